Context: an optimization exercise on an open-source flow, tuned for small area and a short achievable clock period. The choices shown serve that exercise and are no tape-out recipe.
Where RTL was checked, it was by simulation tests only, not by an equivalence proof against the original.
Order is by start time. A run may have started before the one above it ended, and the first run may already hold edits.
The series may have gaps, and a smaller design here may also do less where the tests do not look.
Only the layout flow was run in runs 2 to 6; the RTL was not checked for function there.
No activity file was given, so power comes from the tool's default toggle rates.

File: design/flow/run.sh
#!/bin/bash
# synth_recipe.tcl (not shown) runs the flow's synth.tcl, then flattens the netlist and writes it again
# the make line also repeats each setting of config.mk as NAME=value (left out here)
make -C /OpenROAD-flow-scripts/flow DESIGN_CONFIG=/design/flow/config.mk WORK_HOME=/design/flow/orfs CLKGATE_MAP_FILE= SYNTH_SCRIPT=/design/flow/synth_recipe.tcl finish
File: design/flow/config.mk
export PLATFORM = sky130hd
export DESIGN_NAME = sab_unpack
export DESIGN_NICKNAME = sab_unpack
export VERILOG_FILES = /design/flow/design.v
export SDC_FILE = /design/flow/constraint.sdc
export NUM_CORES = 4
export LEC_CHECK = 0
export CAP_MARGIN = 20
export CORE_MARGIN = 2
export CORE_UTILIZATION = 40
export SLEW_MARGIN = 20
File: design/flow/constraint.sdc
create_clock -name core_clock -period 10.5 [get_ports {clk}]
set_input_delay 2.1000 -clock core_clock [delete_from_list [all_inputs] [get_ports {clk}]]
set_output_delay 2.1000 -clock core_clock [all_outputs]
set_load 0.01 [all_outputs]
File: design/flow/design.v
module sab_unpack (
    input  wire        clk,
    input  wire        rst,
    input  wire        in_valid,
    input  wire [31:0] in_word,
    input  wire [31:0] in_layout,
    output reg         out_valid,
    output reg         out_err,
    output reg  [4:0]  out_width,
    output reg  [31:0] out_iqi,
    output reg  [31:0] out_iqq,
    output reg  [63:0] out_i,
    output reg  [63:0] out_q
);
    reg        v_r;
    reg [31:0] word_r;
    reg [31:0] layout_r;
    always @(posedge clk) begin
        if (rst)
            v_r <= 1'b0;
        else
            v_r <= in_valid;
        word_r   <= in_word;
        layout_r <= in_layout;
    end
    wire [7:0] mi = layout_r[31:24];
    wire [7:0] li = layout_r[23:16];
    wire [7:0] mq = layout_r[15:8];
    wire [7:0] lq = layout_r[7:0];
    wire [7:0] span_i = mi - li;
    wire [7:0] span_q = mq - lq;
    wire legal = (mi > li) && (mq > lq) && (span_i == span_q) &&
                 (span_i >= 8'd2) && (mi <= 8'd31) && (mq <= 8'd31);
    wire [7:0] width8 = span_i - 8'd1;
    wire [4:0] width  = width8[4:0];
    wire [31:0] mask = (32'd1 << width) - 32'd1;
    wire [31:0] i_raw = (word_r >> li) & mask;
    wire [31:0] q_raw = (word_r >> lq) & mask;
    function [31:0] sext;
        input [31:0] raw;
        input [4:0]  w;
        input [31:0] m;
        begin
            if (raw[w - 5'd1])
                sext = raw | ~m;
            else
                sext = raw;
        end
    endfunction
    wire [31:0] i_s = sext(i_raw, width, mask);
    wire [31:0] q_s = sext(q_raw, width, mask);
    function [63:0] to_f64;
        input [31:0] v;
        input [4:0]  w;
        reg          s;
        reg [31:0]   a;
        reg [4:0]    p;
        reg [10:0]   e;
        reg [52:0]   m;
        integer      b;
        begin
            s = v[31];
            a = s ? (32'd0 - v) : v;
            p = 5'd0;
            for (b = 0; b < 32; b = b + 1)
                if (a[b])
                    p = b[4:0];
            e = 11'd1023 + {6'd0, p} - {6'd0, w} + 11'd1;
            m = {21'd0, a} << (6'd52 - {1'b0, p});
            if (a == 32'd0)
                to_f64 = 64'd0;
            else
                to_f64 = {s, e, m[51:0]};
        end
    endfunction
    wire [63:0] i_f = to_f64(i_s, width);
    wire [63:0] q_f = to_f64(q_s, width);
    always @(posedge clk) begin
        if (rst)
            out_valid <= 1'b0;
        else
            out_valid <= v_r;
        out_err   <= ~legal;
        out_width <= width;
        out_iqi   <= i_s;
        out_iqq   <= q_s;
        out_i     <= i_f;
        out_q     <= q_f;
    end
endmodule
==> results of run 1 <==
path summary, 6_finish.rpt:
kind,startpoint,endpoint,cells past startpoint
min reg2reg,v_r,out_valid,1
min,v_r,out_valid,1
max,layout_r[17],out_i[16],38
max reg2reg,layout_r[17],out_i[16],38
layer usage:
metal  vias to the layer above  GRT usage [%]
li1                      11640              -
met1                     12370          43.10
met2                      1543          56.61
met3                       365          5.407
met4                         6          20.62
met5                         -              0
flip-flops by register name (all words and copies together), names as in the netlist, 5 cells and up:
register	count
out_iqi	32
out_iqq	32
out_q	63
out_i	63
out_width	5
word_r	32
layout_r	32
per-stage QoR:
| stage | hold slack (ps) | cells |
|---|---|---|
| after floorplan | 413.8 | 2916 |
| after global placement | 434.9 | 3939 |
| after detailed placement | 454.7 | 3939 |
| after CTS | 463.6 | 3988 |
| after global routing | 482.0 | 3999 |
| final | 463.8 | 3999 |
worst max-delay path: cells and delay by family (launching register included):
family,cells,cell delay (ps)
flip-flops,1,380
adder cells (fa/ha/maj),4,1280
XOR/XNOR,2,600
multiplexers,2,680
AO/OA/AOI/OAI,14,3330
AND/OR/NAND/NOR,7,2310
buffers and inverters,9,1340
what timing repair did:
item | in CTS | in global routing
pin swaps | 0 | 4
endpoints found under the hold margin | 0 | 0
resized for setup | 7 | 66
endpoints found under the setup margin | 42 | 93
setup buffers | 0 | 11
synth_stat cells, drive strengths merged (33+ instances only):
| master | count |
|---|---|
| buf | 78 |
| nor3 | 109 |
| and3 | 37 |
| nor2 | 266 |
| clkbuf | 112 |
| a21oi | 142 |
| ha | 36 |
| nand3 | 92 |
| dfxtp | 262 |
| inv | 93 |
| o211ai | 45 |
| nand2b | 34 |
| o21ai | 163 |
| mux2i | 191 |
| a211oi | 41 |
| xnor2 | 82 |
| nor4 | 39 |
| or3 | 33 |
| nand2 | 228 |
| and2 | 38 |
| o22ai | 106 |
| mux2 | 65 |
| a31oi | 51 |
cell families (layout without fill, tap and decap cells):
group / count (synthesis) / count (layout) / share of synthesized area (%)
other: 1 / 16 / 0.01643
multiplexers: 285 / 285 / 14.57
XOR/XNOR: 111 / 111 / 4.551
flip-flops: 262 / 262 / 22.99
adder cells (fa/ha/maj): 43 / 43 / 2.544
AO/OA/AOI/OAI: 911 / 911 / 28.23
AND/OR/NAND/NOR: 997 / 997 / 21.67
buffers and inverters: 291 / 618 / 5.434
cells in the final DEF (no fill, tap or decap), drive strengths merged, types with 39 or more instances in the layout:
master,synthesis,layout
nor4,39,39
inv,93,94
a21oi,142,142
dfxtp,262,262
a211oi,41,41
a31oi,51,51
clkdlybuf4s50,0,265
nand3,92,92
mux2,65,65
nand2,228,228
xnor2,82,82
nor2,266,266
nor3,109,109
buf,78,203
mux2i,191,191
o22ai,106,106
o21ai,163,163
o211ai,45,45
area by class of cell:
cell class | instances | area [sq um]
inverter | 101 | 389.1
clock buffer | 32 | 734.5
multi-input combinational | 2363 | 16790
fill | 5522 | 27770
tap | 756 | 945.9
timing repair buffer | 468 | 4247
clock inverter | 17 | 262.8
sequential | 262 | 5248
==> flow_summary.toml, run 1 <==
[status]
status = "no timing/DRC/antenna violations"

[floorplanning]
fp.dieW_um = 242.8
core-area_sq_um = 56390
boundaryPins = 266
die_height_um = 242.8
row_count = 87
dieArea_sq_um = 58970
start_util_pct = 40.47

[placed_design]
numPortBuffers = 265
placed_area_sq_um = 27160
gp_congestion = 1.103
hpwl_um = 87120
place_ws_ps = -335.7

[logic_synthesis]
yosys.area.top_type = "dfxtp_1"
syn_area_per_cell_sq_um = 7.866
ys_ff_latch = 262
async_flop_share_pct = 0
synth_area_leaders = "dfxtp_1 (23%), mux2i_1 (8.2%), nor2_1 (4.4%), nand2_1 (3.7%), a21oi_1 (3.1%)"
netlist_area_sq_um = 22820
yosysWarnings = 1
synth_top_area_share_pct = 22.99
synth-main-ff-cell = "dfxtp_1"
synth_cell_types = 126
synth_seq_area_share_pct = 22.99
synth-edff-count = 0
synthesis.instances = 2901

[drt]
drc = 0
wl_um = 108000
met2_length_um = 48550
first_iter_violations = 2770
highest_layer = "met5"
wl_met3_um = 8976
routedWlPerCell_um = 27.02
first_pass_iters = 6
wl_met1_um = 42480
final_antenna_net_count = 0
vias_per_cell = 6.482
vias = 25920

[clocking]
cts_buffers = 27
path_clk_slew_ps = 60
cts_sinks = 262
ctsLongestPathBuffers = 3
h-tree-depth = 1
tritoncts = "done"
clock_latency_ps = 600
root_buffer = "clkbuf_16"
cts-hold-fix-buffers = 0

[layout]
nets = 3332
syn_to_final_growth_pct = 25.43
fin_util_pct = 50.76
drive_above_1_share_pct = 15.36
fin_area_sq_um = 28620
antenna_cells = 0

[sta]
fin_skew_ps = 34.88
max_clock_freq_mhz = 98.95
post-route-period-util_pct = 96.25
slew_viol_final = 0
finalSetupTns_ps = 0
maxSlewHeadroom_pct = 22.19
tightest_slew_ps = 1155
finalHoldViolCount = 0
setup_viol = 0
finalCriticalPeriod_ps = 10110
finalWorstSetupSlack_ps = 393.5

[critical_path]
critPathMaxFanout = 34
cp.arrival_ps = 10580
cpPeakStageDelay_ps = 600
crit_type = "register to register"
worst_path_most_repeated_cell = "inv_1"
reg2reg_setup_slack_ps = 390
cp_slowest_cell = "fa_1"
crit_required_ps = 10970
cp-end-kind = "register"
worst_setup_path_start_kind = "register"

[min_path]
hp-class = "register to register"

[grt]
grt.total_usage_pct = 34.66
grt_pass1_vias = 24390
grt.overflow.total = 0
grt_max_degree = 45
grt_first_pass_wirelength_um = 157500
antenna_found_initial = 2

[run]
cap_viol_max_count = 0
Power of run 1 is left out: the tool's default activity adds up to more than one toggle a clock period on the data nets, which glitch-free logic cannot reach.
==> run 2: changes to the inputs <==
==> design/flow/design.v (replaced) <==
module sab_unpack (
    input  wire        clk,
    input  wire        rst,
    input  wire        in_valid,
    input  wire [31:0] in_word,
    input  wire [31:0] in_layout,
    output reg         out_valid,
    output reg         out_err,
    output reg  [4:0]  out_width,
    output wire [31:0] out_iqi,
    output wire [31:0] out_iqq,
    output wire [63:0] out_i,
    output wire [63:0] out_q
);
    wire [4:0] mi = in_layout[28:24];
    wire [4:0] li = in_layout[20:16];
    wire [4:0] mq = in_layout[12:8];
    wire [4:0] lq = in_layout[4:0];
    wire hi_zero = ~|{in_layout[31:29], in_layout[23:21],
                      in_layout[15:13], in_layout[7:5]};
    wire [5:0] span_i = {1'b0, mi} - {1'b0, li};
    wire [5:0] span_q = {1'b0, mq} - {1'b0, lq};
    wire legal = hi_zero && (span_i == span_q) && !span_i[5] &&
                 (span_i[4:1] != 4'd0);
    wire [4:0] width = span_i[4:0] - 5'd1;
    function [29:0] extract;
        input [31:0] w;
        input [4:0]  m;
        input [4:0]  l;
        reg   [33:0] wx;
        reg          s;
        reg   [31:0] g;
        integer      j;
        begin
            wx = {w, 2'b00};
            s  = wx[m];
            for (j = 0; j < 32; j = j + 1)
                g[j] = (j + 2 <= m) ? w[j] : s;
            extract = ($signed(g) >>> l);
        end
    endfunction
    reg [29:0] iqi_r;
    reg [29:0] iqq_r;
    always @(posedge clk) begin
        if (rst)
            out_valid <= 1'b0;
        else
            out_valid <= in_valid;
        out_err   <= ~legal;
        out_width <= width;
        iqi_r     <= extract(in_word, mi, li);
        iqq_r     <= extract(in_word, mq, lq);
    end
    function [63:0] to_f64;
        input [29:0] v;
        input [4:0]  w;
        reg          s;
        reg   [29:0] a;
        reg   [4:0]  lz;
        reg   [29:0] n;
        reg          nz;
        reg   [4:0]  e;
        integer      b;
        begin
            s  = v[29];
            a  = s ? (30'd0 - v) : v;
            nz = |a;
            lz = 5'd0;
            for (b = 0; b < 30; b = b + 1)
                if (a[b])
                    lz = 5'd29 - b[4:0];
            n  = a << lz;
            e  = 5'd29 - lz - w;
            to_f64 = {s, 1'b0, {5{nz}}, e & {5{nz}}, n[28:0], 23'd0};
        end
    endfunction
    assign out_iqi = {iqi_r[29], iqi_r[29], iqi_r};
    assign out_iqq = {iqq_r[29], iqq_r[29], iqq_r};
    assign out_i   = to_f64(iqi_r, out_width);
    assign out_q   = to_f64(iqq_r, out_width);
endmodule
--- a/design/flow/config.mk
+++ b/design/flow/config.mk
@@ -7,2 +7,3 @@
 export LEC_CHECK = 0
+export ABC_AREA = 1
 export CAP_MARGIN = 20
==> flow_summary.toml, run 2 <==
[clocking]
root_buffer = "clkbuf_16"
ctsResizeCount = 0
path_clk_slew_ps = 60
cts_buffers = 9
cts-hold-fix-buffers = 0
tritoncts = "done"
ctsLongestPathBuffers = 2
cts_setup_buffers = 0
h-tree-depth = 3
cts_sinks = 67

[grt]
grt.total_usage_pct = 25.07
grt_pass1_vias = 13680
antenna_found_initial = 0
grt_max_degree = 35
grt_first_pass_wirelength_um = 70040
grt.overflow.total = 0

[drt]
routedWlPerCell_um = 15.08
vias_per_cell = 5.329
wl_met1_um = 20830
final_antenna_net_count = 0
highest_layer = "met4"
drc = 0
vias = 15330
first_pass_iters = 6
wl_um = 43360
first_iter_violations = 1349
met2_length_um = 19420
wl_met3_um = 2299

[critical_path]
worst_setup_path_start_kind = "register"
critPathMaxFanout = 29
worst_path_most_repeated_cell = "inv_1"
cp_slowest_cell = "nand2_1"
cpPeakStageDelay_ps = 740
cp.arrival_ps = 6460
crit_required_ps = 8400
crit_type = "register to output port"
cp-end-kind = "output port"

[floorplanning]
core-area_sq_um = 31560
row_count = 65
start_util_pct = 40.61
dieArea_sq_um = 33480
die_height_um = 183.0
boundaryPins = 266
fp.dieW_um = 183.0

[placed_design]
numPortBuffers = 214
placed_area_sq_um = 14610
gp_congestion = 0.9574
hpwl_um = 35080

[logic_synthesis]
synth_area_leaders = "nand2_1 (21%), nand3_1 (13%), o21ai_0 (11%), dfxtp_1 (10%), inv_1 (6.5%)"
syn_area_per_cell_sq_um = 5.402
synth_common_cells = "nand2_1 (714), nand3_1 (343), o21ai_0 (283)"
ys_ff_latch = 67
post-synth-top-count-cell = "nand2_1"
netlist_area_sq_um = 12810
synth_top_area_share_pct = 20.92
synth-edff-count = 0
synth_seq_area_share_pct = 10.47
synth_cell_types = 53
yosysWarnings = 1
async_flop_share_pct = 0
yosys.area.top_type = "nand2_1"
synthesis.instances = 2372
synth-main-ff-cell = "dfxtp_1"

[layout]
mostFrequentLayoutCells = "nand2_1 (713), nand3_1 (343), o21ai_0 (283), inv_1 (222), clkdlybuf4s50_1 (214)"
antenna_cells = 0
drive_above_1_share_pct = 4.931
fin_area_sq_um = 14920
syn_to_final_growth_pct = 16.41
layout_commonest_cell = "nand2_1"
reg_top3 = "iqi_r x30, iqq_r x30, out_width x5"
nets = 2569

[status]
status = "no timing/DRC/antenna violations"

[pwr]
cellInternalPower_w = 0.001398
power_frac_seq_pct = 12.4
power_per_cell_area_nw_per_um2 = 193.7
irDropWorstVdd_mv = 0.08640
p_comb_share_pct = 77.2
switchingPower_w = 0.001492
pwr-share-clk_pct = 10.4
switching_share_pct = 51.62
leakagePower_nw = 7.191

[sta]
rsz0062_at_grt = "no"
maxSlewHeadroom_pct = 33.27
finalHoldViolCount = 0
setup_viol = 0
post-route-period-util_pct = 81.53
max_clock_freq_mhz = 116.8
tightest_slew_ps = 998.5
finalCriticalPeriod_ps = 8561
finalSetupTns_ps = 0
slew_viol_final = 0

[min_path]
hp-class = "input pin to register"

[run]
cap_viol_max_count = 0
run 2: final cells by class:
type / count / area, sq um
repair buffers: 223 / 2217
well taps: 402 / 503.0
clock buffers: 11 / 252.7
flip-flops and latches: 67 / 1341
clock inverters: 4 / 50.05
multi-input cells: 1910 / 9575
fillers: 3502 / 16640
inverters: 259 / 977.2
run 2: final timing paths:
kind	start	to	slack, ps	depth (start not counted)
worst min-delay path	in_valid	out_valid	2290	3
worst max-delay path	iqi_r[0]	out_i[56]	1940	28
run 2: kinds of logic after synthesis:
logic type / count (synthesis) / synth area share [%]
buf+inv: 443 / 16.23
fa+ha+maj: 32 / 3.359
compound gates: 429 / 18.24
mux: 19 / 1.484
other cells: 1 / 0.02927
simple gates: 1322 / 45.75
xor+xnor: 59 / 4.443
flops: 67 / 10.47
run 2: layer usage:
layer  vias to the layer above  track usage [%]
li1                       7878                -
met1                      6851            36.16
met2                       549            40.83
met3                        47            1.509
met4                         0            5.888
met5                         -                0
run 2: metrics by stage:
step           total power [W]  utilization [%]  hold slack (ps)  setup slack, ps  cells
2_1_floorplan         0.001793                -             2171             4461   2420
3_3_place_gp          0.002560            46.26             2622             1943   2860
3_5_place_dp          0.002575            46.30             2630             2274   2861
4_1_cts               0.002884            47.26             2282             1907   2876
5_1_grt               0.003171            47.27             2311             1303   2876
6_report              0.002890            47.27             2293             1939   2876
run 2: power groups by stage:
stage,clock (W),sequential [W],combinational (W)
4_1_cts,0.000308,0.000358,0.00222
2_1_floorplan,0,0.000358,0.00143
3_5_place_dp,0,0.000363,0.00221
6_report,0.000302,0.000357,0.00223
3_3_place_gp,0,0.000363,0.00220
5_1_grt,0.000319,0.000364,0.00249
run 2: critical path: cells and delay by family (launching register included):
family                   cells  cell delay, ps
buffers and inverters        9            1890
AND/OR/NAND/NOR             10            1810
flip-flops                   1             490
AO/OA/AOI/OAI                4             470
adder cells (fa/ha/maj)      3            1000
XOR/XNOR                     2             470
==> run 3: changes to the inputs <==
--- a/design/flow/config.mk
+++ b/design/flow/config.mk
@@ -10,3 +10,4 @@
 export CORE_MARGIN = 2
-export CORE_UTILIZATION = 40
+export CORE_UTILIZATION = 85
+export PLACE_DENSITY = 0.9
 export SLEW_MARGIN = 20
==> flow_summary.toml, run 3 <==
[status]
status = "aborted with a tool error"
stop_stage = "global placement without I/O (3_1_place_gp_skip_io)"
toolErrorMsg = "[ERROR GPL-0301] Utilization 104.763 % exceeds 100%."

[logic_synthesis]
synthAdderAreaFrac_pct = 3.359
synth-main-ff-cell = "dfxtp_1"
synthesis.instances = 2372
muxShareOfSynthArea_pct = 1.484
synth_top_area_share_pct = 20.92
syn_area_per_cell_sq_um = 5.402
synth-edff-count = 0
ys_ff_latch = 67
synth_seq_area_share_pct = 10.47
synth_comb_area_leader = "simple AND/OR/NAND/NOR gates"
synth_compound_area_share_pct = 18.24
synthXorXnorAreaFrac_pct = 4.443
synth_common_cells = "nand2_1 (714), nand3_1 (343), o21ai_0 (283)"
synth_area_leaders = "nand2_1 (21%), nand3_1 (13%), o21ai_0 (11%), dfxtp_1 (10%), inv_1 (6.5%)"
synth_cell_types = 53
post-synth-top-count-cell = "nand2_1"
async_flop_share_pct = 0
yosys.area_share.simple_pct = 45.75
yosysWarnings = 1
yosys.area.top_type = "nand2_1"
netlist_area_sq_um = 12810

[floorplanning]
row_count = 44
fp.dieW_um = 126.8
die_height_um = 126.8
start_util_pct = 87.50
-- run 3: cell counts after synthesis --
No cell type changed its count.
-- run 3: kinds of logic after synthesis --
group | after synthesis
multiplexers | 19
AND/OR/NAND/NOR | 1322
XOR/XNOR | 59
adder cells (fa/ha/maj) | 32
flip-flops | 67
other | 1
AO/OA/AOI/OAI | 429
buffers and inverters | 443
==> run 4: changes to the inputs <==
--- a/design/flow/config.mk
+++ b/design/flow/config.mk
@@ -10,4 +10,4 @@
 export CORE_MARGIN = 2
-export CORE_UTILIZATION = 85
-export PLACE_DENSITY = 0.9
+export CORE_UTILIZATION = 70
+export PLACE_DENSITY = 0.8
 export SLEW_MARGIN = 20
==> flow_summary.toml, run 4 <==
[logic_synthesis]
synth-main-ff-cell = "dfxtp_1"
synthesis.instances = 2372
syn_area_per_cell_sq_um = 5.402
synth_area_leaders = "nand2_1 (21%), nand3_1 (13%), o21ai_0 (11%), dfxtp_1 (10%), inv_1 (6.5%)"
synth_top_area_share_pct = 20.92
synth_cell_types = 53
synth_common_cells = "nand2_1 (714), nand3_1 (343), o21ai_0 (283)"
post-synth-top-count-cell = "nand2_1"
ys_ff_latch = 67
synth-edff-count = 0
synth_seq_area_share_pct = 10.47
yosysWarnings = 1
netlist_area_sq_um = 12810
async_flop_share_pct = 0
yosys.area.top_type = "nand2_1"

[clocking]
ctsLongestPathBuffers = 2
ctsResizeCount = 0
cts-hold-fix-buffers = 0
cts_setup_buffers = 0
cts_buffers = 9
cts_sinks = 67
path_clk_slew_ps = 60
root_buffer = "clkbuf_16"
tritoncts = "done"
h-tree-depth = 3

[grt]
grt_pass1_vias = 14850
antenna_found_initial = 0
grt_first_pass_wirelength_um = 71370
grt.overflow.total = 0
grt_max_degree = 35
grt.total_usage_pct = 42.92

[drt]
vias_per_cell = 6.242
first_pass_iters = 8
first_iter_violations = 2350
routedWlPerCell_um = 16.25
vias = 16870
wl_um = 43940
final_antenna_net_count = 0
drc = 0

[run]
cap_viol_max_count = 0

[layout]
mostFrequentLayoutCells = "nand2_1 (714), nand3_1 (343), o21ai_0 (283), inv_1 (222), clkdlybuf4s50_1 (214)"
reg_top3 = "iqi_r x30, iqq_r x30, out_width x5"
antenna_cells = 0
drive_above_1_share_pct = 4.891
syn_to_final_growth_pct = 14.68
nets = 2568
layout_commonest_cell = "nand2_1"

[placed_design]
numPortBuffers = 214
hpwl_um = 32950
gp_congestion = 1.048

[critical_path]
worst_setup_path_start_kind = "register"
critPathMaxFanout = 29
crit_type = "register to output port"
cp.arrival_ps = 6550
cpPeakStageDelay_ps = 710
cp-end-kind = "output port"
worst_path_most_repeated_cell = "inv_1"
crit_required_ps = 8400
cp_slowest_cell = "nand2_1"

[floorplanning]
start_util_pct = 71.33
dieArea_sq_um = 19400
die_height_um = 139.3
core-area_sq_um = 17960
row_count = 49
boundaryPins = 266
fp.dieW_um = 139.3

[min_path]
hp-class = "input pin to register"
holdPathStages = 3

[pwr]
power_per_cell_area_nw_per_um2 = 200.0
leakagePower_nw = 7.182
irDropWorstVdd_mv = 0.2190

[sta]
tightest_slew_ps = 1066
finalCriticalPeriod_ps = 8647
hold_ws_ps = 2270
setup_viol = 0
maxSlewHeadroom_pct = 28.83
finalHoldViolCount = 0
finalSetupTns_ps = 0
rsz0062_at_grt = "no"
post-route-period-util_pct = 82.36
slew_viol_final = 0
max_clock_freq_mhz = 115.6

[status]
status = "no timing/DRC/antenna violations"
[run 4: worst max-delay path, delay by kind of cell (launching register included)]
| kind | cells | cell delay (ps) |
|---|---|---|
| AO/OA/AOI/OAI | 5 | 640 |
| AND/OR/NAND/NOR | 9 | 1840 |
| XOR/XNOR | 2 | 450 |
| buffers and inverters | 9 | 1910 |
| adder cells (fa/ha/maj) | 3 | 920 |
| flip-flops | 1 | 440 |
[run 4: final timing paths]
check | start | endpoint | slack, ps
setup / recovery | iqi_r[0] | out_i[56] | 1850
hold / removal | in_valid | out_valid | 2270
[run 4: per-layer routing]
layer,share of wire [%],vias up,GRT usage (%)
met5,0,-,0
met4,5.6,0,20.79
met3,12,247,6.538
met2,45,1332,70.77
met1,38,7418,54.92
li1,-,7875,-
[run 4: where the power goes]
| part | total, W | internal [W] | switching (W) |
|---|---|---|---|
| clock network | 0.000315 | 0.000197 | 0.000118 |
| logic | 0.00226 | 0.000909 | 0.00135 |
| registers | 0.000365 | 0.000296 | 0.0000692 |
[run 4: cells by family (layout without fill, tap and decap cells)]
group / after synthesis / count (layout) / synth area share, %
fa+ha+maj: 32 / 32 / 3.359
other cells: 1 / 49 / 0.02927
simple gates: 1322 / 1322 / 45.75
mux: 19 / 19 / 1.484
xor+xnor: 59 / 59 / 4.443
flops: 67 / 67 / 10.47
buf+inv: 443 / 497 / 16.23
compound gates: 429 / 429 / 18.24
[run 4: cell type report]
type                            instances  area [sq um]
Clock buffer                           11         252.7
Multi-Input combinational cell       1910          9573
Timing Repair Buffer                  222          2202
Sequential cell                        67          1341
Inverter                              259         977.2
Tap cell                              229         286.5
Clock inverter                          5         61.31
Fill cell                            1329          3269
[run 4: per-stage QoR]
stage | total power, W | cells | worst slack (ps) | area [sq um] | utilization [%]
after floorplan | 0.001793 | 2420 | 4461 | 12990 | -
after global placement | 0.002483 | 2687 | 2632 | 14380 | 80.05
after detailed placement | 0.002547 | 2687 | 2355 | 14380 | 80.05
after CTS | 0.002873 | 2703 | 1989 | 14690 | 81.80
after global routing | 0.003160 | 2703 | 1178 | 14690 | 81.80
final | 0.002939 | 2703 | 1853 | 14690 | 81.80
==> run 5: changes to the inputs <==
--- a/design/flow/design.v
+++ b/design/flow/design.v
@@ -41,2 +41,5 @@
     endfunction
+    reg        v_r;
+    reg        err_r;
+    reg [4:0]  w_r;
     reg [29:0] iqi_r;
@@ -45,7 +48,7 @@
         if (rst)
-            out_valid <= 1'b0;
+            v_r <= 1'b0;
         else
-            out_valid <= in_valid;
-        out_err   <= ~legal;
-        out_width <= width;
+            v_r <= in_valid;
+        err_r     <= ~legal;
+        w_r       <= width;
         iqi_r     <= extract(in_word, mi, li);
@@ -76,6 +79,22 @@
     endfunction
-    assign out_iqi = {iqi_r[29], iqi_r[29], iqi_r};
-    assign out_iqq = {iqq_r[29], iqq_r[29], iqq_r};
-    assign out_i   = to_f64(iqi_r, out_width);
-    assign out_q   = to_f64(iqq_r, out_width);
+    wire [63:0] fi = to_f64(iqi_r, w_r);
+    wire [63:0] fq = to_f64(iqq_r, w_r);
+    reg [29:0] oi_r, oq_r;
+    reg [34:0] fi_r, fq_r;    
+    always @(posedge clk) begin
+        if (rst)
+            out_valid <= 1'b0;
+        else
+            out_valid <= v_r;
+        out_err   <= err_r;
+        out_width <= w_r;
+        oi_r      <= iqi_r;
+        oq_r      <= iqq_r;
+        fi_r      <= {fi[56:52], fi[51:23], fi[57]};
+        fq_r      <= {fq[56:52], fq[51:23], fq[57]};
+    end
+    assign out_iqi = {oi_r[29], oi_r[29], oi_r};
+    assign out_iqq = {oq_r[29], oq_r[29], oq_r};
+    assign out_i   = {oi_r[29], 1'b0, {5{fi_r[0]}}, fi_r[34:1], 23'd0};
+    assign out_q   = {oq_r[29], 1'b0, {5{fq_r[0]}}, fq_r[34:1], 23'd0};
 endmodule
==> design/flow/flow/run.sh (new file) <==
#!/bin/bash
# The standard layout, with plain buf_1 cells as the port buffers (instead of
# the default pick) so the I/O paths and the port-buffer area stay small.
set -euo pipefail
bash standard.sh "BUFFER_PORTS_ARGS=-buffer_cell sky130_fd_sc_hd__buf_1" finish > flow_make.log 2>&1
==> design/flow/standard.sh (new file) <==
#!/bin/bash
# synth_recipe.tcl (not shown) runs the flow's synth.tcl, then flattens the netlist and writes it again
# the make line also repeats each setting of config.mk as NAME=value (left out here)
make -C /OpenROAD-flow-scripts/flow DESIGN_CONFIG=/design/flow/config.mk WORK_HOME=/design/flow/orfs CLKGATE_MAP_FILE= SYNTH_SCRIPT=/design/flow/synth_recipe.tcl "${@:-finish}"
--- a/design/flow/config.mk
+++ b/design/flow/config.mk
@@ -10,4 +10,4 @@
 export CORE_MARGIN = 2
-export CORE_UTILIZATION = 70
-export PLACE_DENSITY = 0.8
+export CORE_UTILIZATION = 40
+export SETUP_SLACK_MARGIN = 5
 export SLEW_MARGIN = 20
removed: design/flow/run.sh
==> flow_summary.toml, run 5 <==
[layout]
layout_commonest_cell = "nand2_1"
drive_above_1_share_pct = 4.796
mostFrequentLayoutCells = "nand2_1 (700), nand3_1 (374), o21ai_0 (289), inv_1 (226), buf_1 (210)"
nets = 2710
reg_top3 = "fi_r x35, fq_r x35"
fill_cells = 4079
syn_to_final_growth_pct = 9.362
antenna_cells = 0

[critical_path]
critPathMaxFanout = 12
cp-end-kind = "register"
r2r-end = "fq_r[34]"
worstSetupEndpoint = "iqi_r[10]"
crit_required_ps = 10830
worstPathCellList = "buf_1, inv_1, o21ai_0, o221ai_1, nand2_1, nand2_1, a221oi_1, nand2_1, nand2_1, clkinv_1, o21ai_0, nand2_1, o21ai_0, o21ai_0, mux2i_1, o21ai_0, a31oi_1, a21oi_1"
startpoint = "in_layout[24]"
r2r_start = "iqq_r[0]"
reg2reg_setup_slack_ps = 5530
rr_worst_depth = 26
worst_setup_path_start_kind = "input pin"
cp_num_buf_inv = 3
cp.arrival_ps = 5450
worst-path-stages = 18
cpPeakStageDelay_ps = 400
crit_type = "input pin to register"
cp_slowest_cell = "o21ai_0"
path_delay_family = "compound AO/OA/AOI/OAI gates"

[logic_synthesis]
synth_comb_area_leader = "simple AND/OR/NAND/NOR gates"
yosys.area_share.simple_pct = 38.07
yosys.area.top_type = "dfxtp_1"
yosysWarnings = 1
synth_cell_types = 57
synth_seq_area_share_pct = 26.78
synth_common_cells = "nand2_1 (702), nand3_1 (374), o21ai_0 (290)"
ys_ff_latch = 204
async_flop_share_pct = 0
synthXorXnorAreaFrac_pct = 3.249
synthesis.instances = 2495
synth-main-ff-cell = "dfxtp_1"
post-synth-top-count-cell = "nand2_1"
synth_compound_area_share_pct = 15.29
synth-edff-count = 0
syn_area_per_cell_sq_um = 6.112
synthAdderAreaFrac_pct = 2.741
netlist_area_sq_um = 15250
muxShareOfSynthArea_pct = 1.050
synth_area_leaders = "dfxtp_1 (27%), nand2_1 (17%), nand3_1 (12%), o21ai_0 (9.5%), inv_1 (5.6%)"
synth_top_area_share_pct = 26.78

[drt]
first_pass_iters = 6
wl_met3_um = 2642
vias_per_cell = 5.221
first_iter_violations = 1529
highest_layer = "met4"
final_antenna_net_count = 0
wl_met1_um = 21890
wl_um = 46330
vias = 16390
drc = 0
met2_length_um = 20670
routedWlPerCell_um = 14.76

[pwr]
leakagePower_nw = 7.889
power_per_cell_area_nw_per_um2 = 220.3
irDropWorstVdd_mv = 0.1110
total_power_w = 0.003674

[grt]
grt_max_degree = 36
grt_pass1_vias = 14750
antenna_found_initial = 0
grt.overflow.total = 0
grt_first_pass_wirelength_um = 73970
grt.total_usage_pct = 22.73

[placed_design]
gp_congestion = 0.9200
hpwl_um = 36530
numPortBuffers = 215

[clocking]
path_clk_slew_ps = 60
cts_setup_buffers = 0
cts_buffers = 21
ctsLongestPathBuffers = 3
h-tree-depth = 1
cts-hold-fix-buffers = 0
root_buffer = "clkbuf_16"
tritoncts = "done"
clock_latency_ps = 520
cts_sinks = 204

[sta]
max_clock_freq_mhz = 195.5
finalHoldViolCount = 0
fin_skew_ps = 20.92
slew_viol_final = 0
setup_viol = 0
post-route-period-util_pct = 48.71
finalSetupTns_ps = 0
maxSlewHeadroom_pct = 31.98
tightest_slew_ps = 1020
rsz0062_at_grt = "no"
finalCriticalPeriod_ps = 5115

[floorplanning]
fp.dieW_um = 199.2
row_count = 71
core-area_sq_um = 37580
start_util_pct = 40.58
boundaryPins = 266
dieArea_sq_um = 39700
die_height_um = 199.2

[min_path]
hp-class = "register to register"

[status]
status = "no timing/DRC/antenna violations"

[run]
cap_viol_max_count = 0
run 5: changes by cell type after synthesis, sizes merged, moves of 13 or more:
cell,change
dfxtp,+137
nand3,+15
nand2,-16
nor2,+14
nor3,-13
run 5: how the worst min path moves through the flow:
stage                     start      end  slack, ps  depth (start not counted)
after floorplan           err_r  out_err        310                          0
after global placement    err_r  out_err        320                          0
after detailed placement  err_r  out_err        320                          0
after CTS                 err_r  out_err        340                          0
after global routing      err_r  out_err        350                          0
final                     err_r  out_err        330                          0
run 5: cell families after synthesis:
logic type / count (synthesis)
flip-flops: 204
adder cells (fa/ha/maj): 31
buffers and inverters: 428
multiplexers: 16
XOR/XNOR: 54
other: 1
AO/OA/AOI/OAI: 432
AND/OR/NAND/NOR: 1329
run 5: timing repair:
item,4_1_cts,5_1_grt
pin swaps,0,1
resized for setup,1,13
endpoints found under the setup margin,11,65
run 5: area by class of cell:
class                           count  area [sq um]  share of cell area, %
Sequential cell                   204          4086                  24.50
Clock buffer                       26         594.3                  3.564
Tap cell                          511         639.4                  3.834
Timing Repair Buffer              228         915.9                  5.492
Clock inverter                     12         87.58                 0.5252
Multi-Input combinational cell   1912          9424                  56.51
Inverter                          245         928.4                  5.567
run 5: worst register-to-register path, cell delays in order (launching register included):
cell and delay (ps):
dfxtp_1 350, inv_1 180, ha_1 230, inv_1 80, nor4_2 260, nand2_1 150, nor2_2 140, nand3_2 120
nor4_4 190, nand3_2 140, o31ai_2 260, xor2_1 230, inv_1 130, nor2_1 140, nand2_1 90, a31o_2 240
nand2_4 280, inv_2 300, ha_1 360, inv_1 70, ha_1 280, nand3_1 70, nand2_1 80, xor2_1 180
inv_1 80, o21ai_0 160, a21oi_1 80
run 5: power by group:
part	switching [W]	internal [W]	total, W
clock	0.000316	0.000408	0.000724
combinational	0.00126	0.000573	0.00183
sequential	0.000123	0.000999	0.00112
total	0.00169	0.00198	0.00367
run 5: metrics by stage:
step	instances	area, sq um	worst slack (ps)	utilization, %	hold slack, ps
after detailed placement	3100	15950	4370	42.45	321.9
after global routing	3138	16680	5015	44.38	346.0
after CTS	3138	16640	5074	44.27	336.9
after floorplan	2544	15430	5890	-	309.6
final	3138	16680	5385	44.38	331.5
after global placement	3100	15950	4403	42.45	320.3
run 5: metal layers:
layer | vias to the layer above | track usage (%)
met4 | 0 | 7.048
met5 | - | 0
met3 | 70 | 1.806
li1 | 8307 | -
met1 | 7415 | 32.24
met2 | 593 | 36.56
==> run 6: changes to the inputs <==
==> design/flow/flow/run.sh (replaced) <==
#!/bin/bash
# The standard layout, with plain buf_1 cells as the port buffers (instead of
# the default pick) so the I/O paths and the port-buffer area stay small, and
# timing repair aimed 6 ns below the clock period.
set -euo pipefail
bash standard.sh "BUFFER_PORTS_ARGS=-buffer_cell sky130_fd_sc_hd__buf_1" SETUP_SLACK_MARGIN=6 finish > flow_make.log 2>&1
--- a/design/flow/config.mk
+++ b/design/flow/config.mk
@@ -11,3 +11,2 @@
 export CORE_UTILIZATION = 40
-export SETUP_SLACK_MARGIN = 5
 export SLEW_MARGIN = 20
==> flow_summary.toml, run 6 <==
[clocking]
root_buffer = "clkbuf_16"
cts_buffers = 21
cts-hold-fix-buffers = 0
h-tree-depth = 1
tritoncts = "done"
cts_sinks = 204
ctsLongestPathBuffers = 3
clock_latency_ps = 510
path_clk_slew_ps = 60

[critical_path]
rr_worst_depth = 25
reg2reg_setup_slack_ps = 6260
worst_setup_path_start_kind = "input pin"
r2r-end = "fi_r[34]"
cp-end-kind = "register"
crit_required_ps = 10880
cp.arrival_ps = 4720
r2r_start = "iqi_r[0]"
critPathMaxFanout = 15
crit_type = "input pin to register"

[floorplanning]
core-area_sq_um = 37580
start_util_pct = 40.58
row_count = 71
fp.dieW_um = 199.2
boundaryPins = 266
die_height_um = 199.2
dieArea_sq_um = 39700

[logic_synthesis]
yosys.area.top_type = "dfxtp_1"
synth_top_area_share_pct = 26.78
ys_ff_latch = 204
synth-edff-count = 0
synth_seq_area_share_pct = 26.78
synthXorXnorAreaFrac_pct = 3.249
syn_area_per_cell_sq_um = 6.112
synth_cell_types = 57
post-synth-top-count-cell = "nand2_1"
synth_comb_area_leader = "simple AND/OR/NAND/NOR gates"
synth_common_cells = "nand2_1 (702), nand3_1 (374), o21ai_0 (290)"
yosysWarnings = 1
netlist_area_sq_um = 15250
async_flop_share_pct = 0
yosys.area_share.simple_pct = 38.07
synthAdderAreaFrac_pct = 2.741
synth_compound_area_share_pct = 15.29
synthesis.instances = 2495
synth-main-ff-cell = "dfxtp_1"
synth_area_leaders = "dfxtp_1 (27%), nand2_1 (17%), nand3_1 (12%), o21ai_0 (9.5%), inv_1 (5.6%)"
muxShareOfSynthArea_pct = 1.050

[status]
status = "no timing/DRC/antenna violations"

[min_path]
hp-class = "register to register"
holdPathStages = 0
holdPathEnd = "out_err"
hp-start = "err_r"

[grt]
grt.total_usage_pct = 23.44
grt.overflow.total = 0
grt_use_met2_pct = 38.03
grt_first_pass_wirelength_um = 76250
grt_pass1_vias = 14830
grt-busiest-layer = "met2"
grt_use_met1_pct = 33.40
gr-usage-met3_pct = 2.008
antenna_found_initial = 0
grt_max_degree = 36

[pwr]
total_power_w = 0.003883
leakagePower_nw = 8.347
power_per_cell_area_nw_per_um2 = 215.6
irDropWorstVdd_mv = 0.1019

[drt]
vias = 16750
routedWlPerCell_um = 15.25
vias_per_cell = 5.232
final_antenna_net_count = 0
wl_um = 48840
first_iter_violations = 1679
first_pass_iters = 8
drc = 0

[placed_design]
dp.cells = 3099
hpwl_um = 36820
gp_congestion = 0.9473
numPortBuffers = 215

[sta]
tightest_slew_ps = 828.6
hold_ws_ps = 330.8
fin_skew_ps = 13.24
post-route-period-util_pct = 41.34
slew_viol_final = 0
finalHoldViolCount = 0
rsz0062_at_grt = "yes"
finalCriticalPeriod_ps = 4340
finalSetupTns_ps = 0
maxSlewHeadroom_pct = 44.70
max_clock_freq_mhz = 230.4
setup_viol = 0

[layout]
antenna_cells = 0
fill_cells = 4019
nets = 2774
drive_above_1_share_pct = 11.63
multi_input_area_sq_um = 9991
reg_top3 = "fi_r x35, fq_r x35"
seq_area_sq_um = 4105
syn_to_final_growth_pct = 18.12
mostFrequentLayoutCells = "nand2_1 (691), nand3_1 (373), inv_1 (209), buf_1 (199), dfxtp_1 (197)"
layout_commonest_cell = "nand2_1"
layoutNonFillerInstCount = 3202

[run]
cap_viol_max_count = 0
run 6: cell counts after synthesis:
Identical to the previous run, type by type.
run 6: power breakdown:
part / switching [W] / internal [W] / leakage [nW]
Sequential: 0.000123 / 0.00100 / 1.72
Combinational: 0.00134 / 0.000645 / 6.27
Clock: 0.000310 / 0.000470 / 0.359
run 6: cell type report:
class | instances | share of cell area [%]
repair buffers | 284 | 8.378
clock inverters | 11 | 0.9031
multi-input cells | 1917 | 55.47
flip-flops and latches | 204 | 22.79
clock buffers | 27 | 3.209
repair inverters | 3 | 0.1042
inverters | 245 | 5.592
well taps | 511 | 3.550
run 6: layer usage:
layer	share of wire, %	vias up	wire length [um]
met5	0	-	0
met4	2.1	0	1044
met3	6.3	86	3074
met2	45	641	22040
met1	46	7561	22680
li1	-	8464	-
run 6: kinds of logic (layout without fill, tap and decap cells):
group,Yosys count,count (layout)
AND/OR/NAND/NOR,1329,1334
AO/OA/AOI/OAI,432,432
buffers and inverters,428,570
flip-flops,204,204
XOR/XNOR,54,54
adder cells (fa/ha/maj),31,31
multiplexers,16,16
other,1,50
run 6: worst max-delay path by stage:
stage / start / slack, ps / endpoint / depth (start not counted)
after CTS: iqq_r[0] / 5920 / fq_r[34] / 27
after floorplan: in_layout[1] / 6010 / err_r / 9
after detailed placement: in_layout[19] / 4650 / err_r / 9
final: in_layout[25] / 6160 / iqi_r[4] / 17
after global routing: iqq_r[7] / 5930 / fq_r[34] / 25
after global placement: in_layout[19] / 4760 / err_r / 9
run 6: what timing repair did:
item                                    4_1_cts  5_1_grt
pin swaps                                     6       48
gates cloned                                  5        7
setup buffers                                 9       44
gates resized for setup                      89      231
endpoints found under the setup margin      122      116
run 6: worst max-delay path: stages:
cell and delay, ps:
buf_6 150, nand2_4 90, clkinvlp_4 140, a22oi_1 190, o21ai_0 140, a221oi_1 300, nand2_1 140, nand2_4 170
buf_4 160, buf_16 140, a31oi_1 100, o21ai_0 260, o21ai_0 150, nand2_1 80, o21ai_0 140, o211ai_1 180
o21ai_1 90
run 6: stage by stage:
stage | instance area (sq um) | utilization (%) | setup WS [ps]
after detailed placement | 15950 | 42.43 | 4653
after floorplan | 15440 | - | 6015
after global placement | 15950 | 42.43 | 4760
final | 18010 | 47.93 | 6160
after CTS | 17030 | 45.31 | 5921
after global routing | 18010 | 47.93 | 5930
==> run 7: changes to the inputs <==
--- a/design/flow/design.v
+++ b/design/flow/design.v
@@ -32,2 +32,3 @@
         reg   [31:0] g;
+        reg   [63:0] x;
         integer      j;
@@ -38,3 +39,4 @@
                 g[j] = (j + 2 <= m) ? w[j] : s;
-            extract = ($signed(g) >>> l);
+            x = {{32{s}}, g} >> l;
+            extract = x[29:0];
         end
==> design/flow/flow/run.sh (replaced) <==
#!/bin/bash
# The standard layout, with plain buf_1 cells as the port buffers (instead of
# the default pick) so the I/O paths and the port-buffer area stay small.
set -euo pipefail
bash standard.sh "BUFFER_PORTS_ARGS=-buffer_cell sky130_fd_sc_hd__buf_1" finish > flow_make.log 2>&1
--- a/design/flow/config.mk
+++ b/design/flow/config.mk
@@ -11,2 +11,3 @@
 export CORE_UTILIZATION = 40
+export SETUP_SLACK_MARGIN = 5
 export SLEW_MARGIN = 20
==> flow_summary.toml, run 7 <==
[floorplanning]
die_height_um = 199.9
boundaryPins = 266
row_count = 71
fp.dieW_um = 199.9
dieArea_sq_um = 39950
core-area_sq_um = 37760
start_util_pct = 40.65

[pwr]
total_power_w = 0.003744
irDropWorstVdd_mv = 0.1016
power_per_cell_area_nw_per_um2 = 223.3
leakagePower_nw = 7.932

[sta]
setup_viol = 0
slew_viol_final = 0
finalCriticalPeriod_ps = 5159
maxSlewHeadroom_pct = 34.61
rsz0062_at_grt = "yes"
tightest_slew_ps = 980.9
post-route-period-util_pct = 49.13
finalWorstSetupSlack_ps = 5341
fin_skew_ps = 26.46
finalHoldViolCount = 0
max_clock_freq_mhz = 193.8
finalSetupTns_ps = 0

[clocking]
tritoncts = "done"
path_clk_slew_ps = 60
h-tree-depth = 1
clock_latency_ps = 520
ctsLongestPathBuffers = 3
cts_sinks = 204
cts-hold-fix-buffers = 0
root_buffer = "clkbuf_16"
cts_buffers = 21

[layout]
layoutNonFillerInstCount = 3130
mostFrequentLayoutCells = "nand2_1 (676), nand3_1 (372), o21ai_0 (276), inv_1 (236), buf_1 (212)"
antenna_cells = 0
nets = 2702
drive_above_1_share_pct = 5.040
layout_commonest_cell = "nand2_1"
syn_to_final_growth_pct = 9.277
reg_top3 = "fi_r x35, fq_r x35"

[logic_synthesis]
synth_common_cells = "nand2_1 (679), nand3_1 (372), o21ai_0 (277)"
yosysWarnings = 1
synth_cell_types = 60
synthesis.instances = 2483
synth_top_area_share_pct = 26.61
synth-edff-count = 0
synth_seq_area_share_pct = 26.61
synth_area_leaders = "dfxtp_1 (27%), nand2_1 (17%), nand3_1 (12%), o21ai_0 (9.0%), inv_1 (5.8%)"
post-synth-top-count-cell = "nand2_1"
ys_ff_latch = 204
netlist_area_sq_um = 15350
syn_area_per_cell_sq_um = 6.181
async_flop_share_pct = 0
synth-main-ff-cell = "dfxtp_1"
yosys.area.top_type = "dfxtp_1"

[grt]
grt.overflow.total = 0
antenna_found_initial = 0
grt_use_met2_pct = 35.66
grt_use_met1_pct = 32.69
grt-busiest-layer = "met2"
grt_max_degree = 34
grt_pass1_vias = 14310
grt_first_pass_wirelength_um = 73500
gr-usage-met3_pct = 1.848
grt.total_usage_pct = 22.53

[critical_path]
crit_required_ps = 10870
cp.arrival_ps = 5530
crit_type = "input pin to register"
cp-end-kind = "register"
critPathMaxFanout = 23
worst_setup_path_start_kind = "input pin"

[placed_design]
numPortBuffers = 215
place_ws_ps = 3915
hpwl_um = 36440
dp.cells = 3088
gp_congestion = 0.9664

[drt]
vias = 16270
wl_um = 45950
final_antenna_net_count = 0
drc = 0
routedWlPerCell_um = 14.68
first_pass_iters = 6
first_iter_violations = 1554
vias_per_cell = 5.199

[min_path]
hp-class = "register to register"

[status]
status = "no timing/DRC/antenna violations"

[run]
cap_viol_max_count = 0
==> run 7: critical path, cell delays in order <==
cell and delay, ps:
buf_2 250, nor2_1 260, a22oi_1 220, o221ai_1 140, a22o_1 210, a221oi_2 280
nand2_1 170, nand2_4 250, inv_1 260, a21oi_1 180, a31oi_1 80, o21ai_0 180
inv_1 70, o21ai_0 230, nand2_1 70, o21ai_0 120, nand2_1 80, o21ai_1 220
o21ai_0 140
==> run 7: cell type report <==
cell class / count / area (sq um)
fill: 4127 / 20980
tap: 511 / 639.4
sequential: 204 / 4086
clock buffer: 26 / 564.3
timing repair inverter: 1 / 5.005
timing repair buffer: 231 / 930.9
multi-input combinational: 1884 / 9397
inverter: 261 / 985.9
clock inverter: 12 / 163.9
==> run 7: logic make-up after synthesis <==
group	Yosys count	share of synthesized area (%)
compound gates	418	15.13
xor+xnor	56	3.391
fa+ha+maj	31	2.723
buf+inv	444	13.56
flops	204	26.61
mux	21	1.370
other cells	1	0.02443
simple gates	1308	37.19
==> run 7: repair_timing <==
action / CTS / global route
gates cloned: 0 / 1
setup endpoints to repair: 56 / 89
setup buffers: 0 / 3
gates resized for setup: 4 / 11
==> run 7: stage by stage <==
step / instance area, sq um / utilization [%] / hold WS, ps
after floorplan: 15530 / - / 309.6
after global placement: 15970 / 42.31 / 313.6
after detailed placement: 15970 / 42.31 / 323.6
after CTS: 16710 / 44.27 / 334.4
after global routing: 16770 / 44.42 / 344.6
final: 16770 / 44.42 / 329.4
==> run 7: power by group <==
part | internal, W | switching, W
registers | 0.000999 | 0.000122
clock network | 0.000463 | 0.000316
logic | 0.000579 | 0.00127
total | 0.00204 | 0.00170
==> run 7: per-layer routing <==
layer  up-vias  share of wire, %
met2       631                44
li1       8297                 -
met4         0               2.1
met1      7280                48
met3        64               6.3
met5         -                 0
==> run 7: path summary, 6_finish.rpt <==
kind           startpoint  cells after the start  slack (ps)        end
max          in_layout[9]                     19        5340  iqq_r[16]
min                 err_r                      0         330    out_err
max reg2reg      iqq_r[0]                     27        5390   fq_r[34]
min reg2reg         err_r                      0         330    out_err
==> run 8: changes to the inputs <==
--- a/design/flow/design.v
+++ b/design/flow/design.v
@@ -14,13 +14,29 @@
 );
-    wire [4:0] mi = in_layout[28:24];
-    wire [4:0] li = in_layout[20:16];
-    wire [4:0] mq = in_layout[12:8];
-    wire [4:0] lq = in_layout[4:0];
+    wire [4:0] mi_in = in_layout[28:24];
+    wire [4:0] li_in = in_layout[20:16];
+    wire [4:0] mq_in = in_layout[12:8];
+    wire [4:0] lq_in = in_layout[4:0];
     wire hi_zero = ~|{in_layout[31:29], in_layout[23:21],
                       in_layout[15:13], in_layout[7:5]};
-    wire [5:0] span_i = {1'b0, mi} - {1'b0, li};
-    wire [5:0] span_q = {1'b0, mq} - {1'b0, lq};
+    wire [5:0] span_i = {1'b0, mi_in} - {1'b0, li_in};
+    wire [5:0] span_q = {1'b0, mq_in} - {1'b0, lq_in};
     wire legal = hi_zero && (span_i == span_q) && !span_i[5] &&
                  (span_i[4:1] != 4'd0);
-    wire [4:0] width = span_i[4:0] - 5'd1;
+    reg        v0_r;
+    reg        err0_r;
+    reg [31:0] word_r;
+    reg [4:0]  mi, li, mq, lq;
+    always @(posedge clk) begin
+        if (rst)
+            v0_r <= 1'b0;
+        else
+            v0_r <= in_valid;
+        err0_r <= ~legal;
+        word_r <= in_word;
+        mi     <= mi_in;
+        li     <= li_in;
+        mq     <= mq_in;
+        lq     <= lq_in;
+    end
+    wire [4:0] width = mi - li - 5'd1;
     function [29:0] extract;
@@ -52,7 +68,7 @@
         else
-            v_r <= in_valid;
-        err_r     <= ~legal;
+            v_r <= v0_r;
+        err_r     <= err0_r;
         w_r       <= width;
-        iqi_r     <= extract(in_word, mi, li);
-        iqq_r     <= extract(in_word, mq, lq);
+        iqi_r     <= extract(word_r, mi, li);
+        iqq_r     <= extract(word_r, mq, lq);
     end
==> design/flow/flow/run.sh (replaced) <==
#!/bin/bash
# The standard layout, with plain buf_1 cells as the port buffers (instead of
# the default pick) so the I/O paths and the port-buffer area stay small, and
# timing repair aimed 7 ns below the clock period.
set -euo pipefail
bash standard.sh "BUFFER_PORTS_ARGS=-buffer_cell sky130_fd_sc_hd__buf_1" SETUP_SLACK_MARGIN=7 finish > flow_make.log 2>&1
--- a/design/flow/config.mk
+++ b/design/flow/config.mk
@@ -11,3 +11,2 @@
 export CORE_UTILIZATION = 40
-export SETUP_SLACK_MARGIN = 5
 export SLEW_MARGIN = 20
==> flow_summary.toml, run 8 <==
[status]
status = "no timing/DRC/antenna violations"

[critical_path]
cp.arrival_ps = 4300
reg2reg_setup_slack_ps = 6700
critPathMaxFanout = 14
cp-end-kind = "register"
worstSetupEndpoint = "fi_r[33]"
worst_setup_path_start_kind = "register"
crit_type = "register to register"
startpoint = "iqi_r[4]"
r2r-end = "fi_r[33]"
crit_required_ps = 11000
rr_worst_depth = 21
r2r_start = "iqi_r[4]"

[clocking]
clock_latency_ps = 550
ctsLongestPathBuffers = 3
cts-hold-fix-buffers = 0
cts_sinks = 256
h-tree-depth = 1
root_buffer = "clkbuf_16"
tritoncts = "done"
path_clk_slew_ps = 70
cts_buffers = 27

[placed_design]
placed_area_sq_um = 17120
gp_congestion = 0.9280
hpwl_um = 38190
numPortBuffers = 215

[drt]
wl_met3_um = 4870
drc = 0
final_antenna_net_count = 0
met2_length_um = 27200
vias = 18640
routedWlPerCell_um = 17.39
highest_layer = "met4"
first_iter_violations = 1797
wl_met1_um = 24080
vias_per_cell = 5.503
first_pass_iters = 6
wl_um = 58910

[layout]
mostFrequentLayoutCells = "nand2_1 (581), o21ai_0 (259), dfxtp_1 (234), buf_1 (214), inv_1 (210)"
reg_top3 = "fi_r x35, fq_r x35"
drive_above_1_share_pct = 25.19
layout_commonest_cell = "nand2_1"
syn_to_final_growth_pct = 37.41
fin_area_sq_um = 22380
nets = 2945
antenna_cells = 0

[pwr]
power_per_cell_area_nw_per_um2 = 225.4
leakagePower_nw = 9.909
irDropWorstVdd_mv = 0.1118

[logic_synthesis]
synth_cell_types = 56
synth_seq_area_share_pct = 31.47
yosysWarnings = 1
synth-main-ff-cell = "dfxtp_1"
yosys.area.top_type = "dfxtp_1"
post-synth-top-count-cell = "nand2_1"
async_flop_share_pct = 0
synth_common_cells = "nand2_1 (695), nand3_1 (361), o21ai_0 (307)"
synthesis.instances = 2552
synth-edff-count = 0
synth_top_area_share_pct = 31.47
synth_area_leaders = "dfxtp_1 (31%), nand2_1 (16%), nand3_1 (11%), o21ai_0 (9.4%), inv_1 (5.7%)"
ys_ff_latch = 256
syn_area_per_cell_sq_um = 6.382
netlist_area_sq_um = 16290

[grt]
grt.total_usage_pct = 23.87
grt_max_degree = 36
grt.overflow.total = 0
grt_first_pass_wirelength_um = 81970
grt_pass1_vias = 16090
antenna_found_initial = 0

[sta]
max_clock_freq_mhz = 263.3
finalCriticalPeriod_ps = 3799
tightest_slew_ps = 1029
setup_viol = 0
post-route-period-util_pct = 36.18
maxSlewHeadroom_pct = 31.30
slew_viol_final = 0
finalHoldViolCount = 0
fin_skew_ps = 10.15
finalSetupTns_ps = 0
rsz0062_at_grt = "yes"

[floorplanning]
boundaryPins = 266
die_height_um = 205.8
fp.dieW_um = 205.8
row_count = 73
core-area_sq_um = 40010
start_util_pct = 40.71
dieArea_sq_um = 42350

[run]
cap_viol_max_count = 0

[min_path]
hp-class = "register to register"
[run 8: metrics by stage]
stage	setup slack (ps)	std cells	utilization [%]	total power [W]	hold WS, ps
3_5_place_dp	5272	3167	42.79	0.003056	313.2
4_1_cts	6885	3310	48.77	0.004287	333.0
6_report	6701	3387	55.94	0.005043	333.5
2_1_floorplan	6780	2601	-	0.002603	309.6
5_1_grt	6400	3387	55.94	0.005337	345.7
3_3_place_gp	5261	3167	42.79	0.003035	318.8
[run 8: report_power, final]
group          internal, W  switching, W
combinational      0.00101       0.00171
clock             0.000564      0.000398
sequential         0.00120      0.000153
[run 8: logic make-up (layout without fill, tap and decap cells)]
logic type      count (synthesis)  in the layout  synth area share (%)
mux                            17             17                 1.045
compound gates                444            444                 14.69
fa+ha+maj                      35             35                 2.919
buf+inv                       445            693                 12.10
xor+xnor                       55             55                 3.050
other cells                     1             50               0.02302
flops                         256            256                 31.47
simple gates                 1299           1312                 34.71
[run 8: critical path, stage by stage (launching register included)]
cell,delay (ps)
dfxtp_4,380
inv_2,60
nand4_1,150
nor4_4,260
nand4_1,200
o31ai_4,330
o21ai_4,120
a21oi_2,150
o21ai_1,100
xor2_1,190
buf_4,150
buf_4,130
or2_4,260
buf_12,170
nand2_8,90
ha_4,130
inv_2,40
ha_4,150
fa_2,330
xor2_1,220
nand2_1,80
inv_1,60
[run 8: worst min path at each step]
stage,end,from,depth (start not counted),slack [ps]
3_5_place_dp,err_r,err0_r,0,310
6_report,err_r,err0_r,0,330
4_1_cts,err_r,err0_r,0,330
2_1_floorplan,err_r,err0_r,0,310
5_1_grt,err_r,err0_r,0,350
3_3_place_gp,err_r,err0_r,0,320
[run 8: metal layers]
layer  vias up  global-route usage, %
li1       8870                      -
met1      8552                  31.76
met2       962                  39.77
met3       256                  3.659
met4         0                  7.245
met5         -                      0
[run 8: repair_timing]
item                       in CTS  in global routing
setup endpoints to repair     124                124
cloned                         15                 12
resized for setup             176                521
pin swaps                      70                120
setup buffers                  80                 65
[run 8: final cells by class]
| class | instances | area [sq um] |
|---|---|---|
| Tap cell | 525 | 656.9 |
| Fill cell | 3743 | 17630 |
| Multi-Input combinational cell | 1913 | 12130 |
| Clock buffer | 34 | 721.9 |
| Clock inverter | 14 | 172.7 |
| Inverter | 263 | 1114 |
| Timing Repair inverter | 6 | 56.30 |
| Timing Repair Buffer | 376 | 2347 |
| Sequential cell | 256 | 5180 |
==> run 9: changes to the inputs <==
--- a/design/flow/design.v
+++ b/design/flow/design.v
@@ -14,14 +14,4 @@
 );
-    wire [4:0] mi_in = in_layout[28:24];
-    wire [4:0] li_in = in_layout[20:16];
-    wire [4:0] mq_in = in_layout[12:8];
-    wire [4:0] lq_in = in_layout[4:0];
-    wire hi_zero = ~|{in_layout[31:29], in_layout[23:21],
-                      in_layout[15:13], in_layout[7:5]};
-    wire [5:0] span_i = {1'b0, mi_in} - {1'b0, li_in};
-    wire [5:0] span_q = {1'b0, mq_in} - {1'b0, lq_in};
-    wire legal = hi_zero && (span_i == span_q) && !span_i[5] &&
-                 (span_i[4:1] != 4'd0);
     reg        v0_r;
-    reg        err0_r;
+    reg        hi0_r;
     reg [31:0] word_r;
@@ -33,9 +23,14 @@
             v0_r <= in_valid;
-        err0_r <= ~legal;
+        hi0_r  <= ~|{in_layout[31:29], in_layout[23:21],
+                     in_layout[15:13], in_layout[7:5]};
         word_r <= in_word;
-        mi     <= mi_in;
-        li     <= li_in;
-        mq     <= mq_in;
-        lq     <= lq_in;
+        mi     <= in_layout[28:24];
+        li     <= in_layout[20:16];
+        mq     <= in_layout[12:8];
+        lq     <= in_layout[4:0];
     end
+    wire [5:0] span_i = {1'b0, mi} - {1'b0, li};
+    wire [5:0] span_q = {1'b0, mq} - {1'b0, lq};
+    wire legal = hi0_r && (span_i == span_q) && !span_i[5] &&
+                 (span_i[4:1] != 4'd0);
     wire [4:0] width = mi - li - 5'd1;
@@ -69,3 +64,3 @@
             v_r <= v0_r;
-        err_r     <= err0_r;
+        err_r     <= ~legal;
         w_r       <= width;
@@ -76,4 +71,5 @@
         input [29:0] v;
-        input [4:0]  w;
+        input [4:0]  k;    
         reg          s;
+        reg   [29:0] u;
         reg   [29:0] a;
@@ -86,10 +82,11 @@
             s  = v[29];
+            u  = v ^ {30{s}};
             a  = s ? (30'd0 - v) : v;
-            nz = |a;
-            lz = 5'd0;
+            nz = |v;
+            lz = 5'd30;
             for (b = 0; b < 30; b = b + 1)
-                if (a[b])
+                if (u[b])
                     lz = 5'd29 - b[4:0];
             n  = a << lz;
-            e  = 5'd29 - lz - w;
+            e  = n[29] ? (k - lz) : (k - lz + 5'd1);
             to_f64 = {s, 1'b0, {5{nz}}, e & {5{nz}}, n[28:0], 23'd0};
@@ -97,4 +94,5 @@
     endfunction
-    wire [63:0] fi = to_f64(iqi_r, w_r);
-    wire [63:0] fq = to_f64(iqq_r, w_r);
+    wire [4:0]  kw = 5'd29 - w_r;
+    wire [63:0] fi = to_f64(iqi_r, kw);
+    wire [63:0] fq = to_f64(iqq_r, kw);
     reg [29:0] oi_r, oq_r;
==> design/flow/flow/run.sh (replaced) <==
#!/bin/bash
set -euo pipefail
B="BUFFER_PORTS_ARGS=-buffer_cell sky130_fd_sc_hd__buf_1"
bash standard.sh "$B" SETUP_SLACK_MARGIN=7.5 cts > flow_make_cts.log 2>&1
bash standard.sh "$B" SETUP_SLACK_MARGIN=6.8 finish > flow_make_finish.log 2>&1
==> flow_summary.toml, run 9 <==
[status]
status = "no timing/DRC/antenna violations"

[sta]
slew_viol_final = 0
rsz0062_at_grt = "yes"
finalSetupTns_ps = 0
post-route-period-util_pct = 37.18
max_clock_freq_mhz = 256.2
tightest_slew_ps = 966.3
finalHoldViolCount = 0
fin_skew_ps = 14.53
setup_viol = 0
maxSlewHeadroom_pct = 35.51
finalCriticalPeriod_ps = 3904
hold_ws_ps = 319.5

[floorplanning]
boundaryPins = 266
start_util_pct = 40.30
dieArea_sq_um = 42490
fp.dieW_um = 206.1
core-area_sq_um = 40550
row_count = 74
die_height_um = 206.1

[logic_synthesis]
yosysWarnings = 1
synth_area_leaders = "dfxtp_1 (31%), nand2_1 (15%), o21ai_0 (10%), nand3_1 (4.7%), inv_1 (4.3%)"
synth-edff-count = 0
synth_common_cells = "nand2_1 (659), o21ai_0 (328), dfxtp_1 (256)"
synthesis.instances = 2477
synth-main-ff-cell = "dfxtp_1"
netlist_area_sq_um = 16340
syn_area_per_cell_sq_um = 6.598
post-synth-top-count-cell = "nand2_1"
synth_cell_types = 59
async_flop_share_pct = 0
yosys.area.top_type = "dfxtp_1"
ys_ff_latch = 256
synth_top_area_share_pct = 31.36
synth_seq_area_share_pct = 31.36

[clocking]
path_clk_slew_ps = 70
clock_latency_ps = 560
cts_sinks = 256
tritoncts = "done"
h-tree-depth = 1
cts_buffers = 27
root_buffer = "clkbuf_16"
ctsLongestPathBuffers = 3
cts-hold-fix-buffers = 0

[drt]
vias = 16990
vias_per_cell = 5.238
wl_um = 51760
routedWlPerCell_um = 15.96
drc = 0
first_iter_violations = 1334
final_antenna_net_count = 0
first_pass_iters = 5

[layout]
seq_area_sq_um = 5211
fill_cells = 3886
reg_top3 = "fi_r x35, fq_r x35"
mostFrequentLayoutCells = "nand2_1 (600), o21ai_0 (217), dfxtp_1 (205), inv_1 (173), nor2_1 (167)"
syn_to_final_growth_pct = 30.16
nets = 2791
layout_commonest_cell = "nand2_1"
antenna_cells = 0
multi_input_area_sq_um = 11310
drive_above_1_share_pct = 24.57

[critical_path]
cp_slowest_cell = "a21oi_4"
worst_path_most_repeated_cell = "nand2_1"
path_delay_family = "compound AO/OA/AOI/OAI gates"
cp_num_buf_inv = 3
cp.arrival_ps = 4350
crit_type = "register to register"
crit_required_ps = 10950
worstPathCellList = "buf_12, buf_4, xnor2_1, nand2_1, nor3_1, nand2_1, a21oi_4, clkinvlp_4, ha_4, a21oi_1, nand2_1, xnor2_2, nor2_1, nand2_1, xor2_1, a21oi_1, nor2_1"
cpPeakStageDelay_ps = 740
worst_setup_path_start_kind = "register"
critPathMaxFanout = 26
cp-end-kind = "register"

[grt]
grt.total_usage_pct = 23.26
grt_max_degree = 36
grt_pass1_vias = 15760
antenna_found_initial = 0
grt_use_met2_pct = 39.29
grt_use_met1_pct = 30.87
grt-busiest-layer = "met2"
gr-usage-met3_pct = 2.539
grt_first_pass_wirelength_um = 80430
grt.overflow.total = 0

[placed_design]
hpwl_um = 36180
gp_congestion = 0.9493
numPortBuffers = 215

[pwr]
leakagePower_nw = 9.545
power_per_cell_area_nw_per_um2 = 241.1
irDropWorstVdd_mv = 0.1123

[min_path]
hp-class = "register to register"

[run]
cap_viol_max_count = 0
-- run 9: path summary, 6_finish.rpt --
kind	start	end	slack, ps	cells after the start
worst max-delay path	iqq_r[29]	fq_r[34]	6600	17
worst min-delay path	err_r	out_err	320	0
worst max register to register	iqq_r[29]	fq_r[34]	6600	17
worst min register to register	err_r	out_err	320	0
-- run 9: routing by layer --
metal,wire length (um),part of all wire (%)
met5,0,0
met4,1756,3.4
met3,2942,5.7
met2,24310,47
met1,22750,44
-- run 9: worst register-to-register path: stages (launching register included) --
cell	delay (ps)
dfxtp_4	380
buf_12	150
buf_4	160
xnor2_1	250
nand2_1	100
nor3_1	220
nand2_1	140
a21oi_4	740
clkinvlp_4	380
ha_4	330
a21oi_1	150
nand2_1	110
xnor2_2	180
nor2_1	100
nand2_1	70
xor2_1	140
a21oi_1	140
nor2_1	70
-- run 9: report_power, final --
group / internal (W) / switching [W] / total [W]
Clock: 0.000547 / 0.000394 / 0.000941
Combinational: 0.00117 / 0.00165 / 0.00282
Sequential: 0.00121 / 0.000157 / 0.00137
Total: 0.00293 / 0.00220 / 0.00513
-- run 9: cell families (layout without fill, tap and decap cells) --
kind of cell | count (synthesis) | count (layout) | share of synthesized area, %
adder cells (fa/ha/maj) | 31 | 31 | 2.603
AND/OR/NAND/NOR | 1077 | 1091 | 27.44
AO/OA/AOI/OAI | 571 | 571 | 19.26
flip-flops | 256 | 256 | 31.36
buffers and inverters | 390 | 561 | 10.98
multiplexers | 26 | 26 | 1.592
XOR/XNOR | 125 | 125 | 6.745
other | 1 | 50 | 0.02295
-- run 9: what timing repair did --
item	in CTS	in global routing
pin swaps	77	53
resized for setup	610	135
setup buffers	62	11
gates cloned	26	1
setup endpoints to repair	277	63
-- run 9: layout make-up --
class,count,share of cell area [%]
clock buffers,35,3.458
clock inverters,12,0.6587
inverters,198,3.788
multi-input cells,1894,53.18
flip-flops and latches,256,24.50
well taps,532,3.129
repair buffers,312,11.19
repair inverters,4,0.1059
-- run 9: stage by stage --
stage | worst slack, ps | instance area [sq um] | instances | power [W] | utilization, %
floorplan | 6971 | 16710 | 2526 | 0.002841 | -
global placement | 5559 | 17210 | 3096 | 0.003268 | 42.43
detailed placement | 5519 | 17210 | 3096 | 0.003299 | 42.43
CTS | 6713 | 20560 | 3231 | 0.004871 | 50.71
global route | 6212 | 21270 | 3243 | 0.005487 | 52.46
finish | 6596 | 21270 | 3243 | 0.005129 | 52.46
==> run 10: changes to the inputs <==
==> design/flow/flow/run.sh (replaced) <==
#!/bin/bash
set -euo pipefail
B="BUFFER_PORTS_ARGS=-buffer_cell sky130_fd_sc_hd__buf_1"
bash standard.sh "$B" SETUP_SLACK_MARGIN=7 cts > flow_make_cts.log 2>&1
bash standard.sh "$B" SETUP_SLACK_MARGIN=6.5 finish > flow_make_finish.log 2>&1
==> flow_summary.toml, run 10 <==
[status]
status = "no timing/DRC/antenna violations"

[logic_synthesis]
synthesis.instances = 2477
synth_seq_area_share_pct = 31.36
syn_area_per_cell_sq_um = 6.598
synth-edff-count = 0
synth_common_cells = "nand2_1 (659), o21ai_0 (328), dfxtp_1 (256)"
async_flop_share_pct = 0
synth_cell_types = 59
yosys.area.top_type = "dfxtp_1"
synth_top_area_share_pct = 31.36
netlist_area_sq_um = 16340
yosysWarnings = 1
synth_area_leaders = "dfxtp_1 (31%), nand2_1 (15%), o21ai_0 (10%), nand3_1 (4.7%), inv_1 (4.3%)"
post-synth-top-count-cell = "nand2_1"
synth-main-ff-cell = "dfxtp_1"
ys_ff_latch = 256

[clocking]
root_buffer = "clkbuf_16"
tritoncts = "done"
clock_latency_ps = 550
h-tree-depth = 1
cts_sinks = 256
cts_buffers = 26
path_clk_slew_ps = 60
ctsLongestPathBuffers = 3

[run]
cap_viol_max_count = 0

[sta]
post-route-period-util_pct = 36.42
max_clock_freq_mhz = 261.5
setup_viol = 0
rsz0062_at_grt = "yes"
finalHoldViolCount = 0
finalWorstSetupSlack_ps = 6676
finalSetupTns_ps = 0
fin_skew_ps = 19.91
finalCriticalPeriod_ps = 3824
maxSlewHeadroom_pct = 42.46
tightest_slew_ps = 862.0
slew_viol_final = 0

[drt]
first_pass_iters = 7
drc = 0
wl_um = 48780
final_antenna_net_count = 0
first_iter_violations = 1139
vias = 16240
routedWlPerCell_um = 15.35
vias_per_cell = 5.110

[grt]
grt.overflow.total = 0
grt_first_pass_wirelength_um = 76730
grt_max_degree = 36
antenna_found_initial = 0
grt_pass1_vias = 14870
grt.total_usage_pct = 22.26

[floorplanning]
start_util_pct = 40.30
core-area_sq_um = 40550
boundaryPins = 266
dieArea_sq_um = 42490
die_height_um = 206.1
fp.dieW_um = 206.1
row_count = 74

[critical_path]
critPathMaxFanout = 6
cp-end-kind = "register"
crit_required_ps = 10970
rr_worst_depth = 35
cp.arrival_ps = 4300
worst_path_most_repeated_cell = "nand2_1"
r2r-end = "fi_r[34]"
worst_setup_path_start_kind = "register"
reg2reg_setup_slack_ps = 6680
crit_type = "register to register"
cpPeakStageDelay_ps = 380
cp_slowest_cell = "dfxtp_4"
r2r_start = "iqi_r[29]"

[min_path]
holdPathEnd = "out_err"
holdPathStages = 0
hp-class = "register to register"
hp-start = "err_r"

[layout]
reg_top3 = "fi_r x35, fq_r x35"
layout_commonest_cell = "nand2_1"
drive_above_1_share_pct = 7.181
nets = 2726
syn_to_final_growth_pct = 14.80
fill_cells = 4272
layoutNonFillerInstCount = 3178
mostFrequentLayoutCells = "nand2_1 (653), o21ai_0 (316), dfxtp_1 (251), buf_1 (215), inv_1 (180)"
antenna_cells = 0

[placed_design]
dp.cells = 3095
hpwl_um = 36740
numPortBuffers = 215
place_ws_ps = 5510
gp_congestion = 0.9265

[pwr]
leakagePower_nw = 8.287
power_per_cell_area_nw_per_um2 = 233.7
irDropWorstVdd_mv = 0.1428
==> run 10: changes by cell type in the layout (fill, tap and decap cells not counted), moves of 32 or more <==
cell | before | now
dfxtp_1 | 205 | 251
nand2_1 | 600 | 653
buf_6 | 66 | 2
o21ai_1 | 72 | 39
nand3_2 | 40 | 7
dfxtp_2 | 42 | 2
o21ai_2 | 64 | 9
buf_2 | 102 | 0
nand3_1 | 98 | 151
o21ai_0 | 217 | 316
nand2_2 | 44 | 9
buf_4 | 64 | 32
buf_1 | 64 | 215
==> run 10: per-stage QoR <==
step                instance area (sq um)  utilization (%)  total power (W)  hold slack [ps]
finish                              18760            46.26         0.004384            327.1
floorplan                           16630                -         0.002805            309.6
CTS                                 18620            45.92         0.004349            326.9
detailed placement                  17130            42.23         0.003261            312.1
global placement                    17130            42.23         0.003234            319.9
global route                        18760            46.26         0.004743            331.3
==> run 10: cell type report <==
type	instances	area, sq um	share of cell area [%]
clock buffer	35	755.7	4.028
clock inverter	11	125.1	0.6669
inverter	198	773.2	4.121
multi-input combinational	1886	9996	53.28
sequential	256	5139	27.39
tap	532	665.6	3.548
timing repair buffer	258	1297	6.916
timing repair inverter	2	10.01	0.05335
==> run 10: metal layers <==
layer  global-route usage, %  wire [um]  vias up
met1                   30.43      22570     7296
met5                       0          0        -
met3                   2.412       2753       87
met2                   36.80      22180      507
li1                        -          -     8348
met4                   6.811       1275        0
==> run 10: report_power, final <==
part | switching, W | total, W | internal [W]
Clock | 0.000386 | 0.000940 | 0.000554
Sequential | 0.000154 | 0.00136 | 0.00120
Combinational | 0.00132 | 0.00209 | 0.000765
Total | 0.00186 | 0.00438 | 0.00252
==> run 10: cells by family (layout without fill, tap and decap cells) <==
| family | after synthesis | in the layout | synth area share (%) |
|---|---|---|---|
| fa+ha+maj | 31 | 31 | 2.603 |
| flops | 256 | 256 | 31.36 |
| buf+inv | 390 | 504 | 10.98 |
| compound gates | 571 | 572 | 19.26 |
| xor+xnor | 125 | 125 | 6.745 |
| mux | 26 | 26 | 1.592 |
| simple gates | 1077 | 1082 | 27.44 |
| other cells | 1 | 50 | 0.02295 |
==> run 10: worst max-delay path by stage <==
stage               from  slack [ps]       end  depth (start not counted)
2_1_floorplan  iqq_r[29]        6980  fq_r[34]                         37
3_3_place_gp   iqq_r[29]        5530  fq_r[31]                         21
3_5_place_dp   iqq_r[29]        5510  fq_r[34]                         21
4_1_cts        iqi_r[29]        6690  fi_r[34]                         41
5_1_grt        iqi_r[29]        6240  fi_r[34]                         39
6_report       iqi_r[29]        6680  fi_r[34]                         35
==> run 10: critical path, delay by kind of cell, from the launching register on <==
family | cells | cell delay (ps)
adders and majority gates | 2 | 510
DFF | 1 | 380
and+or+nand+nor | 24 | 1700
AOI/OAI and AO/OA | 2 | 200
xor gates and xnor gates | 3 | 590
buffers and inverters | 4 | 380
==> run 10: timing repair <==
action,4_1_cts,5_1_grt
hold buffers,0,0
setup buffers,18,6
resized for setup,74,23
pin swaps,11,11
endpoints found under the setup margin,124,23
gates cloned,12,1
==> run 11: changes to the inputs <==
==> design/flow/flow/run.sh (replaced) <==
#!/bin/bash
# The standard layout, with plain buf_1 cells as the port buffers (instead of
# the default pick) so the I/O paths and the port-buffer area stay small.
# Timing repair is aimed 7 ns below the clock period up to clock tree
# synthesis. After global routing, whose estimate runs pessimistic against
# the final extraction, it is aimed 5 ns below, so it adds little there.
set -euo pipefail
B="BUFFER_PORTS_ARGS=-buffer_cell sky130_fd_sc_hd__buf_1"
bash standard.sh "$B" SETUP_SLACK_MARGIN=7 cts > flow_make_cts.log 2>&1
bash standard.sh "$B" SETUP_SLACK_MARGIN=5 finish > flow_make_finish.log 2>&1
==> flow_summary.toml, run 11 <==
[logic_synthesis]
yosys.area.top_type = "dfxtp_1"
synth_top_area_share_pct = 31.36
netlist_area_sq_um = 16340
synth-edff-count = 0
yosysWarnings = 1
synth_common_cells = "nand2_1 (659), o21ai_0 (328), dfxtp_1 (256)"
post-synth-top-count-cell = "nand2_1"
synth-main-ff-cell = "dfxtp_1"
syn_area_per_cell_sq_um = 6.598
synth_seq_area_share_pct = 31.36
async_flop_share_pct = 0
synthesis.instances = 2477
ys_ff_latch = 256
synth_area_leaders = "dfxtp_1 (31%), nand2_1 (15%), o21ai_0 (10%), nand3_1 (4.7%), inv_1 (4.3%)"
synth_cell_types = 59

[drt]
drc = 0
first_iter_violations = 1173
final_antenna_net_count = 0
routedWlPerCell_um = 15.28
vias_per_cell = 5.110
first_pass_iters = 5
wl_um = 48460
vias = 16200

[pwr]
cellInternalPower_w = 0.002497
pwr-share-clk_pct = 21.7
p_comb_share_pct = 47.0
power_per_cell_area_nw_per_um2 = 232.8
leakagePower_nw = 8.229
switchingPower_w = 0.001837
irDropWorstVdd_mv = 0.1427
power_frac_seq_pct = 31.3
switching_share_pct = 42.39

[placed_design]
hpwl_um = 36740
dp.cells = 3095
numPortBuffers = 215
gp_congestion = 0.9265
place_ws_ps = 5510

[critical_path]
worst_setup_path_start_kind = "register"
cp-end-kind = "register"
crit_required_ps = 10970
cp_slowest_cell = "dfxtp_4"
cp.arrival_ps = 4280
cpPeakStageDelay_ps = 370
crit_type = "register to register"
critPathMaxFanout = 11
worst_path_most_repeated_cell = "nand2_1"

[grt]
grt.overflow.total = 0
grt_first_pass_wirelength_um = 76730
grt_max_degree = 36
grt_pass1_vias = 14870
grt.total_usage_pct = 22.26
antenna_found_initial = 0

[floorplanning]
fp.dieW_um = 206.1
die_height_um = 206.1
core-area_sq_um = 40550
dieArea_sq_um = 42490
boundaryPins = 266
row_count = 74
start_util_pct = 40.30

[sta]
finalCriticalPeriod_ps = 3807
finalSetupTns_ps = 0
finalHoldViolCount = 0
slew_viol_final = 0
post-route-period-util_pct = 36.26
rsz0062_at_grt = "no"
hold_ws_ps = 327.1
finalWorstSetupSlack_ps = 6693
fin_skew_ps = 21.98
maxSlewHeadroom_pct = 42.91
setup_viol = 0
tightest_slew_ps = 855.3
max_clock_freq_mhz = 262.7

[layout]
multi_input_area_sq_um = 9920
layoutNonFillerInstCount = 3171
seq_area_sq_um = 5139
fill_cells = 4275
drive_above_1_share_pct = 6.518
syn_to_final_growth_pct = 13.95
nets = 2719
antenna_cells = 0
layout_commonest_cell = "nand2_1"
mostFrequentLayoutCells = "nand2_1 (655), o21ai_0 (318), dfxtp_1 (251), buf_1 (215), inv_1 (181)"
reg_top3 = "fi_r x35, fq_r x35"

[clocking]
root_buffer = "clkbuf_16"
ctsLongestPathBuffers = 3
cts-hold-fix-buffers = 0
path_clk_slew_ps = 60
h-tree-depth = 1
cts_sinks = 256
cts_buffers = 26
clock_latency_ps = 550
tritoncts = "done"

[status]
status = "no timing/DRC/antenna violations"

[run]
cap_viol_max_count = 0

[min_path]
hp-class = "register to register"
## run 11: final timing paths
kind / start / to / slack (ps) / cells past startpoint
setup / recovery: iqi_r[29] / fi_r[34] / 6690 / 41
hold / removal: err_r / out_err / 330 / 0
setup reg to reg: iqi_r[29] / fi_r[34] / 6690 / 41
hold reg to reg: err_r / out_err / 330 / 0
## run 11: logic make-up (layout without fill, tap and decap cells)
logic type	count (synthesis)	in the layout	synth area share, %
simple gates	1077	1081	27.44
buf+inv	390	498	10.98
other cells	1	50	0.02295
compound gates	571	572	19.26
fa+ha+maj	31	31	2.603
mux	26	26	1.592
flops	256	256	31.36
xor+xnor	125	125	6.745
## run 11: worst max-delay path: cells and delay by family, from the launching register on
kind	cells	cell delay, ps
fa+ha+maj	2	510
compound gates	2	210
xor+xnor	3	580
buf+inv	3	270
flops	1	370
simple gates	31	1810
## run 11: metal layers
metal  vias up  routed length, um  global-route usage, %
li1       8336                  -                      -
met1      7271              22700                  30.43
met2       503              21840                  36.80
met3        93               2593                  2.412
met4         0               1323                  6.811
met5         -                  0                      0
## run 11: metrics by stage
step | power [W] | utilization [%] | instance area [sq um]
after detailed placement | 0.003261 | 42.23 | 17130
after global routing | 0.004693 | 45.92 | 18620
final | 0.004335 | 45.92 | 18620
after CTS | 0.004349 | 45.92 | 18620
after floorplan | 0.002805 | - | 16630
after global placement | 0.003234 | 42.23 | 17130
## run 11: layout make-up
class / instances / share of cell area (%)
timing repair inverter: 2 / 0.05375
clock buffer: 35 / 4.058
clock inverter: 11 / 0.6719
inverter: 198 / 4.139
tap: 532 / 3.574
sequential: 256 / 27.59
timing repair buffer: 252 / 6.645
multi-input combinational: 1885 / 53.27
## run 11: what timing repair did
| action | in CTS | in global routing |
|---|---|---|
| setup endpoints to repair | 124 | 0 |
| gates resized for setup | 74 | 0 |
| hold endpoints to repair | 0 | 0 |
| setup buffers | 18 | 0 |
## run 11: power by group through the flow
stage | logic (W) | clock network (W) | registers (W)
after floorplan | 0.00140 | 0 | 0.00141
after CTS | 0.00202 | 0.000967 | 0.00136
after global placement | 0.00186 | 0 | 0.00137
final | 0.00204 | 0.000939 | 0.00136
after global routing | 0.00231 | 0.00100 | 0.00138
after detailed placement | 0.00188 | 0 | 0.00138
==> run 12: changes to the inputs <==
--- a/design/flow/design.v
+++ b/design/flow/design.v
@@ -69,2 +69,35 @@
     end
+    function [5:0] lzc32;    
+        input [31:0] x;
+        reg   [15:0] v1, c1;
+        reg   [7:0]  v2;
+        reg   [15:0] c2;
+        reg   [3:0]  v3;
+        reg   [11:0] c3;
+        reg   [1:0]  v4;
+        reg   [7:0]  c4;
+        integer      i;
+        begin
+            for (i = 0; i < 16; i = i + 1) begin
+                v1[i] = x[2*i+1] | x[2*i];
+                c1[i] = ~x[2*i+1];
+            end
+            for (i = 0; i < 8; i = i + 1) begin
+                v2[i] = v1[2*i+1] | v1[2*i];
+                c2[2*i +: 2] = v1[2*i+1] ? {1'b0, c1[2*i+1]} : {1'b1, c1[2*i]};
+            end
+            for (i = 0; i < 4; i = i + 1) begin
+                v3[i] = v2[2*i+1] | v2[2*i];
+                c3[3*i +: 3] = v2[2*i+1] ? {1'b0, c2[2*(2*i+1) +: 2]}
+                                         : {1'b1, c2[2*(2*i) +: 2]};
+            end
+            for (i = 0; i < 2; i = i + 1) begin
+                v4[i] = v3[2*i+1] | v3[2*i];
+                c4[4*i +: 4] = v3[2*i+1] ? {1'b0, c3[3*(2*i+1) +: 3]}
+                                         : {1'b1, c3[3*(2*i) +: 3]};
+            end
+            lzc32 = {~(v4[1] | v4[0]),
+                     v4[1] ? {1'b0, c4[7:4]} : {1'b1, c4[3:0]}};
+        end
+    endfunction
     function [63:0] to_f64;
@@ -75,2 +108,3 @@
         reg   [29:0] a;
+        reg   [5:0]  z;
         reg   [4:0]  lz;
@@ -79,3 +113,2 @@
         reg   [4:0]  e;
-        integer      b;
         begin
@@ -85,6 +118,4 @@
             nz = |v;
-            lz = 5'd30;
-            for (b = 0; b < 30; b = b + 1)
-                if (u[b])
-                    lz = 5'd29 - b[4:0];
+            z  = lzc32({u, 2'b11});    
+            lz = z[4:0];
             n  = a << lz;
==> design/flow/flow/run.sh (replaced) <==
#!/bin/bash
set -euo pipefail
B="BUFFER_PORTS_ARGS=-buffer_cell sky130_fd_sc_hd__buf_1"
bash standard.sh "$B" SETUP_SLACK_MARGIN=7.5 cts > flow_make_cts.log 2>&1
bash standard.sh "$B" SETUP_SLACK_MARGIN=5 finish > flow_make_finish.log 2>&1
--- a/design/flow/config.mk
+++ b/design/flow/config.mk
@@ -12 +12,2 @@
 export SLEW_MARGIN = 20
+export TNS_END_PERCENT = 0
==> flow_summary.toml, run 12 <==
[critical_path]
critPathMaxFanout = 25
cp-end-kind = "register"
cp.arrival_ps = 3660
crit_type = "register to register"
r2r-end = "iqq_r[24]"
worst_setup_path_start_kind = "register"
startpoint = "mq[0]"
crit_required_ps = 10930
r2r_start = "mq[0]"
reg2reg_setup_slack_ps = 7270
worstSetupEndpoint = "iqq_r[24]"
rr_worst_depth = 17

[sta]
finalSetupTns_ps = 0
max_clock_freq_mhz = 309.8
finalWorstSetupSlack_ps = 7272
fin_skew_ps = 7.365
slew_viol_final = 0
post-route-period-util_pct = 30.75
tightest_slew_ps = 1051
setup_viol = 0
rsz0062_at_grt = "no"
finalHoldViolCount = 0
maxSlewHeadroom_pct = 29.85
finalCriticalPeriod_ps = 3228

[placed_design]
dp.cells = 3661
numPortBuffers = 215
place_ws_ps = 5728
gp_congestion = 0.9533
hpwl_um = 46390

[drt]
drc = 0
first_iter_violations = 1473
routedWlPerCell_um = 16.53
vias_per_cell = 5.247
first_pass_iters = 6
final_antenna_net_count = 0
vias = 19690
wl_um = 62030

[floorplanning]
boundaryPins = 266
fp.dieW_um = 217.0
core-area_sq_um = 45090
dieArea_sq_um = 47110
start_util_pct = 40.27
row_count = 78
die_height_um = 217.0

[logic_synthesis]
synthXorXnorAreaFrac_pct = 3.032
muxShareOfSynthArea_pct = 0.1103
synth_top_area_share_pct = 28.23
yosys.area.top_type = "dfxtp_1"
synth_seq_area_share_pct = 28.23
syn_area_per_cell_sq_um = 6.096
synth_compound_area_share_pct = 8.112
synthAdderAreaFrac_pct = 2.261
synth_comb_area_leader = "simple AND/OR/NAND/NOR gates"
netlist_area_sq_um = 18150
synth_area_leaders = "dfxtp_1 (28%), nand2_1 (20%), nand3_1 (17%), inv_1 (4.8%), nor2_1 (4.2%)"
synth-main-ff-cell = "dfxtp_1"
synthesis.instances = 2978
synth-edff-count = 0
synth_common_cells = "nand2_1 (971), nand3_1 (622), dfxtp_1 (256)"
post-synth-top-count-cell = "nand2_1"
ys_ff_latch = 256
synth_cell_types = 55
yosysWarnings = 1
async_flop_share_pct = 0
yosys.area_share.simple_pct = 46.86

[clocking]
h-tree-depth = 1
clock_latency_ps = 570
cts_buffers = 28
cts-hold-fix-buffers = 0
path_clk_slew_ps = 60
cts_sinks = 256
root_buffer = "clkbuf_16"
ctsLongestPathBuffers = 3
tritoncts = "done"

[grt]
grt.total_usage_pct = 25.77
grt_pass1_vias = 18270
antenna_found_initial = 1
grt_max_degree = 42
grt.overflow.total = 0
grt_first_pass_wirelength_um = 98490

[pwr]
total_power_w = 0.004492
irDropWorstVdd_mv = 0.1366
power_per_cell_area_nw_per_um2 = 217.5
leakagePower_nw = 10.27

[layout]
fill_cells = 4889
reg_top3 = "fi_r x35, fq_r x35"
syn_to_final_growth_pct = 13.74
fin_util_pct = 45.80
nets = 3228
layout_commonest_cell = "nand2_1"
drive_above_1_share_pct = 8.505
mostFrequentLayoutCells = "nand2_1 (966), nand3_1 (616), dfxtp_1 (234), inv_1 (224), nor2_1 (200)"
layoutNonFillerInstCount = 3753

[min_path]
hp-class = "register to register"
holdPathStages = 0

[status]
status = "no timing/DRC/antenna violations"

[run]
cap_viol_max_count = 0
[run 12: cell count changes after synthesis, moves of 22 or more]
cell,previous run,this run
nand3_1,153,622
mux2i_1,26,2
inv_1,188,231
a21oi_1,96,57
nor2_1,182,204
nand2_1,659,971
xnor2_1,73,16
clkbuf_1,87,62
nor3_1,30,5
o21ai_0,328,82
[run 12: logic make-up (layout without fill, tap and decap cells)]
kind of cell,count (synthesis),after routing
other cells,1,52
buf+inv,435,553
xor+xnor,62,62
compound gates,258,258
fa+ha+maj,31,31
flops,256,256
simple gates,1933,1939
mux,2,2
[run 12: cell type report]
cell class | count | area (sq um) | share of cell area (%)
multi-input cells | 2342 | 11430 | 55.33
flip-flops and latches | 256 | 5162 | 25.00
repair buffers | 261 | 1366 | 6.617
inverters | 238 | 925.9 | 4.484
well taps | 600 | 750.7 | 3.635
clock buffers | 31 | 743.2 | 3.599
clock inverters | 20 | 252.7 | 1.224
repair inverters | 3 | 17.52 | 0.08483
diodes | 2 | 5.005 | 0.02424
[run 12: worst min-delay path by stage]
stage                          to   from
after floorplan           out_err  err_r
after global placement    out_err  err_r
after detailed placement  out_err  err_r
after CTS                 out_err  err_r
after global routing      out_err  err_r
final                     out_err  err_r
[run 12: per-stage QoR]
| step | hold slack (ps) | area, sq um |
|---|---|---|
| CTS | 317.1 | 20640 |
| global placement | 316.7 | 18920 |
| floorplan | 309.6 | 18440 |
| finish | 331.7 | 20650 |
| detailed placement | 322.7 | 18920 |
| global route | 333.1 | 20640 |
[run 12: critical path: stages, from the launching register on]
cell and delay, ps:
dfxtp_1 600, inv_2 220, nand2_1 230, inv_2 110, nand2_1 70, nand2_1 60, nand2_1 60, nand3_1 80
nor2_1 380, nand2_4 280, nand2_1 220, inv_1 130, nand2_1 130, nand3_1 110, nand3_1 140, nand2_1 100
nand2_1 90, nand2_1 70
[run 12: power breakdown]
part	internal [W]	leakage [nW]	switching, W
logic	0.000702	7.62	0.00138
registers	0.00120	2.16	0.000158
clock network	0.000635	0.490	0.000418
total	0.00254	10.3	0.00195
[run 12: layer usage]
layer	global-route usage, %	vias up	wire (um)
met4	6.849	0	1477
li1	-	9944	-
met3	3.201	93	3957
met1	34.84	8977	27690
met2	43.27	677	28900
met5	0	-	0
[run 12: what timing repair did]
action                                  CTS  global route
setup buffers                            25             0
endpoints found under the setup margin  276             0
gates resized for setup                 115             0
==> run 13: changes to the inputs <==
==> design/flow/flow/run.sh (replaced) <==
#!/bin/bash
set -euo pipefail
B="BUFFER_PORTS_ARGS=-buffer_cell sky130_fd_sc_hd__buf_1"
bash standard.sh "$B" SETUP_SLACK_MARGIN=7.5 cts > flow_make_cts.log 2>&1
bash standard.sh "$B" SETUP_SLACK_MARGIN=7.5 finish > flow_make_finish.log 2>&1
==> flow_summary.toml, run 13 <==
[critical_path]
r2r_start = "iqq_r[29]"
cpPeakStageDelay_ps = 340
worst_setup_path_start_kind = "register"
reg2reg_setup_slack_ps = 7400
cp_num_buf_inv = 1
r2r-end = "fq_r[34]"
crit_required_ps = 8400
critPathMaxFanout = 1
worstPathCellList = "buf_1"
path_delay_family = "flip-flops"
crit_type = "register to output port"
worst-path-stages = 1
cp.arrival_ps = 1060
cp_slowest_cell = "dfxtp_1"
rr_worst_depth = 23
cp-end-kind = "output port"

[clocking]
cts-hold-fix-buffers = 0
cts_buffers = 28
tritoncts = "done"
cts_sinks = 256
h-tree-depth = 1
path_clk_slew_ps = 60
root_buffer = "clkbuf_16"
clock_latency_ps = 570
ctsLongestPathBuffers = 3

[logic_synthesis]
ys_ff_latch = 256
synth_cell_types = 55
yosys.area.top_type = "dfxtp_1"
synthesis.instances = 2978
synth_seq_area_share_pct = 28.23
post-synth-top-count-cell = "nand2_1"
yosysWarnings = 1
synth-main-ff-cell = "dfxtp_1"
synth_area_leaders = "dfxtp_1 (28%), nand2_1 (20%), nand3_1 (17%), inv_1 (4.8%), nor2_1 (4.2%)"
synth_common_cells = "nand2_1 (971), nand3_1 (622), dfxtp_1 (256)"
syn_area_per_cell_sq_um = 6.096
netlist_area_sq_um = 18150
async_flop_share_pct = 0
synth_top_area_share_pct = 28.23
synth-edff-count = 0

[layout]
layout_commonest_cell = "nand2_1"
layoutNonFillerInstCount = 3789
nets = 3264
drive_above_1_share_pct = 11.08
reg_top3 = "fi_r x35, fq_r x35"
multi_input_area_sq_um = 11730
seq_area_sq_um = 5171
syn_to_final_growth_pct = 17.58
mostFrequentLayoutCells = "nand2_1 (953), nand3_1 (606), dfxtp_1 (231), inv_1 (223), nor2_1 (190)"
fill_cells = 4824

[pwr]
irDropWorstVdd_mv = 0.1367
leakagePower_nw = 10.56
power_per_cell_area_nw_per_um2 = 217.2

[drt]
first_pass_iters = 5
vias_per_cell = 5.282
first_iter_violations = 1571
vias = 20010
drc = 0
wl_um = 63340
final_antenna_net_count = 0
routedWlPerCell_um = 16.72

[floorplanning]
die_height_um = 217.0
dieArea_sq_um = 47110
core-area_sq_um = 45090
row_count = 78
fp.dieW_um = 217.0
start_util_pct = 40.27
boundaryPins = 266

[sta]
setup_viol = 0
finalSetupTns_ps = 0
finalCriticalPeriod_ps = 3161
tightest_slew_ps = 1054
rsz0062_at_grt = "yes"
finalHoldViolCount = 0
fin_skew_ps = 7.490
max_clock_freq_mhz = 316.3
maxSlewHeadroom_pct = 29.63
slew_viol_final = 0
post-route-period-util_pct = 30.11

[grt]
grt.overflow.total = 0
gr-usage-met3_pct = 3.201
grt_first_pass_wirelength_um = 98490
grt.total_usage_pct = 25.77
grt_use_met1_pct = 34.84
grt_max_degree = 42
grt-busiest-layer = "met2"
grt_use_met2_pct = 43.27
antenna_found_initial = 1
grt_pass1_vias = 18270

[placed_design]
dp.cells = 3661
numPortBuffers = 215
hpwl_um = 46390
gp_congestion = 0.9533

[min_path]
hp-start = "err_r"
holdPathStages = 0
hp-class = "register to register"
holdPathEnd = "out_err"

[run]
cap_viol_max_count = 0

[status]
status = "no timing/DRC/antenna violations"
==> run 13: cell types whose count changed in the layout (fill, tap and decap cells not counted), sizes merged <==
cell    previous run  this run
clkbuf            31        36
nand2           1005      1007
buf              257       286
==> run 13: layout make-up <==
cell class | instances | area share, %
well taps | 600 | 3.517
repair inverters | 3 | 0.08206
clock inverters | 20 | 1.184
inverters | 238 | 4.384
clock buffers | 31 | 3.482
diodes | 2 | 0.02345
flip-flops and latches | 256 | 24.22
multi-input cells | 2344 | 54.96
repair buffers | 295 | 8.147
==> run 13: metrics by stage <==
stage	hold slack [ps]	worst slack (ps)	total power (W)	area, sq um	util (%)
after floorplan	309.6	7480	0.002857	18440	-
after global placement	316.7	5815	0.003311	18920	41.97
after detailed placement	322.7	5728	0.003339	18920	41.97
after CTS	317.1	7317	0.004506	20640	45.79
after global routing	333.1	7263	0.004994	21340	47.33
final	333.9	7339	0.004636	21350	47.34
==> run 13: worst max path at each step <==
stage / endpoint / from
2_1_floorplan: fi_r[34] / iqi_r[29]
3_3_place_gp: fq_r[34] / iqq_r[29]
3_5_place_dp: fq_r[34] / iqq_r[29]
4_1_cts: out_width[2] / out_width[2]
5_1_grt: fq_r[34] / iqq_r[29]
6_report: out_iqq[16] / oq_r[16]
==> run 13: cells by family after synthesis <==
| group | count (synthesis) | synth area share, % |
|---|---|---|
| and+or+nand+nor | 1933 | 46.86 |
| buffers and inverters | 435 | 11.37 |
| AOI/OAI and AO/OA | 258 | 8.112 |
| DFF | 256 | 28.23 |
| xor gates and xnor gates | 62 | 3.032 |
| adders and majority gates | 31 | 2.261 |
| muxes | 2 | 0.1103 |
| other | 1 | 0.02066 |
==> run 13: per-layer routing <==
metal | up-vias | share of wire (%)
met5 | - | 0
met4 | 0 | 2.6
met3 | 103 | 6.6
met2 | 718 | 47
met1 | 9175 | 44
li1 | 10020 | -
==> run 13: repair_timing <==
item	CTS	global route
setup buffers	25	31
cloned	14	5
setup endpoints to repair	276	270
pin swaps	14	27
resized for setup	115	98
==> run 13: where the power goes <==
| group | total, W | internal (W) | switching (W) |
|---|---|---|---|
| clock | 0.00105 | 0.000635 | 0.000418 |
| sequential | 0.00136 | 0.00120 | 0.000158 |
| combinational | 0.00222 | 0.000779 | 0.00144 |
| total | 0.00464 | 0.00262 | 0.00202 |
==> run 13: worst reg2reg max path: stages, from the launching register on <==
cell and delay [ps]:
dfxtp_4 370, buf_12 110, clkinvlp_4 150, ha_4 300, inv_4 60, nand3_4 80
inv_4 80, nand2_4 70, nor2_8 230, buf_6 140, nor2_4 30, nand2_4 110
nand2_8 60, buf_4 160, buf_4 180, nand2_1 100, nand3_1 130, nand3_2 110
nand3_2 90, nand2_4 100, nand2_4 80, nand2_1 60, nand2_1 50, nor2_1 150
==> run 14: changes to the inputs <==
--- a/design/flow/design.v
+++ b/design/flow/design.v
@@ -18,2 +18,4 @@
     reg [4:0]  mi, li, mq, lq;
+    reg        si, sq;    
+    wire [33:0] wx_in = {in_word, 2'b00};
     always @(posedge clk) begin
@@ -30,2 +32,4 @@
         lq     <= in_layout[4:0];
+        si     <= wx_in[in_layout[28:24]];
+        sq     <= wx_in[in_layout[12:8]];
     end
@@ -40,4 +44,3 @@
         input [4:0]  l;
-        reg   [33:0] wx;
-        reg          s;
+        input        s;
         reg   [31:0] g;
@@ -46,4 +49,2 @@
         begin
-            wx = {w, 2'b00};
-            s  = wx[m];
             for (j = 0; j < 32; j = j + 1)
@@ -66,4 +67,4 @@
         w_r       <= width;
-        iqi_r     <= extract(word_r, mi, li);
-        iqq_r     <= extract(word_r, mq, lq);
+        iqi_r     <= extract(word_r, mi, li, si);
+        iqq_r     <= extract(word_r, mq, lq, sq);
     end
--- a/design/flow/config.mk
+++ b/design/flow/config.mk
@@ -10,3 +10,3 @@
 export CORE_MARGIN = 2
-export CORE_UTILIZATION = 40
+export CORE_UTILIZATION = 60
 export SLEW_MARGIN = 20
==> flow_summary.toml, run 14 <==
[floorplanning]
start_util_pct = 61.18
row_count = 62
fp.dieW_um = 175.3
dieArea_sq_um = 30730
boundaryPins = 266
die_height_um = 175.3
core-area_sq_um = 28780

[grt]
grt.overflow.total = 0
grt_pass1_vias = 16730
grt_first_pass_wirelength_um = 84430
antenna_found_initial = 0
grt_max_degree = 43
grt.total_usage_pct = 33.40

[clocking]
path_clk_slew_ps = 70
cts_sinks = 258
root_buffer = "clkbuf_16"
cts_buffers = 27
tritoncts = "done"
ctsLongestPathBuffers = 3
h-tree-depth = 1
clock_latency_ps = 560
cts-hold-fix-buffers = 0

[logic_synthesis]
muxShareOfSynthArea_pct = 0.9096
yosys.area_share.simple_pct = 35.03
ys_ff_latch = 258
syn_area_per_cell_sq_um = 6.228
yosys.area.top_type = "dfxtp_1"
synth_compound_area_share_pct = 18.09
yosysWarnings = 1
synth-main-ff-cell = "dfxtp_1"
synthAdderAreaFrac_pct = 2.331
synth_cell_types = 58
async_flop_share_pct = 0
synth_comb_area_leader = "simple AND/OR/NAND/NOR gates"
netlist_area_sq_um = 17610
synth_top_area_share_pct = 29.33
post-synth-top-count-cell = "nand2_1"
synth_area_leaders = "dfxtp_1 (29%), nand2_1 (18%), o21ai_0 (9.4%), nand3_1 (7.0%), nor2_1 (5.1%)"
synthesis.instances = 2827
synth_seq_area_share_pct = 29.33
synth_common_cells = "nand2_1 (853), o21ai_0 (332), dfxtp_1 (258)"
synth-edff-count = 0
synthXorXnorAreaFrac_pct = 2.835

[pwr]
total_power_w = 0.004510
leakagePower_nw = 9.576
irDropWorstVdd_mv = 0.1630
power_per_cell_area_nw_per_um2 = 220.5

[drt]
wl_um = 55310
drc = 0
vias_per_cell = 5.730
first_pass_iters = 9
routedWlPerCell_um = 16.15
first_iter_violations = 2196
vias = 19620
final_antenna_net_count = 0

[status]
status = "no timing/DRC/antenna violations"

[sta]
post-route-period-util_pct = 30.25
finalSetupTns_ps = 0
fin_skew_ps = 13.97
finalCriticalPeriod_ps = 3176
slew_viol_final = 0
setup_viol = 0
max_clock_freq_mhz = 314.9
rsz0062_at_grt = "yes"
tightest_slew_ps = 930.4
finalHoldViolCount = 0
maxSlewHeadroom_pct = 37.89

[layout]
reg_top3 = "fi_r x35, fq_r x35"
fin_util_pct = 71.07
mostFrequentLayoutCells = "nand2_1 (832), o21ai_0 (323), nand3_1 (236), dfxtp_1 (234), nor2_1 (229)"
layout_commonest_cell = "nand2_1"
syn_to_final_growth_pct = 16.17
nets = 3119
drive_above_1_share_pct = 11.22
antenna_cells = 0

[critical_path]
path_delay_family = "flip-flops"
crit_required_ps = 8400
cp-end-kind = "output port"
critPathMaxFanout = 1
cp_slowest_cell = "dfxtp_1"
worstPathCellList = "buf_2"
cpPeakStageDelay_ps = 360
cp.arrival_ps = 1080
crit_type = "register to output port"
worst_setup_path_start_kind = "register"
cp_num_buf_inv = 1

[placed_design]
gp_congestion = 0.9980
numPortBuffers = 215
hpwl_um = 40110

[min_path]
hp-class = "register to register"

[run]
cap_viol_max_count = 0
[run 14: changes by cell type in the layout (fill, tap and decap cells not counted), moves of 12 or more]
cell,before,now
a31oi_1,6,24
a21oi_1,53,90
nand3b_1,19,6
nand3_1,606,236
inv_1,223,211
mux2i_1,2,16
nor2_1,190,229
o21ai_0,76,323
clkbuf_2,3,31
buf_2,32,10
buf_6,15,3
o211ai_1,26,43
nand2_1,953,832
[run 14: cell families (layout without fill, tap and decap cells)]
| family | count (synthesis) | count (layout) |
|---|---|---|
| AND/OR/NAND/NOR | 1450 | 1455 |
| AO/OA/AOI/OAI | 585 | 587 |
| buffers and inverters | 429 | 586 |
| flip-flops | 258 | 258 |
| XOR/XNOR | 57 | 57 |
| adder cells (fa/ha/maj) | 31 | 31 |
| multiplexers | 16 | 16 |
| other | 1 | 50 |
[run 14: path summary, 6_finish.rpt]
kind	start	slack [ps]	to	depth (start not counted)
worst min-delay path	err_r	340	out_err	0
worst max register to register	iqi_r[29]	7390	fi_r[26]	18
worst max-delay path	oi_r[2]	7320	out_iqi[2]	1
worst min register to register	err_r	340	out_err	0
[run 14: metrics by stage]
stage | area (sq um) | hold slack (ps) | setup slack [ps] | std cells
floorplan | 17860 | 309.6 | 7486 | 2876
global placement | 18050 | 313.4 | 5637 | 3288
detailed placement | 18050 | 322.0 | 5562 | 3288
CTS | 19560 | 336.3 | 7300 | 3368
global route | 20450 | 344.9 | 7142 | 3424
finish | 20450 | 337.5 | 7324 | 3424
[run 14: timing repair]
item	in CTS	in global routing
pin swaps	15	41
setup buffers	19	50
endpoints found under the setup margin	222	262
resized for setup	60	143
cloned	13	6
[run 14: cell type report]
type | count | area [sq um]
inverters | 231 | 940.9
fillers | 2524 | 8327
multi-input cells | 2196 | 11090
repair inverters | 4 | 30.03
clock buffers | 35 | 755.7
clock inverters | 13 | 157.7
repair buffers | 303 | 1799
flip-flops and latches | 258 | 5202
well taps | 384 | 480.5
[run 14: power by group]
group          total (W)  switching, W  internal, W  leakage (nW)
Sequential       0.00136      0.000151      0.00121          2.17
Combinational    0.00218       0.00141     0.000771          6.95
Clock           0.000970      0.000406     0.000564         0.450
Total            0.00451       0.00196      0.00255          9.58
[run 14: per-layer routing]
metal | wire [um] | GRT usage, %
met1 | 22460 | 43.95
met2 | 25560 | 56.27
met3 | 4663 | 3.203
met4 | 2622 | 13.65
met5 | 0 | 0
==> run 15: changes to the inputs <==
--- a/design/flow/flow/run.sh
+++ b/design/flow/flow/run.sh
@@ -2,3 +2,8 @@
 set -euo pipefail
+S="$PWD/orfs_scripts"
+rm -rf "$S"
+cp -r "$FLOW_HOME/scripts" "$S"
+cp flow/abc_area.script "$S/abc_area.script"
 B="BUFFER_PORTS_ARGS=-buffer_cell sky130_fd_sc_hd__buf_1"
+bash standard.sh "$B" SCRIPTS_DIR="$S" synth > flow_make_synth.log 2>&1
 bash standard.sh "$B" SETUP_SLACK_MARGIN=7.5 cts > flow_make_cts.log 2>&1
==> design/flow/flow/abc_area.script (new file) <==
strash
dch
map -B 0.9
strash
dch
map -B 0.9
topo
stime -c
buffer -c
upsize -c
dnsize -c
==> flow_summary.toml, run 15 <==
[critical_path]
worst_setup_path_start_kind = "register"
cp.arrival_ps = 1050
crit_type = "register to output port"
cp-end-kind = "output port"
reg2reg_setup_slack_ps = 7510
cp_num_buf_inv = 1
cpPeakStageDelay_ps = 350
crit_required_ps = 8400
path_delay_family = "flip-flops"
worstPathCellList = "buf_2"
cp_slowest_cell = "dfxtp_2"
critPathMaxFanout = 4

[pwr]
power_per_cell_area_nw_per_um2 = 219.0
leakagePower_nw = 9.218
irDropWorstVdd_mv = 0.1235
total_power_w = 0.004273

[logic_synthesis]
yosysWarnings = 1
synth-main-ff-cell = "dfxtp_1"
synthesis.instances = 2761
yosys.area.top_type = "dfxtp_1"
synth_top_area_share_pct = 29.98
synth_cell_types = 51
synth_seq_area_share_pct = 29.98
netlist_area_sq_um = 17230
post-synth-top-count-cell = "nand2_1"
synth_common_cells = "nand2_1 (828), o21ai_0 (354), dfxtp_1 (258)"
syn_area_per_cell_sq_um = 6.239
synth-edff-count = 0
async_flop_share_pct = 0
ys_ff_latch = 258
synth_area_leaders = "dfxtp_1 (30%), nand2_1 (18%), o21ai_0 (10%), nand3_1 (7.4%), nor2_1 (4.8%)"

[placed_design]
numPortBuffers = 215
gp_congestion = 0.9927
hpwl_um = 38850
place_ws_ps = 5572
dp.cells = 3225

[sta]
maxSlewHeadroom_pct = 36.90
finalHoldViolCount = 0
max_clock_freq_mhz = 317.7
rsz0062_at_grt = "yes"
fin_skew_ps = 12.80
tightest_slew_ps = 945.2
finalCriticalPeriod_ps = 3147
finalWorstSetupSlack_ps = 7353
post-route-period-util_pct = 29.97
setup_viol = 0
slew_viol_final = 0
finalSetupTns_ps = 0

[drt]
first_iter_violations = 2032
drc = 0
first_pass_iters = 9
final_antenna_net_count = 0
vias_per_cell = 5.625
wl_um = 53490
routedWlPerCell_um = 16.03
vias = 18770

[floorplanning]
dieArea_sq_um = 30080
die_height_um = 173.4
fp.dieW_um = 173.4
core-area_sq_um = 28470
start_util_pct = 60.51
boundaryPins = 266
row_count = 62

[layout]
layout_commonest_cell = "nand2_1"
fin_util_pct = 68.53
drive_above_1_share_pct = 9.143
reg_top3 = "fi_r x35, fq_r x35"
layoutNonFillerInstCount = 3337
fill_cells = 2596
antenna_cells = 0
nets = 3032
syn_to_final_growth_pct = 13.26
mostFrequentLayoutCells = "nand2_1 (817), o21ai_0 (349), nand3_1 (252), dfxtp_1 (237), nor2_1 (206)"

[clocking]
root_buffer = "clkbuf_16"
h-tree-depth = 1
clock_latency_ps = 550
tritoncts = "done"
cts_buffers = 27
cts_sinks = 258
path_clk_slew_ps = 70
ctsLongestPathBuffers = 3
cts-hold-fix-buffers = 0

[grt]
grt_first_pass_wirelength_um = 83070
antenna_found_initial = 1
grt.overflow.total = 0
grt_use_met1_pct = 45.52
grt_use_met2_pct = 55.08
grt_max_degree = 43
grt_pass1_vias = 16170
gr-usage-met3_pct = 4.342
grt.total_usage_pct = 33.52
grt-busiest-layer = "met2"

[min_path]
hp-class = "register to register"

[status]
status = "no timing/DRC/antenna violations"

[run]
cap_viol_max_count = 0
-- run 15: cell families after synthesis --
kind of cell             synth area share (%)
AO/OA/AOI/OAI                           18.19
XOR/XNOR                                3.152
adder cells (fa/ha/maj)                 2.382
buffers and inverters                   11.11
other                                 0.02177
multiplexers                            1.511
flip-flops                              29.98
AND/OR/NAND/NOR                         33.65
-- run 15: power breakdown --
group | total [W] | switching, W | internal, W
Sequential | 0.00136 | 0.000153 | 0.00121
Clock | 0.000916 | 0.000410 | 0.000506
Combinational | 0.00199 | 0.00131 | 0.000684
Total | 0.00427 | 0.00187 | 0.00240
-- run 15: path summary, 6_finish.rpt --
kind	to	from	cells past startpoint
hold / removal	out_err	err_r	0
setup / recovery	out_iqq[29]	oq_r[29]	1
hold reg to reg	out_err	err_r	0
setup reg to reg	fq_r[34]	iqq_r[29]	19
-- run 15: layer usage --
metal / part of all wire (%) / vias to the layer above
li1: - / 9316
met1: 43 / 8335
met2: 45 / 988
met3: 8.3 / 132
met4: 3.5 / 0
met5: 0 / -
-- run 15: what timing repair did --
action                     4_1_cts  5_1_grt
resized for setup               76       58
pin swaps                       11       21
setup endpoints to repair      233      261
gates cloned                     7        2
setup buffers                   18       37
-- run 15: cell type report --
class | count | area, sq um | share of cell area [%]
clock buffers | 33 | 738.2 | 3.784
flip-flops and latches | 258 | 5196 | 26.63
repair buffers | 281 | 1456 | 7.464
inverters | 220 | 847.1 | 4.341
well taps | 384 | 480.5 | 2.462
multi-input cells | 2144 | 10670 | 54.69
repair inverters | 2 | 10.01 | 0.05130
clock inverters | 15 | 112.6 | 0.5771
-- run 15: stage by stage --
| stage | hold WS [ps] | cell area [sq um] |
|---|---|---|
| global placement | 312.7 | 17740 |
| detailed placement | 321.3 | 17740 |
| global route | 349.0 | 19510 |
| floorplan | 309.6 | 17510 |
| finish | 335.5 | 19510 |
| CTS | 341.1 | 19020 |
==> run 16: changes to the inputs <==
--- a/design/flow/config.mk
+++ b/design/flow/config.mk
@@ -11,2 +11,4 @@
 export CORE_UTILIZATION = 60
+export CTS_CLUSTER_DIAMETER = 80
+export CTS_CLUSTER_SIZE = 40
 export SLEW_MARGIN = 20
==> flow_summary.toml, run 16 <==
[status]
status = "no timing/DRC/antenna violations"

[layout]
layout_commonest_cell = "nand2_1"
nets = 3015
layoutNonFillerInstCount = 3309
fin_util_pct = 67.83
reg_top3 = "fi_r x35, fq_r x35"
syn_to_final_growth_pct = 12.11
mostFrequentLayoutCells = "nand2_1 (815), o21ai_0 (347), nand3_1 (251), dfxtp_1 (232), nor2_1 (202)"
antenna_cells = 0
drive_above_1_share_pct = 9.162

[sta]
finalWorstSetupSlack_ps = 7327
finalSetupTns_ps = 0
finalCriticalPeriod_ps = 3173
fin_skew_ps = 22.31
max_clock_freq_mhz = 315.1
tightest_slew_ps = 943.3
setup_viol = 0
slew_viol_final = 0
finalHoldViolCount = 0
maxSlewHeadroom_pct = 37.03
rsz0062_at_grt = "yes"
post-route-period-util_pct = 30.22

[placed_design]
gp_congestion = 0.9927
place_ws_ps = 5572
dp.cells = 3225
hpwl_um = 38850
numPortBuffers = 215

[logic_synthesis]
synth_cell_types = 51
synth_area_leaders = "dfxtp_1 (30%), nand2_1 (18%), o21ai_0 (10%), nand3_1 (7.4%), nor2_1 (4.8%)"
netlist_area_sq_um = 17230
synth_top_area_share_pct = 29.98
synth-main-ff-cell = "dfxtp_1"
ys_ff_latch = 258
synth_seq_area_share_pct = 29.98
yosysWarnings = 1
yosys.area.top_type = "dfxtp_1"
async_flop_share_pct = 0
synthesis.instances = 2761
post-synth-top-count-cell = "nand2_1"
synth_common_cells = "nand2_1 (828), o21ai_0 (354), dfxtp_1 (258)"
synth-edff-count = 0
syn_area_per_cell_sq_um = 6.239

[critical_path]
cp_num_buf_inv = 1
cpPeakStageDelay_ps = 350
reg2reg_setup_slack_ps = 7490
worstPathCellList = "buf_1"
path_delay_family = "flip-flops"
cp.arrival_ps = 1070
critPathMaxFanout = 1
r2r-end = "fi_r[32]"
rr_worst_depth = 20
cp_slowest_cell = "dfxtp_1"
worst_setup_path_start_kind = "register"
crit_type = "register to output port"
cp-end-kind = "output port"
r2r_start = "iqi_r[29]"
crit_required_ps = 8400

[drt]
drc = 0
vias_per_cell = 5.624
final_antenna_net_count = 0
wl_um = 52890
first_pass_iters = 6
routedWlPerCell_um = 15.98
vias = 18610
first_iter_violations = 1962

[floorplanning]
boundaryPins = 266
dieArea_sq_um = 30080
core-area_sq_um = 28470
fp.dieW_um = 173.4
start_util_pct = 60.51
row_count = 62
die_height_um = 173.4

[clocking]
cts_buffers = 15
cts-hold-fix-buffers = 0
tritoncts = "done"
path_clk_slew_ps = 110
clock_latency_ps = 520
ctsLongestPathBuffers = 3
root_buffer = "clkbuf_16"
cts_sinks = 258
h-tree-depth = 1

[grt]
grt_max_degree = 43
grt.total_usage_pct = 33.04
gr-usage-met3_pct = 4.079
grt_pass1_vias = 15950
grt_use_met1_pct = 45.49
grt.overflow.total = 0
antenna_found_initial = 0
grt-busiest-layer = "met2"
grt_use_met2_pct = 54.08
grt_first_pass_wirelength_um = 82080

[min_path]
holdPathStages = 0
hp-start = "err_r"
holdPathEnd = "out_err"
hp-class = "register to register"

[run]
cap_viol_max_count = 0

[pwr]
power_per_cell_area_nw_per_um2 = 211.1
irDropWorstVdd_mv = 0.1796
leakagePower_nw = 9.090
-- run 16: kinds of logic after synthesis --
logic type / count (synthesis) / synth area share, %
AND/OR/NAND/NOR: 1386 / 33.65
other: 1 / 0.02177
multiplexers: 26 / 1.511
AO/OA/AOI/OAI: 584 / 18.19
buffers and inverters: 413 / 11.11
XOR/XNOR: 62 / 3.152
adder cells (fa/ha/maj): 31 / 2.382
flip-flops: 258 / 29.98
-- run 16: power breakdown --
group	switching, W	internal (W)
Sequential	0.000152	0.00121
Clock	0.000385	0.000319
Combinational	0.00132	0.000694
-- run 16: per-stage QoR --
stage	area, sq um	hold WS (ps)	total power (W)
3_5_place_dp	17740	321.3	0.003163
6_report	19310	344.3	0.004077
2_1_floorplan	17510	309.6	0.002749
5_1_grt	19310	350.0	0.004379
4_1_cts	18830	351.1	0.003942
3_3_place_gp	17740	312.7	0.003132
-- run 16: routing by layer --
metal  vias up  wire length, um
met5         -                0
met4         0             1722
met3       122             4426
met2       942            24060
met1      8278            22680
li1       9267                -
-- run 16: how the worst max path moves through the flow --
stage	slack (ps)	endpoint	depth (start not counted)	start
global placement	5640	fq_r[34]	22	iqq_r[29]
CTS	7380	out_q[61]	1	fq_r[0]
floorplan	7490	sq	8	in_layout[8]
detailed placement	5570	fq_r[34]	22	iqq_r[29]
global route	7300	out_iqq[6]	1	oq_r[6]
finish	7330	out_iqq[6]	1	oq_r[6]
-- run 16: final cells by class --
cell class	instances	area (sq um)
fillers	2629	9158
repair inverters	2	10.01
clock buffers	15	375.4
well taps	384	480.5
flip-flops and latches	258	5205
repair buffers	275	1443
inverters	220	852.1
multi-input cells	2145	10760
clock inverters	10	188.9
-- run 16: timing repair --
item                                   4_1_cts  5_1_grt
endpoints found under the hold margin        0        0
setup buffers                               27       22
gates cloned                                 7        3
resized for setup                           91       82
setup endpoints to repair                  232      268
pin swaps                                   14       21

-- separate check: timing with driven ports --
The results above use ideal ports. As a check the final layouts listed here were re-extracted and re-timed, cells and wires unchanged.
Step 1 (the two cells are an assumption about what drives the block):
set clk [get_ports {clk}]
set_driving_cell -lib_cell sky130_fd_sc_hd__clkbuf_16 $clk
set_driving_cell -lib_cell sky130_fd_sc_hd__buf_2 [delete_from_list [all_inputs] $clk]
Step 2 moves the port delays by t, midway between the first and last clock arrival at a register: inputs arrive t later, outputs are due t later. That takes back most of the time a late clock gives input paths.
a / b / c = no drivers / after step 1 / after step 2; a / b = the first two.
run	t (ns)	slack for setup (ns)	slew at the worst register clock pin (ns)	cell pins on the clock port's net
run 1	0.649	0.394 / 0.394 / 0.394	0.06 / 0.06	1
run 2	0.361	1.939 / 1.899 / 2.260	0.06 / 0.06	1
run 4	0.374	1.853 / 1.815 / 2.189	0.06 / 0.06	1
run 5	0.557	5.385 / 5.409 / 4.852	0.07 / 0.07	1
run 6	0.554	6.160 / 6.175 / 5.621	0.07 / 0.07	1
run 7	0.556	5.341 / 5.368 / 4.812	0.07 / 0.07	1
run 8	0.599	6.701 / 6.701 / 6.330	0.07 / 0.07	1
run 9	0.605	6.596 / 6.596 / 6.596	0.07 / 0.07	1
run 10	0.595	6.676 / 6.676 / 6.676	0.06 / 0.06	1
run 11	0.595	6.693 / 6.693 / 6.693	0.06 / 0.06	1
run 12	0.619	7.272 / 7.272 / 7.218	0.06 / 0.06	1
run 13	0.619	7.339 / 7.283 / 7.186	0.06 / 0.06	1
run 14	0.604	7.324 / 7.272 / 7.064	0.07 / 0.07	1
run 15	0.596	7.353 / 7.299 / 6.820	0.07 / 0.07	1
run 16	0.560	7.327 / 7.275 / 6.815	0.11 / 0.11	1
After both steps every run listed still meets setup and hold. For run 6, which loses most, drivers alone change the setup slack by +0.015 ns; drivers and shift together by -0.539 ns.
